From an optimization exercise on the open Yosys and OpenROAD flow, aimed at small area, a short achievable clock period and few clock cycles; shortcuts taken in it are not production practice. Only simulation tests tie the RTL to the original design; equivalence was not proved. Runs are listed by start time; runs that overlapped did not see each other's results, and the first one shown may already differ from the original design. Not every run is shown, and edits may drop behaviour that the tests do not exercise. No activity file was given, so power comes from the tool's default toggle rates.

$ cat design/flow/config.mk
export PLATFORM = sky130hd
export DESIGN_NAME = modbus_slave
export DESIGN_NICKNAME = modbus_slave
export VERILOG_FILES = /design/flow/design.v
export SDC_FILE = /design/flow/constraint.sdc
export NUM_CORES = 4
export LEC_CHECK = 0
export CAP_MARGIN = 20
export CORE_MARGIN = 2
export CORE_UTILIZATION = 35
export SLEW_MARGIN = 20
$ cat design/flow/run.sh
#!/bin/bash
# synth_recipe.tcl (not shown) runs the flow's synth.tcl, then flattens the netlist and writes it again
# the make line also repeats each setting of config.mk as NAME=value (left out here)
make -C /OpenROAD-flow-scripts/flow DESIGN_CONFIG=/design/flow/config.mk WORK_HOME=/design/flow/orfs CLKGATE_MAP_FILE= SYNTH_SCRIPT=/design/flow/synth_recipe.tcl finish
$ cat design/flow/constraint.sdc
create_clock -name core_clock -period 12.0 [get_ports {clk}]
set_input_delay 2.4000 -clock core_clock [delete_from_list [all_inputs] [get_ports {clk}]]
set_output_delay 2.4000 -clock core_clock [all_outputs]
set_load 0.01 [all_outputs]
$ cat design/flow/design.v
module modbus_slave (
    input  wire        clk,
    input  wire        rst,           
    input  wire [7:0]  slave_addr,    
    input  wire        rx_valid,
    input  wire [7:0]  rx_data,
    input  wire        rx_last,
    output wire        rx_ready,
    output wire        tx_valid,
    output reg  [7:0]  tx_data,
    output wire        tx_last,
    input  wire        tx_ready,
    input  wire        tp_error,
    input  wire        app_valid,
    input  wire        app_we,
    input  wire [2:0]  app_space,     
    input  wire [6:0]  app_addr,
    input  wire [15:0] app_wdata,
    output wire        app_ready,
    output reg  [15:0] app_rdata,
    output reg  [15:0] snap0,
    output reg  [15:0] snap1,
    output reg         snap_pending
);
    localparam MAX_COILS    = 128;
    localparam MAX_DISCRETE = 128;
    localparam MAX_HOLDING  = 64;
    localparam MAX_INPUT    = 64;
    localparam RX_BUF_SIZE  = 144;
    localparam SNAP_IDX0    = 30;
    localparam SNAP_IDX1    = 31;
    localparam [7:0] EXC_ILLEGAL_FUNCTION = 8'h01;
    localparam [7:0] EXC_ILLEGAL_ADDRESS  = 8'h02;
    localparam [7:0] EXC_ILLEGAL_VALUE    = 8'h03;
    localparam [2:0] S_RX    = 3'd0,    
                     S_CRC   = 3'd1,    
                     S_EXEC  = 3'd2,    
                     S_WR    = 3'd3,    
                     S_SNAP  = 3'd4,    
                     S_TX    = 3'd5;    
    localparam [1:0] R_EXC = 2'd0, R_ECHO = 2'd1, R_BITS = 2'd2, R_REGS = 2'd3;
    reg [MAX_COILS-1:0]    coils;
    reg [MAX_DISCRETE-1:0] dins;
    reg [15:0]             hold [0:MAX_HOLDING-1];
    reg [15:0]             inp  [0:MAX_INPUT-1];
    reg [2:0]  state;
    reg [7:0]  rxbuf [0:RX_BUF_SIZE-1];
    reg [7:0]  rx_len;       
    reg        rx_ovf;       
    reg [7:0]  idx;          
    reg [7:0]  wr_hi;        
    reg [15:0] crc;
    reg [1:0]  resp_kind;
    reg [7:0]  resp_len;     
    reg [7:0]  exc_code;
    reg [7:0]  tx_idx;
    function [15:0] crc16_byte(input [15:0] c, input [7:0] b);
        integer k;
        reg [15:0] r;
        begin
            r = c ^ {8'h00, b};
            for (k = 0; k < 8; k = k + 1)
                r = r[0] ? ((r >> 1) ^ 16'hA001) : (r >> 1);
            crc16_byte = r;
        end
    endfunction
    wire [7:0]  f_addr  = rxbuf[0];
    wire [7:0]  f_fc    = rxbuf[1];
    wire [15:0] f_start = {rxbuf[2], rxbuf[3]};
    wire [15:0] f_qv    = {rxbuf[4], rxbuf[5]};
    wire [7:0]  f_bc    = rxbuf[6];
    wire        f_bcast = (f_addr == 8'h00);
    wire [16:0] f_end   = {1'b0, f_start} + {1'b0, f_qv};
    wire [16:0] f_qv7   = {1'b0, f_qv} + 17'd7;
    wire [13:0] f_nbits = f_qv7[16:3];           
    wire [16:0] f_nregs = {f_qv, 1'b0};          
    wire [8:0]  f_flen  = 9'd9 + {1'b0, f_bc};   
    wire fc_supported = (f_fc == 8'h01) || (f_fc == 8'h02) || (f_fc == 8'h03) ||
                        (f_fc == 8'h04) || (f_fc == 8'h05) || (f_fc == 8'h06) ||
                        (f_fc == 8'h0F) || (f_fc == 8'h10);
    assign rx_ready  = (state == S_RX);
    assign app_ready = (state == S_RX);
    assign tx_valid  = (state == S_TX);
    assign tx_last   = (state == S_TX) && (tx_idx == resp_len + 8'd1);
    wire [7:0]   d_off   = tx_idx - 8'd3;           
    wire [15:0]  d_bit0  = f_start + {5'd0, d_off, 3'd0};
    wire [255:0] d_bvec  = {128'd0, (f_fc == 8'h01) ? coils : dins} >> d_bit0[7:0];
    wire [15:0]  d_word  = f_start + {9'd0, d_off[7:1]};
    wire [15:0]  d_reg   = (f_fc == 8'h03) ? hold[d_word[5:0]] : inp[d_word[5:0]];
    reg  [7:0]   d_bits;
    integer b;
    always @(*) begin
        for (b = 0; b < 8; b = b + 1)
            d_bits[b] = d_bvec[b] && (({5'd0, d_off, 3'd0} + b[15:0]) < f_qv);
    end
    always @(*) begin
        if (tx_idx == resp_len)
            tx_data = crc[7:0];
        else if (tx_idx == resp_len + 8'd1)
            tx_data = crc[15:8];
        else begin
            case (resp_kind)
                R_ECHO: tx_data = rxbuf[{5'd0, tx_idx[2:0]}];
                R_EXC:  tx_data = (tx_idx == 8'd0) ? f_addr :
                                  (tx_idx == 8'd1) ? (f_fc | 8'h80) : exc_code;
                default: begin
                    if (tx_idx == 8'd0)      tx_data = f_addr;
                    else if (tx_idx == 8'd1) tx_data = f_fc;
                    else if (tx_idx == 8'd2) tx_data = resp_len - 8'd3;
                    else if (resp_kind == R_BITS) tx_data = d_bits;
                    else tx_data = d_off[0] ? d_reg[7:0] : d_reg[15:8];
                end
            endcase
        end
    end
    always @(*) begin
        case (app_space)
            3'd0:    app_rdata = {15'd0, coils[app_addr]};
            3'd1:    app_rdata = {15'd0, dins[app_addr]};
            3'd2:    app_rdata = hold[app_addr[5:0]];
            3'd3:    app_rdata = inp[app_addr[5:0]];
            3'd4:    app_rdata = {15'd0, snap_pending};
            default: app_rdata = 16'd0;
        endcase
    end
    reg       ex_exc;
    reg [7:0] ex_code;
    reg [1:0] ex_kind;
    reg [7:0] ex_len;
    always @(*) begin
        ex_exc  = 1'b1;
        ex_code = EXC_ILLEGAL_VALUE;
        ex_kind = R_EXC;
        ex_len  = 8'd3;
        if (!fc_supported) begin
            ex_code = EXC_ILLEGAL_FUNCTION;
        end else if (rx_len < 8'd8) begin
            ex_code = EXC_ILLEGAL_VALUE;
        end else begin
            case (f_fc)
            8'h01, 8'h02: begin
                if (f_qv == 16'd0 || f_qv > 16'd2000)
                    ex_code = EXC_ILLEGAL_VALUE;
                else if (f_end > ((f_fc == 8'h01) ? MAX_COILS : MAX_DISCRETE))
                    ex_code = EXC_ILLEGAL_ADDRESS;
                else begin
                    ex_exc  = 1'b0;
                    ex_kind = R_BITS;
                    ex_len  = 8'd3 + f_nbits[7:0];
                end
            end
            8'h03, 8'h04: begin
                if (f_qv == 16'd0 || f_qv > 16'd125)
                    ex_code = EXC_ILLEGAL_VALUE;
                else if (f_end > ((f_fc == 8'h03) ? MAX_HOLDING : MAX_INPUT))
                    ex_code = EXC_ILLEGAL_ADDRESS;
                else begin
                    ex_exc  = 1'b0;
                    ex_kind = R_REGS;
                    ex_len  = 8'd3 + f_nregs[7:0];
                end
            end
            8'h05: begin
                if (f_qv != 16'h0000 && f_qv != 16'hFF00)
                    ex_code = EXC_ILLEGAL_VALUE;
                else if (f_start >= MAX_COILS)
                    ex_code = EXC_ILLEGAL_ADDRESS;
                else begin
                    ex_exc  = 1'b0;
                    ex_kind = R_ECHO;
                    ex_len  = 8'd6;
                end
            end
            8'h06: begin
                if (f_start >= MAX_HOLDING)
                    ex_code = EXC_ILLEGAL_ADDRESS;
                else begin
                    ex_exc  = 1'b0;
                    ex_kind = R_ECHO;
                    ex_len  = 8'd6;
                end
            end
            8'h0F: begin
                if (f_qv == 16'd0 || f_qv > 16'd1968 ||
                    {2'd0, f_nbits} != {8'd0, f_bc} || {1'b0, rx_len} != f_flen)
                    ex_code = EXC_ILLEGAL_VALUE;
                else if (f_end > MAX_COILS)
                    ex_code = EXC_ILLEGAL_ADDRESS;
                else begin
                    ex_exc  = 1'b0;
                    ex_kind = R_ECHO;
                    ex_len  = 8'd6;
                end
            end
            default: begin  
                if (f_qv == 16'd0 || f_qv > 16'd123 ||
                    f_nregs != {9'd0, f_bc} || {1'b0, rx_len} != f_flen)
                    ex_code = EXC_ILLEGAL_VALUE;
                else if (f_end > MAX_HOLDING)
                    ex_code = EXC_ILLEGAL_ADDRESS;
                else begin
                    ex_exc  = 1'b0;
                    ex_kind = R_ECHO;
                    ex_len  = 8'd6;
                end
            end
            endcase
        end
    end
    wire [7:0] rd_addr = (state == S_WR) ?
                         ((f_fc == 8'h0F) ? 8'd7 + {3'd0, idx[7:3]} : 8'd7 + idx) : idx;
    wire [7:0] rd_byte = rxbuf[rd_addr];
    wire [6:0] wr_coil_idx = f_start[6:0] + idx[6:0];
    wire [5:0] wr_reg_idx  = f_start[5:0] + idx[6:1];
    always @(posedge clk) begin
        if (app_valid && app_ready && app_we) begin
            case (app_space)
                3'd0: coils[app_addr] <= app_wdata[0];
                3'd1: dins[app_addr]  <= app_wdata[0];
                3'd2: hold[app_addr[5:0]] <= app_wdata;
                3'd3: inp[app_addr[5:0]]  <= app_wdata;
                default: ;
            endcase
        end
        if (rst) begin
            state        <= S_RX;
            rx_len       <= 8'd0;
            rx_ovf       <= 1'b0;
            tx_idx       <= 8'd0;
            snap_pending <= 1'b0;
        end else if (tp_error) begin
            state  <= S_RX;
            rx_len <= 8'd0;
            rx_ovf <= 1'b0;
            tx_idx <= 8'd0;
            if (app_valid && app_ready && app_we && app_space == 3'd4)
                snap_pending <= 1'b0;
        end else begin
            if (app_valid && app_ready && app_we && app_space == 3'd4)
                snap_pending <= 1'b0;
            case (state)
            S_RX: begin
                if (rx_valid) begin
                    if (!rx_ovf && rx_len < RX_BUF_SIZE)
                        rxbuf[rx_len] <= rx_data;
                    if (rx_last) begin
                        if (!rx_ovf && rx_len != RX_BUF_SIZE) begin
                            rx_len <= rx_len + 8'd1;
                            state  <= S_CRC;
                            idx    <= 8'd0;
                            crc    <= 16'hFFFF;
                        end else begin
                            rx_len <= 8'd0;   
                            rx_ovf <= 1'b0;
                        end
                    end else if (rx_len == RX_BUF_SIZE)
                        rx_ovf <= 1'b1;
                    else
                        rx_len <= rx_len + 8'd1;
                end
            end
            S_CRC: begin
                if (rx_len < 8'd4 || (f_addr != slave_addr && f_addr != 8'h00)) begin
                    state  <= S_RX;           
                    rx_len <= 8'd0;
                end else if (idx < rx_len) begin
                    crc <= crc16_byte(crc, rd_byte);
                    idx <= idx + 8'd1;
                end else if (crc != 16'h0000) begin
                    state  <= S_RX;           
                    rx_len <= 8'd0;
                end else begin
                    state <= S_EXEC;
                end
            end
            S_EXEC: begin
                idx       <= 8'd0;
                tx_idx    <= 8'd0;
                crc       <= 16'hFFFF;
                resp_kind <= ex_kind;
                resp_len  <= ex_len;
                exc_code  <= ex_code;
                if (!ex_exc && f_fc == 8'h05)
                    coils[f_start[6:0]] <= f_qv[15];
                if (!ex_exc && f_fc == 8'h06)
                    hold[f_start[5:0]] <= f_qv;
                if (!ex_exc && (f_fc == 8'h0F || f_fc == 8'h10))
                    state <= S_WR;
                else if (f_bcast) begin
                    state  <= S_RX;
                    rx_len <= 8'd0;
                end else
                    state <= S_TX;
            end
            S_WR: begin
                idx <= idx + 8'd1;
                if (f_fc == 8'h0F) begin
                    coils[wr_coil_idx] <= rd_byte[idx[2:0]];
                    if ({8'd0, idx} == f_qv - 16'd1) begin
                        if (f_bcast) begin
                            state  <= S_RX;
                            rx_len <= 8'd0;
                        end else
                            state <= S_TX;
                    end
                end else begin
                    if (!idx[0])
                        wr_hi <= rd_byte;
                    else
                        hold[wr_reg_idx] <= {wr_hi, rd_byte};
                    if ({8'd0, idx} == {f_qv[14:0], 1'b0} - 16'd1)
                        state <= S_SNAP;
                end
            end
            S_SNAP: begin
                snap0        <= hold[SNAP_IDX0];
                snap1        <= hold[SNAP_IDX1];
                snap_pending <= 1'b1;
                if (f_bcast) begin
                    state  <= S_RX;
                    rx_len <= 8'd0;
                end else
                    state <= S_TX;
            end
            S_TX: begin
                if (tx_ready) begin
                    tx_idx <= tx_idx + 8'd1;
                    if (tx_idx < resp_len)
                        crc <= crc16_byte(crc, tx_data);
                    if (tx_idx == resp_len + 8'd1) begin
                        state  <= S_RX;
                        rx_len <= 8'd0;
                        tx_idx <= 8'd0;
                    end
                end
            end
            default: state <= S_RX;
            endcase
        end
    end
endmodule
==> qor.csv, run 1 <==
stage,metric,value,unit
clock_tree,Setup Buffers After CTS,0,
final_layout,area added between synthesis and finish,12.8,%
final_layout,"non-filler cells, final",20867,
synthesis,share of the synthesized area in the top cell type,56.8,%
timing,final hold viol count,0,
timing,RSZ-0062 raised after global routing,no,
clock_tree,# H-tree levels,5,
die,Rows,263,
flow_run,max cap viols,0,
die,core area,513000,um^2
die,Die Wd,721,um
clock_tree,Post-CTS Hold Fix Bufs,0,
synthesis,"Seq/Total Area, Yosys",58.5,%
timing,max-slew violations,0,
clock_tree,CTS sink count,3556,
critical_path,r2r endpoint,crc[0],
timing,setup TNS,0,ns
synthesis,syn nets,13966,
clock_tree,Max clock buf depth,4,
synthesis,Synth Register Bits,3556,
timing,Worst Skew,0.112,ns
pwr,power share of the combinational group,5.6,%
timing,Min Hold Slack,0.515,ns
global_route,grt ovf,0,
route,Routed WL,803000,um
critical_path,nature of the critical path endpoint,primary output,
synthesis,"EDFF count, synth",3404,
global_route,gr usage total,29.7,%
critical_path,CP Max Fanout,91,
die,Initial Util,35.1,%
timing,endpoints failing setup,0,
die,full die area,520000,um^2
timing,Fmax,86.2,MHz
pwr,Clock power frac,44.0,%
synthesis,synthesized cell area,180000,um^2
placed_design,dpl hpwl,524000,um
critical_path,Reg2Reg Depth,23,
global_route,first-pass GRT wire length,1090000,um
clock_tree,clock slew at reported path FFs,0.06,ns
pwr,LEAKAGE,65.1,nW
synthesis,syn avg cell area,13.0,um^2
placed_design,Placed Cells,20135,
route,Vias/cell,6.67,
synthesis,Yosys Warn Count,1,
critical_path,"Data arrival, critical path",9.20,ns
synthesis,top post-synthesis cells by area,"edfxtp_1, mux4_2, mux2i_1",
die,die height,721,um
route,drt drc,0,
route,WL per Instance,38.5,um
critical_path,crit path launch type,flop,
clock_tree,count of cells resized by post-cts repair,0,
pwr,switching share of power,23.9,%
placed_design,routability cong.,1.00,
clock_tree,number of buffers created by CTS,382,
global_route,vias in the first global route,129095,
global_route,initial antenna violation count,54,
route,1st-iter DRT viols,24403,
timing,PnR worst setup slack,0.396,ns
final_layout,share of layout cells above drive strength 1,17.8,%
synthesis,Synth area leader,edfxtp_1,
critical_path,worst r2r src,tx_idx[1],
synthesis,"Distinct cells, synth",111,
die,IO Count,111,
synthesis,"FFs w/ async S/R, synth",0,%
pwr,pwr/cell area,133,nW/um^2
timing,Slew @ Worst Pin,1.34,ns
route,Post-DRT Antenna Nets,0,
critical_path,CP Data Required Time,9.60,ns
pwr,maximum VDD drop,0.124,mV
clock_tree,clk root buf,clkbuf_16,
pwr,Psw,6.46,mW
timing,Rel. slew slack,10.5,%
timing,post-route minimum period,11.60,ns
min_path,Min-Delay Path Depth,0,
pwr,cell internal pwr,20.6,mW
clock_tree,CTS tree,built,
pwr,sequential group share of total power,50.3,%
placed_design,I/O Buffers,110,
global_route,largest net degree at the start of global routing,144,
final_layout,nets@finish,13905,
min_path,Hold WC Path Type,reg2reg,
min_path,Hold Crit Endpoint,snap0[9],
critical_path,R2R setup slack,3.12,ns
route,Initial DRT Pass Iterations,9,
timing,fin crit share,96.7,%
synthesis,post-synthesis cell count,13829,
min_path,Min-Delay Startpoint,hold[30][9],
placed_design,Placement Setup Slack,1.34,ns
synthesis,ys flop type,edfxtp_1,
clock_tree,Worst-Skew Late Latency,1.05,ns
route,vias,139274,
outcome,outcome,"complete, no violations",
critical_path,critical path start-end classification,reg2out,
-- stage by stage --
stage	cell area [um^2]	utilization, %	power (mW)
after floorplan	180000	-	14.5
after global placement	191000	37.2	15.3
after detailed placement	191000	37.2	15.3
after CTS	203000	39.6	27.0
after global routing	203000	39.6	27.5
final	203000	39.6	27.1
-- state kept, by name, indices dropped and copies added, names as in the netlist, 16 cells and up, named ones only --
name / count
coils: 128
crc: 16
dins: 128
hold: 1024
inp: 1024
rxbuf: 1152
snap0: 16
snap1: 16
-- how the worst max path moves through the flow --
stage                      start           end  slack (ns)  cells past startpoint
finish                 tx_idx[1]    tx_data[6]        0.40                     19
global route           tx_idx[1]    tx_data[6]        0.42                     19
CTS                    tx_idx[1]    tx_data[6]        0.84                     19
detailed placement   app_addr[1]  app_rdata[0]        1.34                     13
global placement    app_space[0]  app_rdata[0]        0.85                     13
floorplan           app_space[2]       dins[0]        3.02                      5
-- cell usage after synthesis, types with 139 or more instances --
library cell     n
mux2i_1        845
a31oi_1        224
o21ai_0        428
a21oi_1        525
nand3_1        451
buf_2          233
dfxtp_1        152
a211oi_1       163
buf_1          145
mux4_2         702
nand2_1       1614
mux2_2         383
nor2_1        1072
a22oi_1        343
a221oi_1       284
edfxtp_1      3404
clkbuf_1       640
and3_1         139
-- cells by family after synthesis --
family | share of synthesized area [%]
compound gates | 11.8
xor+xnor | 0.945
fa+ha+maj | 0.625
buf+inv | 2.88
flops | 58.5
mux | 15.9
simple gates | 9.38
-- critical path, cell delays in order, from the launching register on --
cell and delay (ns):
dfxtp_1 0.41, ha_1 0.31, xnor2_1 0.44, ha_1 0.33, a211oi_1 0.54, or3b_2 0.23, buf_4 0.33, nand2_8 0.36
buf_12 0.35, mux4_2 0.51, nor2_1 0.05, o311ai_0 0.94, buf_4 0.32, nand4_1 0.59, o21ai_0 0.49, nor2_1 0.12
nor2_1 0.11, o21ai_0 0.13, o21ai_0 0.71, clkdlybuf4s50_1 0.68
-- cell type report --
| class | count | area [um^2] |
|---|---|---|
| multi-input cells | 9079 | 71100 |
| clock buffers | 467 | 9980 |
| clock inverters | 220 | 2190 |
| repair buffers | 658 | 5780 |
| well taps | 6757 | 8450 |
| inverters | 91 | 352 |
| flip-flops and latches | 3556 | 105000 |
| fillers | 47727 | 310000 |
| diodes | 39 | 97.6 |
-- power groups by stage --
| stage | logic, mW | registers [mW] | clock network (mW) |
|---|---|---|---|
| final | 1.53 | 13.6 | 11.9 |
| after global routing | 1.53 | 13.6 | 12.4 |
| after CTS | 1.44 | 13.6 | 11.9 |
| after detailed placement | 1.44 | 13.9 | 0 |
| after global placement | 1.43 | 13.9 | 0 |
| after floorplan | 0.648 | 13.9 | 0 |
-- cell usage in the layout (no fill, tap or decap), types with 97 or more instances in the layout --
cell type / instances
a31oi_1: 223
o21ai_0: 409
mux2i_1: 845
o22ai_1: 122
a21oi_1: 523
xnor2_1: 111
clkbuf_16: 385
dfxtp_1: 152
nor3_1: 118
clkinv_1: 97
nor2_1: 900
a221oi_1: 282
buf_4: 500
nor2_2: 103
mux4_2: 702
nand3_1: 450
a211oi_1: 161
nand4_1: 121
a22oi_1: 342
a311oi_1: 99
edfxtp_1: 3404
and3_1: 137
mux2_2: 383
a22o_1: 133
nand2_1: 1603
-- layer usage --
metal	routed length [um]	part of all wire [%]	global-route usage, %	vias up
met5	283	0.035	0	-
met4	62800	7.8	18.8	42
met3	112000	14	9.07	2300
met1	294000	37	39.2	70295
met2	334000	42	42.4	11794
li1	-	-	-	54843
Testbench counts, summed over its fixed seeds: cycles 14,093.
==> run 2: changes to the inputs <==
==> design/flow/design.v (replaced) <==
module modbus_slave (
    input  wire        clk,
    input  wire        rst,           
    input  wire [7:0]  slave_addr,    
    input  wire        rx_valid,
    input  wire [7:0]  rx_data,
    input  wire        rx_last,
    output wire        rx_ready,
    output reg         tx_valid,
    output reg  [7:0]  tx_data,
    output reg         tx_last,
    input  wire        tx_ready,
    input  wire        tp_error,
    input  wire        app_valid,
    input  wire        app_we,
    input  wire [2:0]  app_space,     
    input  wire [6:0]  app_addr,
    input  wire [15:0] app_wdata,
    output wire        app_ready,
    output reg  [15:0] app_rdata,
    output reg  [15:0] snap0,
    output reg  [15:0] snap1,
    output reg         snap_pending
);
    localparam RX_BUF_SIZE = 144;
    localparam [7:0] EXC_ILLEGAL_FUNCTION = 8'h01;
    localparam [7:0] EXC_ILLEGAL_ADDRESS  = 8'h02;
    localparam [7:0] EXC_ILLEGAL_VALUE    = 8'h03;
    function [15:0] crc16_byte(input [15:0] c, input [7:0] b);
        integer k;
        reg [15:0] r;
        begin
            r = c ^ {8'h00, b};
            for (k = 0; k < 8; k = k + 1)
                r = r[0] ? ((r >> 1) ^ 16'hA001) : (r >> 1);
            crc16_byte = r;
        end
    endfunction
    reg [127:0]  coils;
    reg [127:0]  dins;
    reg [1023:0] hold;       
    reg [1023:0] inp;
    reg [1023:0] stg;        
    reg        pend;         
    reg [7:0]  len;          
    reg        ovf;          
    reg [7:0]  f_addr, f_fc, f_bc;
    reg [15:0] f_start, f_qv;
    reg        f_aok;        
    reg [15:0] rcrc;
    reg [7:0]  drem;         
    reg [5:0]  wptr;         
    reg        whi;          
    reg [3:0]  cq;           
    reg        tx_busy;      
    reg        hi_pend;      
    wire        f_bcast = (f_addr == 8'h00);
    wire [16:0] f_end   = {1'b0, f_start} + {1'b0, f_qv};
    wire [16:0] f_qv7   = {1'b0, f_qv} + 17'd7;
    wire [13:0] f_nbits = f_qv7[16:3];
    wire [16:0] f_nregs = {f_qv, 1'b0};
    wire [8:0]  f_flen  = 9'd9 + {1'b0, f_bc};
    wire fc_supported = (f_fc == 8'h01) || (f_fc == 8'h02) || (f_fc == 8'h03) ||
                        (f_fc == 8'h04) || (f_fc == 8'h05) || (f_fc == 8'h06) ||
                        (f_fc == 8'h0F) || (f_fc == 8'h10);
    wire drop = (len < 8'd4) || !f_aok || (rcrc != 16'h0000);
    reg       ex_exc;
    reg [7:0] ex_code;
    always @(*) begin
        ex_exc  = 1'b1;
        ex_code = EXC_ILLEGAL_VALUE;
        if (!fc_supported) begin
            ex_code = EXC_ILLEGAL_FUNCTION;
        end else if (len < 8'd8) begin
            ex_code = EXC_ILLEGAL_VALUE;
        end else begin
            case (f_fc)
            8'h01, 8'h02: begin
                if (f_qv == 16'd0 || f_qv > 16'd2000)
                    ex_code = EXC_ILLEGAL_VALUE;
                else if (f_end > 17'd128)
                    ex_code = EXC_ILLEGAL_ADDRESS;
                else
                    ex_exc = 1'b0;
            end
            8'h03, 8'h04: begin
                if (f_qv == 16'd0 || f_qv > 16'd125)
                    ex_code = EXC_ILLEGAL_VALUE;
                else if (f_end > 17'd64)
                    ex_code = EXC_ILLEGAL_ADDRESS;
                else
                    ex_exc = 1'b0;
            end
            8'h05: begin
                if (f_qv != 16'h0000 && f_qv != 16'hFF00)
                    ex_code = EXC_ILLEGAL_VALUE;
                else if (f_start >= 16'd128)
                    ex_code = EXC_ILLEGAL_ADDRESS;
                else
                    ex_exc = 1'b0;
            end
            8'h06: begin
                if (f_start >= 16'd64)
                    ex_code = EXC_ILLEGAL_ADDRESS;
                else
                    ex_exc = 1'b0;
            end
            8'h0F: begin
                if (f_qv == 16'd0 || f_qv > 16'd1968 ||
                    {2'd0, f_nbits} != {8'd0, f_bc} || {1'b0, len} != f_flen)
                    ex_code = EXC_ILLEGAL_VALUE;
                else if (f_end > 17'd128)
                    ex_code = EXC_ILLEGAL_ADDRESS;
                else
                    ex_exc = 1'b0;
            end
            default: begin  
                if (f_qv == 16'd0 || f_qv > 16'd123 ||
                    f_nregs != {9'd0, f_bc} || {1'b0, len} != f_flen)
                    ex_code = EXC_ILLEGAL_VALUE;
                else if (f_end > 17'd64)
                    ex_code = EXC_ILLEGAL_ADDRESS;
                else
                    ex_exc = 1'b0;
            end
            endcase
        end
    end
    wire fc_bits  = (f_fc == 8'h01) || (f_fc == 8'h02);
    wire fc_regs  = (f_fc == 8'h03) || (f_fc == 8'h04);
    wire fc_wcoil = (f_fc == 8'h05) || (f_fc == 8'h0F);
    wire fc_wreg  = (f_fc == 8'h06) || (f_fc == 8'h10);
    wire go      = pend && (drop || !tx_busy);
    wire ok      = !drop && !ex_exc;
    wire cm_reg  = go && ok && fc_wreg;
    wire cm_coil = go && ok && fc_wcoil;
    wire respond = go && !drop && !f_bcast;
    assign rx_ready = !pend || go;
    wire rx_hs = rx_valid && rx_ready;
    wire [7:0] cm_cnt  = (f_fc == 8'h05 || f_fc == 8'h06) ? 8'd1 : f_qv[7:0];
    wire [6:0] rg_end  = {1'b0, f_start[5:0]} + cm_cnt[6:0];
    wire [7:0] cl_end  = {1'b0, f_start[6:0]} + cm_cnt;
    reg  [63:0]  rg_mask;
    reg  [127:0] cl_mask;
    integer mi;
    always @(*) begin
        for (mi = 0; mi < 64; mi = mi + 1)
            rg_mask[mi] = (mi[6:0] >= {1'b0, f_start[5:0]}) && (mi[6:0] < rg_end);
        for (mi = 0; mi < 128; mi = mi + 1)
            cl_mask[mi] = (mi[7:0] >= {1'b0, f_start[6:0]}) && (mi[7:0] < cl_end);
    end
    wire [7:0] rn     = pend ? 8'd0 : len;    
    wire       r_data = (rn >= 8'd7) && (drem != 8'd0);
    wire       r_fc05 = (f_fc == 8'h05);
    wire       st_reg = rx_hs && (((f_fc == 8'h06) && (rn == 8'd4 || rn == 8'd5)) ||
                                  ((f_fc == 8'h10) && r_data));
    wire       st_coil = rx_hs && ((r_fc05 && rn == 8'd4) || ((f_fc == 8'h0F) && r_data));
    wire [2:0] c_rot  = f_start[2:0];
    wire [7:0] r_byte = {rx_data[7:1], r_fc05 ? rx_data[7] : rx_data[0]};
    wire [15:0] r_dbl = {r_byte, r_byte} << (fc_wcoil ? c_rot : 3'd0);
    wire [7:0]  st_d  = r_dbl[15:8];
    wire [7:0]  ge_r  = 8'hFF << c_rot;
    reg [1023:0] st_en;
    integer si;
    always @(*) begin
        for (si = 0; si < 1024; si = si + 1) begin
            st_en[si] = st_reg && (wptr == si[9:4]) && (whi == si[3]);
            if (si < 128)
                st_en[si] = st_en[si] ||
                    (st_coil && (((cq == si[6:3]) && ge_r[si % 8]) ||
                                 ((cq + 4'd1 == si[6:3]) && !ge_r[si % 8])));
        end
    end
    genvar gi;
    generate
        for (gi = 0; gi < 1024; gi = gi + 1) begin : g_stg
            always @(posedge clk)
                if (st_en[gi]) stg[gi] <= st_d[gi % 8];
        end
    endgenerate
    always @(posedge clk) begin
        if (rx_hs) begin
            rcrc <= crc16_byte((rn == 8'd0) ? 16'hFFFF : rcrc, rx_data);
            case (rn)
            8'd0: begin
                f_addr <= rx_data;
                f_aok  <= (rx_data == slave_addr) || (rx_data == 8'h00);
            end
            8'd1: f_fc <= rx_data;
            8'd2: f_start[15:8] <= rx_data;
            8'd3: begin
                f_start[7:0] <= rx_data;
                wptr <= rx_data[5:0];
                whi  <= 1'b1;
                cq   <= rx_data[6:3];
            end
            8'd4: f_qv[15:8] <= rx_data;
            8'd5: f_qv[7:0] <= rx_data;
            8'd6: begin
                f_bc <= rx_data;
                drem <= rx_data;
                wptr <= f_start[5:0];
                whi  <= 1'b1;
            end
            default: ;
            endcase
            if (st_reg) begin
                whi <= !whi;
                if (!whi) wptr <= wptr + 6'd1;
            end
            if (r_data) begin
                drem <= drem - 8'd1;
                cq   <= cq + 4'd1;
            end
        end
    end
    always @(posedge clk) begin
        if (rst || tp_error) begin
            pend <= 1'b0;
            len  <= 8'd0;
            ovf  <= 1'b0;
        end else begin
            if (go) begin
                pend <= 1'b0;
                len  <= 8'd0;
            end
            if (rx_hs) begin
                if (rx_last) begin
                    if (!(ovf && !pend) && rn != RX_BUF_SIZE) begin
                        pend <= 1'b1;
                        len  <= rn + 8'd1;
                    end else begin
                        len <= 8'd0;    
                    end
                    ovf <= 1'b0;
                end else if (rn == RX_BUF_SIZE) begin
                    ovf <= 1'b1;
                end else begin
                    len <= rn + 8'd1;
                    if (pend) ovf <= 1'b0;
                end
            end
        end
    end
    reg        a1, a2;       
    reg        a_we;
    reg [2:0]  a_sp;
    reg [6:0]  a_ad;
    reg [15:0] a_wd;
    reg        snap_upd;
    wire quiet  = !pend && !tx_busy && !hi_pend && !tx_valid && !snap_upd;
    assign app_ready = quiet && (!app_valid || a2);
    wire app_hs = app_valid && a2 && quiet;
    wire app_wr = app_hs && a_we;
    reg  [5:0]  t_wp;        
    reg  [3:0]  t_bq;        
    reg  [7:0]  t_fc;
    wire [5:0]  rd_w  = tx_busy ? t_wp : a_ad[5:0];
    wire [3:0]  rd_s  = tx_busy ? t_bq : a_ad[6:3];
    wire        rd_wb = tx_busy ? !t_fc[0] : a_sp[0];    
    wire        rd_sb = tx_busy ? t_fc[1] : a_sp[0];     
    wire [15:0] rd_word = rd_wb ? inp[16*rd_w +: 16] : hold[16*rd_w +: 16];
    wire [7:0]  rd_slot = rd_sb ? dins[8*rd_s +: 8] : coils[8*rd_s +: 8];
    always @(posedge clk) begin
        if (rst || tp_error || !app_valid) begin
            a1 <= 1'b0;
            a2 <= 1'b0;
        end else if (!a1) begin
            a1   <= 1'b1;
            a_we <= app_we;
            a_sp <= app_space;
            a_ad <= app_addr;
            a_wd <= app_wdata;
        end else if (app_hs) begin
            a1 <= 1'b0;
            a2 <= 1'b0;
        end else begin
            a2 <= quiet;
        end
        if (a1 && !a2 && quiet) begin
            case (a_sp)
            3'd0, 3'd1: app_rdata <= {15'd0, rd_slot[a_ad[2:0]]};
            3'd2, 3'd3: app_rdata <= rd_word;
            default:    app_rdata <= {15'd0, snap_pending};
            endcase
        end
    end
    generate
        for (gi = 0; gi < 64; gi = gi + 1) begin : g_reg
            always @(posedge clk) begin
                if (cm_reg && rg_mask[gi])
                    hold[16*gi +: 16] <= stg[16*gi +: 16];
                else if (app_wr && a_sp == 3'd2 && a_ad[5:0] == gi)
                    hold[16*gi +: 16] <= a_wd;
                if (app_wr && a_sp == 3'd3 && a_ad[5:0] == gi)
                    inp[16*gi +: 16] <= a_wd;
            end
        end
        for (gi = 0; gi < 128; gi = gi + 1) begin : g_bit
            always @(posedge clk) begin
                if (cm_coil && cl_mask[gi])
                    coils[gi] <= stg[gi];
                else if (app_wr && a_sp == 3'd0 && a_ad == gi)
                    coils[gi] <= a_wd[0];
                if (app_wr && a_sp == 3'd1 && a_ad == gi)
                    dins[gi] <= a_wd[0];
            end
        end
    endgenerate
    always @(posedge clk) begin
        if (rst) begin
            snap_upd     <= 1'b0;
            snap_pending <= 1'b0;
        end else begin
            snap_upd <= cm_reg && (f_fc == 8'h10);
            if (snap_upd) begin
                snap0        <= hold[16*30 +: 16];
                snap1        <= hold[16*31 +: 16];
                snap_pending <= 1'b1;
            end else if (app_wr && a_sp == 3'd4)
                snap_pending <= 1'b0;
        end
    end
    reg  [7:0]  t_addr;
    reg  [15:0] t_s;         
    reg  [15:0] t_qv;
    reg  [2:0]  t_hidx;      
    reg         t_h6;        
    reg  [7:0]  t_dcnt;      
    reg         t_rbits;     
    reg         t_wlo;       
    reg  [7:0]  t_prev;      
    reg  [15:0] t_crc;       
    reg  [7:0]  t_crchi;
    wire slot_free = !tx_valid || tx_ready;
    wire [7:0] rs_cnt = fc_bits ? {3'd0, f_nbits[4:0]} : {f_qv[6:0], 1'b0};
    wire       rs_rd  = ok && (fc_bits || fc_regs);
    reg [7:0] h_byte;
    always @(*) begin
        case (t_hidx)
        3'd0:    h_byte = t_addr;
        3'd1:    h_byte = t_fc;
        3'd2:    h_byte = t_s[15:8];
        3'd3:    h_byte = t_s[7:0];
        3'd4:    h_byte = t_qv[15:8];
        default: h_byte = t_qv[7:0];
        endcase
    end
    wire        h_more = t_h6 ? (t_hidx != 3'd6) : (t_hidx != 3'd3);
    wire        h_lastb = t_h6 ? (t_hidx == 3'd5) : (t_hidx == 3'd2);
    wire [15:0] b_win  = {rd_slot, t_prev} >> t_s[2:0];
    wire [7:0]  b_mask = (t_dcnt == 8'd1 && t_qv[2:0] != 3'd0) ?
                         ~(8'hFF << t_qv[2:0]) : 8'hFF;
    wire [7:0]  d_byte = t_rbits ? (b_win[7:0] & b_mask) :
                         (t_wlo ? rd_word[7:0] : rd_word[15:8]);
    wire [15:0] crc_n  = crc16_byte(t_crc, tx_data);
    always @(posedge clk) begin
        if (rst || tp_error) begin
            tx_valid <= 1'b0;
            tx_busy  <= 1'b0;
            hi_pend  <= 1'b0;
            tx_last  <= 1'b0;
        end else begin
            if (slot_free) begin
                if (hi_pend) begin
                    tx_data  <= t_crchi;
                    tx_last  <= 1'b1;
                    tx_valid <= 1'b1;
                    hi_pend  <= 1'b0;
                end else if (tx_busy) begin
                    tx_valid <= 1'b1;
                    tx_last  <= 1'b0;
                    t_crc    <= (t_hidx == 3'd0) ? 16'hFFFF : crc_n;
                    if (h_more) begin
                        tx_data <= h_byte;
                        t_hidx  <= t_hidx + 3'd1;
                        if (h_lastb) begin
                            t_prev <= rd_slot;
                            t_bq   <= t_bq + 4'd1;
                        end
                    end else if (t_dcnt != 8'd0) begin
                        tx_data <= d_byte;
                        t_dcnt  <= t_dcnt - 8'd1;
                        t_prev  <= rd_slot;
                        t_bq    <= t_bq + 4'd1;
                        t_wlo   <= !t_wlo;
                        if (t_wlo) t_wp <= t_wp + 6'd1;
                    end else begin
                        tx_data <= crc_n[7:0];
                        t_crchi <= crc_n[15:8];
                        hi_pend <= 1'b1;
                        tx_busy <= 1'b0;
                    end
                end else begin
                    tx_valid <= 1'b0;
                    tx_last  <= 1'b0;
                end
            end
            if (respond) begin
                tx_busy <= 1'b1;
                t_addr  <= f_addr;
                t_fc    <= ex_exc ? (f_fc | 8'h80) : f_fc;
                t_s     <= {ex_exc ? ex_code : (rs_rd ? rs_cnt : f_start[15:8]), f_start[7:0]};
                t_qv    <= f_qv;
                t_h6    <= !ex_exc && !rs_rd;
                t_dcnt  <= rs_rd ? rs_cnt : 8'd0;
                t_rbits <= fc_bits;
                t_wlo   <= 1'b0;
                t_wp    <= f_start[5:0];
                t_bq    <= f_start[6:3];
                if (slot_free && !hi_pend) begin
                    tx_data  <= f_addr;
                    tx_valid <= 1'b1;
                    tx_last  <= 1'b0;
                    t_crc    <= 16'hFFFF;
                    t_hidx   <= 3'd1;
                end else
                    t_hidx   <= 3'd0;
            end
        end
    end
endmodule
==> run 2 against run 1 <==
Clock skew decreased by 0.031 ns. Combinational power fell by 38%. Critical endpoint is now hold[738]. Clock power hardly changed. Still clean.
==> qor.csv, run 2 <==
stage,metric,value,unit
global_route,GRT met2 Usage,39.3,%
global_route,grt ovf,0,
global_route,first-pass GRT wire length,871000,um
clock_tree,CTS sink count,3625,
route,Vias/cell,6.26,
timing,Fmax,133,MHz
pwr,sequential group share of total power,51.4,%
pwr,Clock power frac,45.0,%
outcome,outcome,"complete, no violations",
timing,final hold viol count,0,
clock_tree,Worst-Skew Late Latency,1.04,ns
synthesis,compound-cell area share of the yosys netlist,6.83,%
synthesis,XOR/XNOR Fraction of Synth Area,0.710,%
synthesis,share of the synthesized area in the top cell type,67.5,%
critical_path,r2r endpoint,hold[738],
clock_tree,Post-CTS Hold Fix Bufs,0,
route,1st-iter DRT viols,20638,
die,full die area,464000,um^2
synthesis,ys flop type,edfxtp_1,
timing,Rel. slew slack,9.72,%
clock_tree,clock slew at reported path FFs,0.06,ns
global_route,GR Util met3,8.88,%
synthesis,Yosys Warn Count,1,
global_route,vias in the first global route,99649,
synthesis,post-synthesis adder-cell area fraction,0.399,%
pwr,LEAKAGE,57.6,nW
synthesis,syn avg cell area,15.0,um^2
min_path,Min-Delay Startpoint,hold[494],
critical_path,crit path launch type,flop,
clock_tree,# H-tree levels,5,
synthesis,Synth top cells by count,"edfxtp_1, mux2_2, nand2_1",
timing,PnR worst setup slack,4.46,ns
global_route,largest net degree at the start of global routing,129,
synthesis,post-synthesis cell count,10673,
timing,fin crit share,62.9,%
die,Die Wd,681,um
critical_path,nature of the critical path endpoint,flop,
timing,post-route minimum period,7.54,ns
final_layout,area added between synthesis and finish,14.3,%
final_layout,number of fillers in the final layout,41584,
critical_path,worst r2r src,f_fc[5],
critical_path,R2R setup slack,4.46,ns
timing,Worst Skew,0.0813,ns
synthesis,post-synthesis simple-gate area fraction,7.13,%
synthesis,main combinational cell family by area after synthesis,multiplexers,
global_route,initial antenna violation count,84,
critical_path,"Data arrival, critical path",8.13,ns
clock_tree,count of cells resized by post-cts repair,0,
critical_path,Reg2Reg Depth,17,
final_layout,share of layout cells above drive strength 1,24.3,%
final_layout,"most common cell after layout, fill and taps aside",edfxtp_1,
die,IO Count,111,
route,Post-DRT Antenna Nets,0,
timing,max-slew violations,0,
pwr,cell internal pwr,21.0,mW
flow_run,max cap viols,0,
synthesis,syn nets,10773,
placed_design,I/O Buffers,110,
min_path,Hold Crit Endpoint,snap0[14],
synthesis,synthesized cell area,160000,um^2
final_layout,multi-input logic area,49700,um^2
pwr,power share of the combinational group,3.5,%
route,Routed WL,652000,um
critical_path,CP Data Required Time,12.59,ns
clock_tree,number of buffers created by CTS,386,
clock_tree,Max clock buf depth,4,
global_route,gr usage total,27.3,%
synthesis,cell with the most instances after synthesis,edfxtp_1,
die,Initial Util,35.2,%
pwr,pwr/cell area,147,nW/um^2
die,Rows,248,
min_path,Hold WC Path Type,reg2reg,
pwr,switching share of power,22.3,%
global_route,met1 Use GR,35.0,%
global_route,busiest layer in global routing,met2,
synthesis,"EDFF count, synth",3607,
synthesis,top post-synthesis cells by area,"edfxtp_1, mux2_2, mux4_2",
clock_tree,CTS tree,built,
synthesis,mux cell area share after synthesis,15.0,%
die,core area,456000,um^2
synthesis,"Seq/Total Area, Yosys",67.7,%
final_layout,"commonest cells after routing, fill and taps aside","edfxtp_1, mux2_2, nand2_1",
synthesis,"Distinct cells, synth",108,
clock_tree,Setup Buffers After CTS,0,
placed_design,Placement Setup Slack,4.52,ns
final_layout,Reg area,109000,um^2
synthesis,Synth area leader,edfxtp_1,
min_path,Min-Delay Path Depth,0,
placed_design,dpl hpwl,428000,um
route,drt drc,0,
synthesis,Synth Register Bits,3625,
timing,setup TNS,0,ns
timing,Min Hold Slack,0.445,ns
timing,endpoints failing setup,0,
synthesis,"FFs w/ async S/R, synth",0,%
placed_design,routability cong.,1.05,
timing,Slew @ Worst Pin,1.34,ns
pwr,Psw,6.02,mW
critical_path,critical path start-end classification,reg2reg,
clock_tree,clk root buf,clkbuf_16,
route,WL per Instance,37.8,um
final_layout,nets@finish,10877,
pwr,maximum VDD drop,0.130,mV
route,Initial DRT Pass Iterations,7,
critical_path,CP Max Fanout,20,
die,die height,681,um
timing,RSZ-0062 raised after global routing,no,
route,vias,108182,
run 2: changes by cell type after synthesis, sizes merged, moves of 136 or more:
cell,change
buf,-240
nor2,-292
edfxtp,+203
a221oi,-265
mux2i,-643
nand3,-161
mux4,-322
a31oi,-136
a22oi,-269
mux2,+802
nand2,-643
run 2: layer usage:
layer | part of all wire [%] | vias up
met5 | 0.071 | -
met4 | 8.3 | 46
met3 | 14 | 2066
met2 | 42 | 8903
met1 | 36 | 55219
li1 | - | 41948
run 2: how the worst max path moves through the flow:
stage	from	endpoint
3_5_place_dp	f_fc[5]	hold[704]
6_report	f_fc[5]	hold[738]
3_3_place_gp	f_fc[5]	hold[712]
4_1_cts	f_fc[5]	hold[704]
5_1_grt	f_fc[5]	hold[352]
2_1_floorplan	tp_error	t_bq[0]
run 2: final cells by class:
cell class | instances | share of cell area, %
Clock buffer | 469 | 5.49
Tap cell | 6125 | 4.18
Inverter | 64 | 0.131
Multi-Input combinational cell | 6186 | 27.1
Antenna cell | 46 | 0.0628
Timing Repair Buffer | 514 | 2.39
Sequential cell | 3625 | 59.3
Clock inverter | 240 | 1.40
run 2: cell families (layout without fill, tap and decap cells):
| group | Yosys count | after routing |
|---|---|---|
| xor gates and xnor gates | 130 | 130 |
| DFF | 3625 | 3625 |
| muxes | 1769 | 1769 |
| other | 0 | 46 |
| AOI/OAI and AO/OA | 1708 | 1708 |
| and+or+nand+nor | 2529 | 2529 |
| buffers and inverters | 862 | 1287 |
| adders and majority gates | 50 | 50 |
run 2: power by group through the flow:
| stage | Combinational [mW] | Clock (mW) | Sequential (mW) |
|---|---|---|---|
| 2_1_floorplan | 0.432 | 0 | 14.2 |
| 3_3_place_gp | 0.904 | 0 | 14.2 |
| 3_5_place_dp | 0.913 | 0 | 14.2 |
| 4_1_cts | 0.917 | 12.2 | 13.9 |
| 5_1_grt | 0.960 | 12.7 | 13.9 |
| 6_report | 0.952 | 12.2 | 13.9 |
run 2: critical path: stages, from the launching register on:
cell,delay [ns]
edfxtp_1,0.44
or4_1,0.62
nor3b_1,0.38
and2_1,0.32
nor2_1,0.14
fa_1,0.56
a21o_1,0.22
a21oi_1,0.51
o21bai_1,0.12
a21oi_1,0.64
xor2_2,0.17
buf_4,0.32
nor2_1,0.27
buf_4,0.26
nor2_1,0.58
buf_4,0.26
nand3_1,0.36
o22ai_2,0.95
run 2: per-stage QoR:
stage	util [%]	instances	area (um^2)	power (mW)
finish	40.2	17269	183000	27.0
detailed placement	37.3	16502	170000	15.1
CTS	40.1	17211	183000	27.0
global route	40.2	17228	183000	27.5
global placement	37.3	16498	170000	15.1
floorplan	-	10673	160000	14.6
Testbench counts for the RTL of run 2, summed over its fixed seeds: cycles 6,137.
==> run 3: changes to the inputs <==
--- a/design/flow/design.v
+++ b/design/flow/design.v
@@ -54,117 +54,124 @@
     reg [3:0]  cq;           
     reg        tx_busy;      
     reg        hi_pend;      
+    reg        t_rd;         
+    reg        q_valid;      
+    reg        q_rd;         
     wire        f_bcast = (f_addr == 8'h00);
     wire [16:0] f_end   = {1'b0, f_start} + {1'b0, f_qv};
     wire [16:0] f_qv7   = {1'b0, f_qv} + 17'd7;
     wire [13:0] f_nbits = f_qv7[16:3];
     wire [16:0] f_nregs = {f_qv, 1'b0};
-    wire [8:0]  f_flen  = 9'd9 + {1'b0, f_bc};
-    wire fc_supported = (f_fc == 8'h01) || (f_fc == 8'h02) || (f_fc == 8'h03) ||
-                        (f_fc == 8'h04) || (f_fc == 8'h05) || (f_fc == 8'h06) ||
-                        (f_fc == 8'h0F) || (f_fc == 8'h10);
-    wire drop = (len < 8'd4) || !f_aok || (rcrc != 16'h0000);
-    reg       ex_exc;
-    reg [7:0] ex_code;
-    always @(*) begin
-        ex_exc  = 1'b1;
-        ex_code = EXC_ILLEGAL_VALUE;
-        if (!fc_supported) begin
-            ex_code = EXC_ILLEGAL_FUNCTION;
-        end else if (len < 8'd8) begin
-            ex_code = EXC_ILLEGAL_VALUE;
-        end else begin
-            case (f_fc)
-            8'h01, 8'h02: begin
-                if (f_qv == 16'd0 || f_qv > 16'd2000)
-                    ex_code = EXC_ILLEGAL_VALUE;
-                else if (f_end > 17'd128)
-                    ex_code = EXC_ILLEGAL_ADDRESS;
-                else
-                    ex_exc = 1'b0;
-            end
-            8'h03, 8'h04: begin
-                if (f_qv == 16'd0 || f_qv > 16'd125)
-                    ex_code = EXC_ILLEGAL_VALUE;
-                else if (f_end > 17'd64)
-                    ex_code = EXC_ILLEGAL_ADDRESS;
-                else
-                    ex_exc = 1'b0;
-            end
-            8'h05: begin
-                if (f_qv != 16'h0000 && f_qv != 16'hFF00)
-                    ex_code = EXC_ILLEGAL_VALUE;
-                else if (f_start >= 16'd128)
-                    ex_code = EXC_ILLEGAL_ADDRESS;
-                else
-                    ex_exc = 1'b0;
-            end
-            8'h06: begin
-                if (f_start >= 16'd64)
-                    ex_code = EXC_ILLEGAL_ADDRESS;
-                else
-                    ex_exc = 1'b0;
-            end
-            8'h0F: begin
-                if (f_qv == 16'd0 || f_qv > 16'd1968 ||
-                    {2'd0, f_nbits} != {8'd0, f_bc} || {1'b0, len} != f_flen)
-                    ex_code = EXC_ILLEGAL_VALUE;
-                else if (f_end > 17'd128)
-                    ex_code = EXC_ILLEGAL_ADDRESS;
-                else
-                    ex_exc = 1'b0;
-            end
-            default: begin  
-                if (f_qv == 16'd0 || f_qv > 16'd123 ||
-                    f_nregs != {9'd0, f_bc} || {1'b0, len} != f_flen)
-                    ex_code = EXC_ILLEGAL_VALUE;
-                else if (f_end > 17'd64)
-                    ex_code = EXC_ILLEGAL_ADDRESS;
-                else
-                    ex_exc = 1'b0;
-            end
-            endcase
+    reg       p_sup, p_bits, p_regs, p_wcoil, p_wreg, p_f05, p_f06, p_f0f, p_f10;
+    reg       p_vfail, p_afail;
+    reg [8:0] p_flen;        
+    reg [7:0] p_cnt;         
+    reg [6:0] p_rg_end;      
+    reg [7:0] p_cl_end;      
+    reg       crc_zero;      
+    always @(posedge clk) begin
+        p_f05   <= (f_fc == 8'h05);
+        p_f06   <= (f_fc == 8'h06);
+        p_f0f   <= (f_fc == 8'h0F);
+        p_f10   <= (f_fc == 8'h10);
+        p_bits  <= (f_fc == 8'h01) || (f_fc == 8'h02);
+        p_regs  <= (f_fc == 8'h03) || (f_fc == 8'h04);
+        p_wcoil <= (f_fc == 8'h05) || (f_fc == 8'h0F);
+        p_wreg  <= (f_fc == 8'h06) || (f_fc == 8'h10);
+        p_sup   <= (f_fc == 8'h01) || (f_fc == 8'h02) || (f_fc == 8'h03) ||
+                   (f_fc == 8'h04) || (f_fc == 8'h05) || (f_fc == 8'h06) ||
+                   (f_fc == 8'h0F) || (f_fc == 8'h10);
+        case (f_fc)
+        8'h01, 8'h02: begin
+            p_vfail <= (f_qv == 16'd0) || (f_qv > 16'd2000);
+            p_afail <= (f_end > 17'd128);
+        end
+        8'h03, 8'h04: begin
+            p_vfail <= (f_qv == 16'd0) || (f_qv > 16'd125);
+            p_afail <= (f_end > 17'd64);
+        end
+        8'h05: begin
+            p_vfail <= (f_qv != 16'h0000) && (f_qv != 16'hFF00);
+            p_afail <= (f_start >= 16'd128);
+        end
+        8'h06: begin
+            p_vfail <= 1'b0;
+            p_afail <= (f_start >= 16'd64);
         end
+        8'h0F: begin
+            p_vfail <= (f_qv == 16'd0) || (f_qv > 16'd1968) || ({2'd0, f_nbits} != {8'd0, f_bc});
+            p_afail <= (f_end > 17'd128);
+        end
+        default: begin  
+            p_vfail <= (f_qv == 16'd0) || (f_qv > 16'd123) || (f_nregs != {9'd0, f_bc});
+            p_afail <= (f_end > 17'd64);
+        end
+        endcase
+        p_flen   <= 9'd9 + {1'b0, f_bc};
+        p_cnt    <= ((f_fc == 8'h01) || (f_fc == 8'h02)) ? {3'd0, f_nbits[4:0]} : {f_qv[6:0], 1'b0};
+        p_rg_end <= {1'b0, f_start[5:0]} + ((f_fc == 8'h06) ? 7'd1 : f_qv[6:0]);
+        p_cl_end <= {1'b0, f_start[6:0]} + ((f_fc == 8'h05) ? 8'd1 : f_qv[7:0]);
     end
-    wire fc_bits  = (f_fc == 8'h01) || (f_fc == 8'h02);
-    wire fc_regs  = (f_fc == 8'h03) || (f_fc == 8'h04);
-    wire fc_wcoil = (f_fc == 8'h05) || (f_fc == 8'h0F);
-    wire fc_wreg  = (f_fc == 8'h06) || (f_fc == 8'h10);
-    wire go      = pend && (drop || !tx_busy);
+    wire drop    = (len < 8'd4) || !f_aok || !crc_zero;
+    wire l_short = (len < 8'd8);
+    wire l_bad   = (p_f0f || p_f10) && ({1'b0, len} != p_flen);
+    wire ex_exc  = !p_sup || l_short || p_vfail || l_bad || p_afail;
+    wire [7:0] ex_code = !p_sup ? EXC_ILLEGAL_FUNCTION :
+                         (l_short || p_vfail || l_bad) ? EXC_ILLEGAL_VALUE : EXC_ILLEGAL_ADDRESS;
+    wire wr_fc   = p_wreg || p_wcoil;
+    wire rd_busy = (tx_busy && t_rd) || (q_valid && q_rd);
+    wire go      = pend && (drop || ((f_bcast || !q_valid) && !(wr_fc && rd_busy)));
     wire ok      = !drop && !ex_exc;
-    wire cm_reg  = go && ok && fc_wreg;
-    wire cm_coil = go && ok && fc_wcoil;
+    wire cm_reg  = go && ok && p_wreg;
+    wire cm_coil = go && ok && p_wcoil;
     wire respond = go && !drop && !f_bcast;
-    assign rx_ready = !pend || go;
+    assign rx_ready = (!pend || go) && (a_st == 3'd0);
     wire rx_hs = rx_valid && rx_ready;
-    wire [7:0] cm_cnt  = (f_fc == 8'h05 || f_fc == 8'h06) ? 8'd1 : f_qv[7:0];
-    wire [6:0] rg_end  = {1'b0, f_start[5:0]} + cm_cnt[6:0];
-    wire [7:0] cl_end  = {1'b0, f_start[6:0]} + cm_cnt;
     reg  [63:0]  rg_mask;
     reg  [127:0] cl_mask;
     integer mi;
     always @(*) begin
         for (mi = 0; mi < 64; mi = mi + 1)
-            rg_mask[mi] = (mi[6:0] >= {1'b0, f_start[5:0]}) && (mi[6:0] < rg_end);
+            rg_mask[mi] = (mi[6:0] >= {1'b0, f_start[5:0]}) && (mi[6:0] < p_rg_end);
         for (mi = 0; mi < 128; mi = mi + 1)
-            cl_mask[mi] = (mi[7:0] >= {1'b0, f_start[6:0]}) && (mi[7:0] < cl_end);
+            cl_mask[mi] = (mi[7:0] >= {1'b0, f_start[6:0]}) && (mi[7:0] < p_cl_end);
     end
+    reg [2:0]  a_st;
+    reg        a_we;
+    reg [2:0]  a_sp;
+    reg [6:0]  a_ad;
+    reg [15:0] a_wd;
+    wire       ap_hold = (a_sp == 3'd2);
+    wire       ap_coil = (a_sp == 3'd0);
+    wire       ap_sw   = a_we && (ap_hold || ap_coil);    
+    reg        snap_upd;
+    wire quiet  = !pend && !tx_busy && !q_valid && !hi_pend && !tx_valid && !snap_upd;
+    assign app_ready = quiet && (!app_valid || a_st == 3'd4);
+    wire app_hs = app_valid && quiet && (a_st == 3'd4);
+    wire app_wr = app_hs && a_we;
+    wire        ap_stg  = ap_sw && ((a_st == 3'd3) || (a_st == 3'd4) || (a_st == 3'd5));
+    wire        ap_cp   = ap_sw && ((a_st == 3'd2) || (a_st == 3'd4) || (a_st == 3'd6));
+    wire [15:0] ap_src  = (a_st == 3'd5) ? app_rdata : a_wd;
+    wire [15:0] ap_bus  = ap_coil ? {16{ap_src[0]}} : ap_src;
     wire [7:0] rn     = pend ? 8'd0 : len;    
+    wire [15:0] rcrc_n = crc16_byte((rn == 8'd0) ? 16'hFFFF : rcrc, rx_data);
     wire       r_data = (rn >= 8'd7) && (drem != 8'd0);
-    wire       r_fc05 = (f_fc == 8'h05);
-    wire       st_reg = rx_hs && (((f_fc == 8'h06) && (rn == 8'd4 || rn == 8'd5)) ||
-                                  ((f_fc == 8'h10) && r_data));
-    wire       st_coil = rx_hs && ((r_fc05 && rn == 8'd4) || ((f_fc == 8'h0F) && r_data));
+    wire       r_fc05 = p_f05;
+    wire       st_reg = rx_hs && ((p_f06 && (rn == 8'd4 || rn == 8'd5)) || (p_f10 && r_data));
+    wire       st_coil = rx_hs && ((p_f05 && rn == 8'd4) || (p_f0f && r_data));
     wire [2:0] c_rot  = f_start[2:0];
     wire [7:0] r_byte = {rx_data[7:1], r_fc05 ? rx_data[7] : rx_data[0]};
-    wire [15:0] r_dbl = {r_byte, r_byte} << (fc_wcoil ? c_rot : 3'd0);
+    wire [15:0] r_dbl = {r_byte, r_byte} << (p_wcoil ? c_rot : 3'd0);
     wire [7:0]  st_d  = r_dbl[15:8];
+    wire [15:0] st_bus = ap_stg ? ap_bus : {st_d, st_d};
     wire [7:0]  ge_r  = 8'hFF << c_rot;
     reg [1023:0] st_en;
     integer si;
     always @(*) begin
         for (si = 0; si < 1024; si = si + 1) begin
-            st_en[si] = st_reg && (wptr == si[9:4]) && (whi == si[3]);
+            st_en[si] = (st_reg && (wptr == si[9:4]) && (whi == si[3])) ||
+                        (ap_stg && ap_hold && (a_ad[5:0] == si[9:4])) ||
+                        (ap_stg && ap_coil && (si < 128) && (a_ad == si[6:0]));
             if (si < 128)
                 st_en[si] = st_en[si] ||
                     (st_coil && (((cq == si[6:3]) && ge_r[si % 8]) ||
@@ -175,12 +182,13 @@
     generate
         for (gi = 0; gi < 1024; gi = gi + 1) begin : g_stg
             always @(posedge clk)
-                if (st_en[gi]) stg[gi] <= st_d[gi % 8];
+                if (st_en[gi]) stg[gi] <= st_bus[gi % 16];
         end
     endgenerate
     always @(posedge clk) begin
         if (rx_hs) begin
-            rcrc <= crc16_byte((rn == 8'd0) ? 16'hFFFF : rcrc, rx_data);
+            rcrc     <= rcrc_n;
+            crc_zero <= (rcrc_n == 16'h0000);
             case (rn)
             8'd0: begin
                 f_addr <= rx_data;
@@ -242,16 +250,6 @@
             end
         end
     end
-    reg        a1, a2;       
-    reg        a_we;
-    reg [2:0]  a_sp;
-    reg [6:0]  a_ad;
-    reg [15:0] a_wd;
-    reg        snap_upd;
-    wire quiet  = !pend && !tx_busy && !hi_pend && !tx_valid && !snap_upd;
-    assign app_ready = quiet && (!app_valid || a2);
-    wire app_hs = app_valid && a2 && quiet;
-    wire app_wr = app_hs && a_we;
     reg  [5:0]  t_wp;        
     reg  [3:0]  t_bq;        
     reg  [7:0]  t_fc;
@@ -259,25 +257,45 @@
     wire [3:0]  rd_s  = tx_busy ? t_bq : a_ad[6:3];
     wire        rd_wb = tx_busy ? !t_fc[0] : a_sp[0];    
     wire        rd_sb = tx_busy ? t_fc[1] : a_sp[0];     
-    wire [15:0] rd_word = rd_wb ? inp[16*rd_w +: 16] : hold[16*rd_w +: 16];
-    wire [7:0]  rd_slot = rd_sb ? dins[8*rd_s +: 8] : coils[8*rd_s +: 8];
+    wire [127:0] rd_woh = 128'd1 << {rd_wb, rd_w};
+    wire [31:0]  rd_soh = 32'd1 << {rd_sb, rd_s};
+    reg  [15:0]  rd_word;
+    reg  [7:0]   rd_slot;
+    integer ri;
+    always @(*) begin
+        rd_word = 16'd0;
+        for (ri = 0; ri < 64; ri = ri + 1)
+            rd_word = rd_word | (hold[16*ri +: 16] & {16{rd_woh[ri]}})
+                              | (inp[16*ri +: 16] & {16{rd_woh[64+ri]}});
+        rd_slot = 8'd0;
+        for (ri = 0; ri < 16; ri = ri + 1)
+            rd_slot = rd_slot | (coils[8*ri +: 8] & {8{rd_soh[ri]}})
+                              | (dins[8*ri +: 8] & {8{rd_soh[16+ri]}});
+    end
+    wire a_abort = rst || tp_error || !app_valid;
+    wire [15:0] rd_unit = ap_coil ? {15'd0, rd_slot[a_ad[2:0]]} : rd_word;
     always @(posedge clk) begin
-        if (rst || tp_error || !app_valid) begin
-            a1 <= 1'b0;
-            a2 <= 1'b0;
-        end else if (!a1) begin
-            a1   <= 1'b1;
+        case (a_st)
+        3'd0: if (!a_abort) begin
+            a_st <= 3'd1;
             a_we <= app_we;
             a_sp <= app_space;
             a_ad <= app_addr;
             a_wd <= app_wdata;
-        end else if (app_hs) begin
-            a1 <= 1'b0;
-            a2 <= 1'b0;
-        end else begin
-            a2 <= quiet;
         end
-        if (a1 && !a2 && quiet) begin
+        3'd1: if (a_abort) a_st <= 3'd0;
+              else if (quiet) a_st <= ap_sw ? 3'd2 : 3'd4;
+        3'd2: a_st <= a_abort ? 3'd5 : 3'd3;
+        3'd3: begin
+            a_st <= a_abort ? 3'd5 : 3'd4;
+            a_wd <= rd_unit;
+        end
+        3'd4: if (app_hs) a_st <= 3'd0;
+              else a_st <= ap_sw ? 3'd5 : (a_abort ? 3'd0 : 3'd4);
+        3'd5: a_st <= 3'd6;
+        default: a_st <= 3'd0;
+        endcase
+        if (a_st == 3'd1 && quiet) begin
             case (a_sp)
             3'd0, 3'd1: app_rdata <= {15'd0, rd_slot[a_ad[2:0]]};
             3'd2, 3'd3: app_rdata <= rd_word;
@@ -288,20 +306,16 @@
     generate
         for (gi = 0; gi < 64; gi = gi + 1) begin : g_reg
             always @(posedge clk) begin
-                if (cm_reg && rg_mask[gi])
+                if ((cm_reg && rg_mask[gi]) || (ap_cp && ap_hold && a_ad[5:0] == gi))
                     hold[16*gi +: 16] <= stg[16*gi +: 16];
-                else if (app_wr && a_sp == 3'd2 && a_ad[5:0] == gi)
-                    hold[16*gi +: 16] <= a_wd;
                 if (app_wr && a_sp == 3'd3 && a_ad[5:0] == gi)
                     inp[16*gi +: 16] <= a_wd;
             end
         end
         for (gi = 0; gi < 128; gi = gi + 1) begin : g_bit
             always @(posedge clk) begin
-                if (cm_coil && cl_mask[gi])
+                if ((cm_coil && cl_mask[gi]) || (ap_cp && ap_coil && a_ad == gi))
                     coils[gi] <= stg[gi];
-                else if (app_wr && a_sp == 3'd0 && a_ad == gi)
-                    coils[gi] <= a_wd[0];
                 if (app_wr && a_sp == 3'd1 && a_ad == gi)
                     dins[gi] <= a_wd[0];
             end
@@ -312,7 +326,7 @@
             snap_upd     <= 1'b0;
             snap_pending <= 1'b0;
         end else begin
-            snap_upd <= cm_reg && (f_fc == 8'h10);
+            snap_upd <= cm_reg && p_f10;
             if (snap_upd) begin
                 snap0        <= hold[16*30 +: 16];
                 snap1        <= hold[16*31 +: 16];
@@ -333,8 +347,18 @@
     reg  [15:0] t_crc;       
     reg  [7:0]  t_crchi;
     wire slot_free = !tx_valid || tx_ready;
-    wire [7:0] rs_cnt = fc_bits ? {3'd0, f_nbits[4:0]} : {f_qv[6:0], 1'b0};
-    wire       rs_rd  = ok && (fc_bits || fc_regs);
+    wire [7:0] rs_cnt = p_cnt;
+    wire       rs_rd  = ok && (p_bits || p_regs);
+    reg  [57:0] q_job;
+    wire [57:0] j_new = {f_addr, ex_exc ? (f_fc | 8'h80) : f_fc,
+                         ex_exc ? ex_code : (rs_rd ? rs_cnt : f_start[15:8]), f_start[7:0],
+                         f_qv, !ex_exc && !rs_rd, rs_rd ? rs_cnt : 8'd0, p_bits};
+    wire        j_rd  = rs_rd;
+    wire        t_ldq = !tx_busy && q_valid;                   
+    wire        t_ld  = t_ldq || (respond && !tx_busy);        
+    wire        q_ld  = respond && tx_busy;                    
+    wire [57:0] l_job = t_ldq ? q_job : j_new;
+    wire        l_rd  = t_ldq ? q_rd : j_rd;
     reg [7:0] h_byte;
     always @(*) begin
         case (t_hidx)
@@ -358,6 +382,7 @@
         if (rst || tp_error) begin
             tx_valid <= 1'b0;
             tx_busy  <= 1'b0;
+            q_valid  <= 1'b0;
             hi_pend  <= 1'b0;
             tx_last  <= 1'b0;
         end else begin
@@ -396,20 +421,21 @@
                     tx_last  <= 1'b0;
                 end
             end
-            if (respond) begin
+            if (q_ld) begin
+                q_valid <= 1'b1;
+                q_rd    <= j_rd;
+                q_job   <= j_new;
+            end else if (t_ldq)
+                q_valid <= 1'b0;
+            if (t_ld) begin
                 tx_busy <= 1'b1;
-                t_addr  <= f_addr;
-                t_fc    <= ex_exc ? (f_fc | 8'h80) : f_fc;
-                t_s     <= {ex_exc ? ex_code : (rs_rd ? rs_cnt : f_start[15:8]), f_start[7:0]};
-                t_qv    <= f_qv;
-                t_h6    <= !ex_exc && !rs_rd;
-                t_dcnt  <= rs_rd ? rs_cnt : 8'd0;
-                t_rbits <= fc_bits;
+                t_rd    <= l_rd;
+                {t_addr, t_fc, t_s, t_qv, t_h6, t_dcnt, t_rbits} <= l_job;
                 t_wlo   <= 1'b0;
-                t_wp    <= f_start[5:0];
-                t_bq    <= f_start[6:3];
+                t_wp    <= l_job[31:26];
+                t_bq    <= l_job[32:29];
                 if (slot_free && !hi_pend) begin
-                    tx_data  <= f_addr;
+                    tx_data  <= l_job[57:50];
                     tx_valid <= 1'b1;
                     tx_last  <= 1'b0;
                     t_crc    <= 16'hFFFF;
--- a/design/flow/config.mk
+++ b/design/flow/config.mk
@@ -8,4 +8,5 @@
 export CAP_MARGIN = 20
 export CORE_MARGIN = 2
 export CORE_UTILIZATION = 35
+export CTS_BUF_LIST = sky130_fd_sc_hd__clkbuf_8
 export SLEW_MARGIN = 20
==> run 3 against run 2 <==
Sequential power is 6% higher. Register-to-register slack lost 1.0 ns. Synthesized cell count down 13%. Worst setup slack lost 1.0 ns. Worst hold slack worse by 0.11 ns. First-iteration DRC count rose by 47%. Still clean. Area after synthesis shrank 9.2%. Total power is 3.1% higher. Clock power decreased by 9%. Combinational power increased by 110%. Core utilization increased by 1.1 points. Sequential share of layout area grew 5.9 points.
==> qor.csv, run 3 <==
stage,metric,value,unit
clock_tree,CTS tree,built,
min_path,Hold WC Path Type,reg2reg,
timing,RSZ-0062 raised after global routing,no,
route,1st-iter DRT viols,30422,
global_route,initial antenna violation count,199,
die,die height,649,um
synthesis,Yosys Warn Count,1,
synthesis,"EDFF count, synth",3671,
route,Post-DRT Antenna Nets,0,
global_route,vias in the first global route,102230,
timing,endpoints failing setup,0,
pwr,LEAKAGE,54.7,nW
synthesis,synthesized cell area,146000,um^2
placed_design,routability cong.,1.14,
final_layout,share of layout cells above drive strength 1,18.5,%
synthesis,Synth Register Bits,3731,
final_layout,"most common cell after layout, fill and taps aside",edfxtp_1,
clock_tree,CTS sink count,3731,
die,Initial Util,35.2,%
final_layout,"commonest cells after routing, fill and taps aside","edfxtp_1, buf_4, nand2_1",
timing,Worst Skew,0.121,ns
synthesis,Synth area leader,edfxtp_1,
clock_tree,# H-tree levels,6,
synthesis,syn nets,9365,
critical_path,crit path launch type,flop,
synthesis,post-synthesis cell count,9257,
outcome,outcome,"complete, no violations",
die,Rows,236,
timing,Rel. slew slack,8.58,%
critical_path,CP Data Required Time,13.02,ns
global_route,first-pass GRT wire length,1220000,um
clock_tree,Worst-Skew Late Latency,1.35,ns
route,vias,117943,
clock_tree,Post-CTS Hold Fix Bufs,0,
critical_path,r2r endpoint,tx_data[1],
pwr,pwr/cell area,163,nW/um^2
placed_design,I/O Buffers,110,
route,Vias/cell,7.25,
timing,max-slew violations,0,
synthesis,"Seq/Total Area, Yosys",76.5,%
clock_tree,number of buffers created by CTS,643,
synthesis,ys flop type,edfxtp_1,
timing,Fmax,117,MHz
die,full die area,422000,um^2
final_layout,nets@finish,10244,
clock_tree,count of cells resized by post-cts repair,0,
critical_path,Critical Path Source,tx_busy,
critical_path,R2R setup slack,3.44,ns
pwr,total power,27.8,mW
clock_tree,clk root buf,clkbuf_8,
clock_tree,Max clock buf depth,4,
critical_path,Reg2Reg Depth,14,
global_route,largest net degree at the start of global routing,148,
flow_run,max cap viols,0,
synthesis,"FFs w/ async S/R, synth",0,%
timing,Slew @ Worst Pin,1.37,ns
route,Initial DRT Pass Iterations,14,
synthesis,syn avg cell area,15.7,um^2
clock_tree,clock slew at reported path FFs,0.07,ns
synthesis,top post-synthesis cells by area,"edfxtp_1, a22oi_1, nand2_1",
synthesis,share of the synthesized area in the top cell type,75.6,%
placed_design,dpl hpwl,691000,um
global_route,gr usage total,45.7,%
die,Die Wd,649,um
critical_path,crit path capture,tx_data[1],
global_route,grt ovf,0,
critical_path,critical path start-end classification,reg2reg,
timing,setup TNS,0,ns
critical_path,"Data arrival, critical path",9.58,ns
critical_path,CP Max Fanout,78,
route,WL per Instance,61.3,um
timing,post-route minimum period,8.56,ns
timing,final hold viol count,0,
die,IO Count,111,
critical_path,nature of the critical path endpoint,flop,
route,Routed WL,996000,um
synthesis,Synth top cells by count,"edfxtp_1, nand2_1, clkbuf_1",
timing,fin crit share,71.3,%
critical_path,worst r2r src,tx_busy,
pwr,maximum VDD drop,0.131,mV
route,drt drc,0,
synthesis,cell with the most instances after synthesis,edfxtp_1,
synthesis,"Distinct cells, synth",100,
clock_tree,Setup Buffers After CTS,0,
die,core area,414000,um^2
final_layout,area added between synthesis and finish,17.3,%
run 3: cell types whose count changed after synthesis, moves of 101 or more:
cell / before / now
a222oi_1: 15 / 158
a221oi_1: 24 / 254
a21oi_1: 416 / 203
mux2_2: 1052 / 34
nand2_1: 972 / 674
a22o_1: 15 / 267
mux2_1: 101 / 0
nor2_1: 754 / 413
a22oi_1: 74 / 417
mux4_2: 380 / 11
mux2i_1: 202 / 27
nand4_1: 63 / 168
run 3: worst min path at each step:
stage              start         end  slack [ns]  cells past startpoint
2_1_floorplan  stg[1000]  hold[1000]        0.40                      0
3_3_place_gp    stg[547]   hold[547]        0.40                      0
3_5_place_dp   stg[1003]  hold[1003]        0.40                      0
4_1_cts         stg[156]   hold[156]        0.35                      0
5_1_grt         stg[831]   hold[831]        0.36                      0
6_report        stg[820]   hold[820]        0.33                      0
run 3: kinds of logic (layout without fill, tap and decap cells):
group                    Yosys count  after routing  share of synthesized area (%)
buffers and inverters            709           2077                           1.93
other                              0            160                              0
XOR/XNOR                         136            136                          0.817
AND/OR/NAND/NOR                 2130           2130                           7.27
AO/OA/AOI/OAI                   2417           2417                           12.3
flip-flops                      3731           3731                           76.5
multiplexers                      76             76                          0.664
adder cells (fa/ha/maj)           58             58                          0.513
run 3: critical path: stages (launching register included):
cell and delay [ns]:
dfxtp_4 0.76, buf_4 0.81, or3_1 0.40, buf_4 0.37, a222oi_1 0.16, buf_4 0.34
a22oi_1 1.01, nand4_1 0.78, a221o_1 0.50, or4_1 0.58, or4_1 0.69, nor4b_2 1.11
buf_4 0.29, o22ai_1 0.08, o31a_1 0.28
run 3: where the power goes:
part / switching [mW] / internal [mW] / leakage (nW)
Clock: 5.82 / 5.29 / 6.69
Sequential: 0.120 / 14.6 / 33.5
Combinational: 1.71 / 0.295 / 14.5
run 3: area by class of cell:
| type | count | area [um^2] |
|---|---|---|
| Antenna cell | 160 | 400 |
| Clock buffer | 652 | 8970 |
| Clock inverter | 482 | 2610 |
| Fill cell | 37789 | 243000 |
| Inverter | 73 | 274 |
| Multi-Input combinational cell | 4817 | 33300 |
| Sequential cell | 3731 | 111000 |
| Tap cell | 5474 | 6850 |
| Timing Repair Buffer | 870 | 7110 |
run 3: per-stage QoR:
stage	utilization [%]	std cells	instance area (um^2)	setup WS (ns)	hold slack, ns
floorplan	-	9257	146000	4.01	0.400
global placement	38.1	14906	158000	3.68	0.400
detailed placement	38.4	14956	159000	4.15	0.405
CTS	41.2	16090	170000	4.15	0.350
global route	41.2	16122	171000	3.79	0.356
finish	41.3	16259	171000	3.44	0.334
run 3: routing by layer:
layer	share of wire (%)	track usage, %	vias up
met5	0.078	0.939	-
met1	36	57.3	60901
met4	8.6	31.1	60
met2	39	60.9	14018
met3	17	22.8	3056
li1	-	-	39908
Testbench counts for the RTL of run 3, summed over its fixed seeds: cycles 6,064.

## re-timing with driven ports
The results above use ideal ports. As a check the final layouts listed here were re-extracted and re-timed, cells and wires unchanged. Step 1: set_driving_cell puts a clkbuf_16 on clk and a buf_2 on each other input, an assumption about the parent block. Step 2 moves the port delays by t, midway between the first and last clock arrival at a register: inputs arrive t later, outputs are due t later. That takes back most of the time a late clock gives input paths. Slacks: ideal / step 1 / step 2; pairs: ideal / step 1.
| run | shift t [ns] | setup slack, ns | worst setup path at the end | clock arrival spread, ns |
|---|---|---|---|---|
| run 1 | 1.109 | 0.396 / 0.286 / 0.884 | input to output | 0.112 / 0.113 |
| run 2 | 1.125 | 4.455 / 4.455 / 4.455 | register to register | 0.082 / 0.081 |
| run 3 | 1.397 | 3.444 / 3.444 / 3.444 | register to register | 0.161 / 0.161 |
After both steps every run listed still meets setup and hold.
